This design comes from an exercise in tuning for small area on the open sky130 flow, not from production work. Where RTL was checked, it was by simulation tests only, not by an equivalence proof against the original. The runs stand in the order in which they began. Some may have run side by side, so a run need not build on the results above it, and the first need not be the original design. Not every run is shown, and edits may drop behaviour that the tests do not exercise. No functional check of the RTL was part of runs 1 and 2.

## design.v

```verilog
module rf433_core (
    input  wire         clk,
    input  wire         rst,           
    input  wire         cmd_valid,
    output wire         cmd_ready,
    input  wire [71:0]  cmd_data,
    output wire         rec_valid,
    input  wire         rec_ready,
    output wire [199:0] rec_data,
    input  wire [4:0]   stat_idx,
    output wire [63:0]  stat_data,
    output wire         fault
);
    localparam [3:0] OP_SETRATE  = 4'h1;
    localparam [3:0] OP_SETASIZE = 4'h2;
    localparam [3:0] OP_START    = 4'h3;
    localparam [3:0] OP_EDGE     = 4'h4;
    localparam [3:0] OP_EOS      = 4'h5;
    localparam [1:0] RS_CONFIG = 2'd0;
    localparam [1:0] RS_RUN    = 2'd1;
    localparam [1:0] RS_FAULT  = 2'd2;
    localparam [2:0] F_CONFIG  = 3'd1;
    localparam [2:0] F_ORDER   = 3'd2;
    localparam [2:0] F_LEVEL   = 3'd3;
    localparam [2:0] F_ILLEGAL = 3'd4;
    localparam [2:0] F_SEQ     = 3'd5;
    localparam [2:0] S_IDLE = 3'd0;
    localparam [2:0] S_P1   = 3'd1;
    localparam [2:0] S_P2   = 3'd2;
    localparam [2:0] S_REC  = 3'd3;
    localparam [2:0] S_P3   = 3'd4;
    reg [31:0] sample_rate;
    reg [7:0]  address_size;
    reg [1:0]  run_state;
    reg [2:0]  fault_code;      
    reg [71:0] fault_cmd;       
    reg        seeded;
    reg [63:0] last_pos;
    reg        last_lvl;
    reg        in_frame;
    reg [4:0]  bit_count;
    reg [63:0] sync_w;
    reg [27:0] addr_buf;
    reg [4:0]  addr_len;
    reg [63:0] frame_start;
    reg [63:0] addr_start;
    reg [63:0] last_bit_end;
    reg [63:0] btn_start;
    reg [63:0] anti_start;
    reg [2:0] st;
    reg [6:0] cnt;
    reg [6:0] pend;             
    reg       bit_val;          
    reg       m_clr;            
    reg       m_rate;           
    reg       m_rclr;           
    reg       m_lp;             
    reg       m_sync;           
    reg       m_bs;             
    reg       m_xs;             
    reg       m_lbe;            
    reg       m_abclr;          
    reg       m_p3;             
    wire idle  = (st == S_IDLE);
    wire in_p1 = (st == S_P1);
    wire in_p2 = (st == S_P2);
    wire in_p3 = (st == S_P3);
    wire first = (cnt == 7'd0);
    wire lo64  = ~cnt[6];
    wire lo32  = ~cnt[6] & ~cnt[5];
    wire pass  = in_p1 | in_p2 | in_p3;
    wire p1_end = in_p1 && (cnt == 7'd79);
    wire p2_end = in_p2 && (cnt == 7'd63);
    wire p3_end = in_p3 && (cnt == 7'd63);
    assign cmd_ready = idle && !rst;
    assign rec_valid = (st == S_REC);
    assign fault     = (run_state == RS_FAULT);
    wire [3:0]  op  = fault_cmd[71:68];
    wire        lvl = fault_cmd[64];
    wire dbit = lo64 & fault_cmd[cnt[5:0]];
    wire lbit = lo64 & last_pos[0];
    reg  bw;                                    
    wire bw_in = first ? 1'b0 : bw;
    wire wbit  = dbit ^ lbit ^ bw_in;
    wire bw_nx = (~dbit & lbit) | (~(dbit ^ lbit) & bw_in);
    reg        w_nz;        
    reg        r_nz;        
    reg        d_hi32;      
    reg        d_hi8;       
    reg        d_any;       
    reg [13:1] hw;
    reg [7:1]  hy;
    wire [13:1] hwv = first ? 13'd0 : hw;
    wire [7:1]  hyv = first ? 7'd0 : hy;
    wire ybit = in_frame ? (lo64 & sync_w[0]) : (lo32 & sample_rate[0]);
    reg [2:0] ca;
    reg [1:0] cb1, cb2;
    reg       cb3;
    wire [2:0] cav  = first ? 3'd0 : ca;
    wire [1:0] cb1v = first ? 2'd0 : cb1;
    wire [1:0] cb2v = first ? 2'd0 : cb2;
    wire       cb3v = first ? 1'b0 : cb3;
    wire [3:0] sa = in_frame
        ? ({3'd0, hwv[1]} + {3'd0, hwv[2]} + {3'd0, hwv[3]} + {3'd0, hwv[5]} + {1'b0, cav})
        : ({3'd0, hwv[4]} + {3'd0, hwv[8]} + {3'd0, hwv[9]} + {3'd0, hwv[10]}
           + {3'd0, hwv[13]} + {1'b0, cav});
    wire [2:0] sb1 = in_frame
        ? ({2'd0, ybit} + {1'b0, cb1v})
        : ({2'd0, hyv[2]} + {2'd0, hyv[3]} + {2'd0, hyv[4]} + {2'd0, hyv[6]} + {1'b0, cb1v});
    wire [2:0] sb2 = in_frame
        ? ({2'd0, ybit} + {2'd0, hyv[1]} + {1'b0, cb2v})
        : ({2'd0, hyv[1]} + {2'd0, hyv[3]} + {2'd0, hyv[7]} + {1'b0, cb2v});
    wire [1:0] sb3 = {1'b0, ybit} + {1'b0, hyv[2]} + {1'b0, cb3v};
    reg gt1, lt2, gt2, lt3;     
    wire gt1v = first ? 1'b0 : gt1;
    wire lt2v = first ? 1'b0 : lt2;
    wire gt2v = first ? 1'b0 : gt2;
    wire lt3v = first ? 1'b0 : lt3;
    always @(posedge clk) begin
        if (in_p1 | in_p2) begin
            bw <= bw_nx;
        end
        if (in_p1) begin
            w_nz   <= (first ? 1'b0 : w_nz) | wbit;
            r_nz   <= (first ? 1'b0 : r_nz) | (lo32 & sample_rate[0]);
            d_hi32 <= (first ? 1'b0 : d_hi32) | (dbit & cnt[5]);
            d_hi8  <= (first ? 1'b0 : d_hi8) | (dbit & (cnt[5:3] != 3'd0));
            d_any  <= (first ? 1'b0 : d_any) | dbit;
            hw     <= {hwv[12:1], wbit};
            hy     <= {hyv[6:1], ybit};
            ca     <= sa[3:1];
            cb1    <= sb1[2:1];
            cb2    <= sb2[2:1];
            cb3    <= sb3[1];
            gt1    <= (sa[0] != sb1[0]) ? sa[0] : gt1v;
            lt2    <= (sa[0] != sb2[0]) ? sb2[0] : lt2v;
            gt2    <= (sa[0] != sb2[0]) ? sa[0] : gt2v;
            lt3    <= (sa[0] != sb3[0]) ? sb3[0] : lt3v;
        end
    end
    reg legal;
    always @(*) begin
        case (op)
            OP_SETRATE:  legal = !lvl && !d_hi32;
            OP_SETASIZE: legal = !lvl && !d_hi8;
            OP_START:    legal = !lvl && !d_any;
            OP_EDGE:     legal = 1'b1;
            OP_EOS:      legal = !lvl && !d_any;
            default:     legal = 1'b0;
        endcase
        if (fault_cmd[67:65] != 3'b000) legal = 1'b0;
    end
    reg [2:0] fcode;
    always @(*) begin
        fcode = 3'd0;
        if (!legal) fcode = F_ILLEGAL;
        else case (op)
            OP_SETRATE, OP_SETASIZE:
                if (run_state != RS_CONFIG) fcode = F_SEQ;
            OP_START:
                if (run_state != RS_CONFIG) fcode = F_SEQ;
                else if (!r_nz)             fcode = F_CONFIG;
            OP_EOS:
                if (run_state != RS_RUN)    fcode = F_SEQ;
            default:
                if (run_state != RS_RUN)    fcode = F_SEQ;
                else if (!seeded) begin
                    if (lvl == last_lvl)    fcode = F_LEVEL;
                end
                else if (bw || !w_nz)       fcode = F_ORDER;
                else if (lvl == last_lvl)   fcode = F_LEVEL;
        endcase
    end
    wire pv      = ~lvl;
    wire is_sync = !in_frame && !pv && gt1 && lt2;
    wire in_band = in_frame && pv && (bit_count < 5'd29);
    wire is_b1   = gt1 && lt2;
    wire is_b0   = gt2 && lt3;
    wire is_bit  = in_band && (is_b1 || is_b0);
    wire is_rej  = in_band && !(is_b1 || is_b0);
    wire marker  = (bit_count == 5'd0);
    wire [4:0] k = bit_count;
    wire app     = ({3'd0, k} <= address_size);
    wire k_asz   = ({3'd0, k} == address_size);
    wire k_24    = (k == 5'd24);
    wire k_28    = (k == 5'd28);
    wire [6:0] pend_low  = pend & (~pend + 7'd1);
    wire [6:0] pend_rest = pend & ~pend_low;
    always @(posedge clk) begin
        if (rst) begin
            st           <= S_P2;
            cnt          <= 7'd0;
            pend         <= 7'd0;
            m_clr        <= 1'b1;
            m_rclr       <= 1'b1;
            m_rate       <= 1'b0;
            m_lp         <= 1'b0;
            m_sync       <= 1'b0;
            m_bs         <= 1'b0;
            m_xs         <= 1'b0;
            m_lbe        <= 1'b0;
            m_abclr      <= 1'b1;
            m_p3         <= 1'b0;
            address_size <= 8'd22;
            run_state    <= RS_CONFIG;
            seeded       <= 1'b0;
            last_lvl     <= 1'b0;
            in_frame     <= 1'b0;
            bit_count    <= 5'd0;
            addr_len     <= 5'd0;
        end else begin
            case (st)
            S_IDLE: begin
                if (cmd_valid && run_state != RS_FAULT) begin
                    st  <= S_P1;
                    cnt <= 7'd0;
                end
            end
            S_P1: begin
                cnt     <= cnt + 7'd1;
                m_clr   <= 1'b0;
                m_rclr  <= 1'b0;
                m_rate  <= 1'b0;
                m_lp    <= 1'b0;
                m_sync  <= 1'b0;
                m_bs    <= 1'b0;
                m_xs    <= 1'b0;
                m_lbe   <= 1'b0;
                m_abclr <= 1'b0;
                m_p3    <= 1'b0;
                if (p1_end) begin
                    cnt <= 7'd0;
                    st  <= S_IDLE;
                    if (fcode != 3'd0) begin
                        fault_code <= fcode;
                        run_state  <= RS_FAULT;
                    end else case (op)
                        OP_SETRATE: begin
                            m_rate <= 1'b1;
                            st     <= S_P2;
                        end
                        OP_SETASIZE: address_size <= fault_cmd[7:0];
                        OP_START: begin
                            seeded    <= 1'b0;
                            last_lvl  <= 1'b0;
                            in_frame  <= 1'b0;
                            bit_count <= 5'd0;
                            addr_len  <= 5'd0;
                            run_state <= RS_RUN;
                            m_clr     <= 1'b1;
                            m_abclr   <= 1'b1;
                            st        <= S_P2;
                        end
                        OP_EOS: run_state <= RS_CONFIG;
                        default: begin  
                            last_lvl <= lvl;
                            m_lp     <= 1'b1;
                            st       <= S_P2;
                            if (!seeded) begin
                                seeded <= 1'b1;
                            end else if (is_sync) begin
                                m_sync    <= 1'b1;
                                m_abclr   <= 1'b1;
                                in_frame  <= 1'b1;
                                bit_count <= 5'd0;
                                addr_len  <= 5'd0;
                                pend      <= 7'b0000111;
                            end else if (is_rej) begin
                                in_frame <= 1'b0;
                            end else if (is_bit) begin
                                if (marker) begin
                                    m_lbe     <= 1'b1;
                                    bit_count <= 5'd1;
                                end else begin
                                    if (app) addr_len <= addr_len + 5'd1;
                                    bit_val   <= is_b1;
                                    m_p3      <= 1'b1;
                                    m_bs      <= k_asz;
                                    m_xs      <= k_24;
                                    pend      <= {k_28, k_24, k_asz, 1'b1, 3'b000};
                                    bit_count <= k + 5'd1;
                                    if (k_28) begin
                                        bit_count <= 5'd0;
                                        in_frame  <= 1'b0;
                                    end
                                end
                            end
                        end
                    endcase
                end
            end
            S_P2: begin
                cnt <= cnt + 7'd1;
                if (p2_end) begin
                    cnt <= 7'd0;
                    st  <= (pend != 7'd0) ? S_REC : S_IDLE;
                end
            end
            S_REC: begin
                if (rec_ready) begin
                    pend <= pend_rest;
                    if (pend_rest == 7'd0) st <= m_p3 ? S_P3 : S_IDLE;
                end
            end
            default: begin  
                cnt <= cnt + 7'd1;
                if (p3_end) begin
                    cnt <= 7'd0;
                    st  <= S_IDLE;
                end
            end
            endcase
        end
    end
    always @(posedge clk) begin
        if (cmd_ready && cmd_valid && run_state != RS_FAULT)
            fault_cmd <= cmd_data;
    end
    wire ab_app = p1_end && (fcode == 3'd0) && (op == OP_EDGE) && seeded &&
                  !is_sync && is_bit && !marker && app;
    always @(posedge clk) begin
        if (ab_app || (in_p2 && m_abclr && (cnt < 7'd28)))
            addr_buf <= {addr_buf[26:0], ab_app & is_b1};
    end
    wire sh64 = pass & lo64;
    wire sh32 = pass & lo32;
    wire c2   = in_p2 & m_clr;
    wire lp_in  = c2 ? 1'b0 : (in_p2 & m_lp)             ? dbit : last_pos[0];
    wire fs_in  = c2 ? 1'b0 : (in_p2 & m_sync)           ? last_pos[0] : frame_start[0];
    wire sw_in  = c2 ? 1'b0 : (in_p2 & m_sync)           ? wbit : sync_w[0];
    wire as_in  = c2 ? 1'b0 : (in_p2 & m_sync)           ? dbit : addr_start[0];
    wire bs_in  = c2 ? 1'b0 : (in_p2 & (m_sync | m_bs))  ? dbit : btn_start[0];
    wire xs_in  = c2 ? 1'b0 : (in_p2 & (m_sync | m_xs))  ? dbit : anti_start[0];
    wire lbe_in = c2 ? 1'b0 : (in_p2 & (m_sync | m_lbe)) ? dbit :
                  in_p3 ? last_pos[0] : last_bit_end[0];
    wire sr_in  = (in_p2 & m_rclr) ? 1'b0 : (in_p2 & m_rate) ? dbit : sample_rate[0];
    always @(posedge clk) begin
        if (sh64) begin
            last_pos     <= {lp_in,  last_pos[63:1]};
            frame_start  <= {fs_in,  frame_start[63:1]};
            sync_w       <= {sw_in,  sync_w[63:1]};
            addr_start   <= {as_in,  addr_start[63:1]};
            btn_start    <= {bs_in,  btn_start[63:1]};
            anti_start   <= {xs_in,  anti_start[63:1]};
            last_bit_end <= {lbe_in, last_bit_end[63:1]};
        end
        if (sh32)
            sample_rate  <= {sr_in, sample_rate[31:1]};
    end
    reg [2:0] kind;
    always @(*) begin
        casez (pend)
            7'b??????1: kind = 3'd0;
            7'b?????10: kind = 3'd1;
            7'b????100: kind = 3'd2;
            7'b???1000: kind = 3'd3;
            7'b??10000: kind = 3'd4;
            7'b?100000: kind = 3'd5;
            default:    kind = 3'd6;
        endcase
    end
    reg [1:0]  chan;
    reg [4:0]  rsel;
    reg [63:0] payload;
    always @(*) begin
        case (kind)
            3'd0:    begin chan = 2'd0; rsel = 5'h06; payload = sync_w; end
            3'd1:    begin chan = 2'd1; rsel = 5'h06; payload = 64'd0; end
            3'd2:    begin chan = 2'd2; rsel = 5'h06; payload = sync_w; end
            3'd3:    begin chan = 2'd1; rsel = 5'h08; payload = {63'd0, bit_val}; end
            3'd4:    begin chan = 2'd2; rsel = 5'h07; payload = {31'd0, addr_len, addr_buf}; end
            3'd5:    begin chan = 2'd2; rsel = 5'h09; payload = 64'd0; end
            default: begin chan = 2'd2; rsel = 5'h0A; payload = 64'd0; end
        endcase
    end
    wire [4:0] sidx = idle ? stat_idx : rsel;
    reg [63:0] mux;
    always @(*) begin
        case (sidx)
            5'h00: mux = {45'd0, fault ? fault_code : 3'd0, 6'd0, bit_count,
                          in_frame, last_lvl, seeded, run_state};
            5'h01: mux = {32'd0, sample_rate};
            5'h02: mux = {56'd0, address_size};
            5'h03: mux = last_pos;
            5'h04: mux = sync_w;
            5'h05: mux = {31'd0, addr_len, addr_buf};
            5'h06: mux = frame_start;
            5'h07: mux = addr_start;
            5'h08: mux = last_bit_end;
            5'h09: mux = btn_start;
            5'h0A: mux = anti_start;
            5'h0B: mux = fault ? fault_cmd[63:0] : 64'd0;
            5'h0C: mux = fault ? {56'd0, fault_cmd[71:64]} : 64'd0;
            default: mux = 64'd0;
        endcase
    end
    assign stat_data = mux;
    assign rec_data  = {1'b0, kind, 2'b00, chan, mux, last_pos, payload};
endmodule
```

## run.sh

```bash
#!/bin/bash
# synth_recipe.tcl (not shown) runs the flow's synth.tcl, then flattens the netlist and writes it again
# the make line also repeats each setting of config.mk as NAME=value (left out here)
make -C /OpenROAD-flow-scripts/flow DESIGN_CONFIG=/design/flow/config.mk WORK_HOME=/design/flow/orfs CLKGATE_MAP_FILE= SYNTH_SCRIPT=/design/flow/synth_recipe.tcl finish
```

## config.mk

```make
export PLATFORM = sky130hd
export DESIGN_NAME = rf433_core
export DESIGN_NICKNAME = rf433_core
export VERILOG_FILES = /design/flow/design.v
export SDC_FILE = /design/flow/constraint.sdc
export NUM_CORES = 4
export LEC_CHECK = 0
export CAP_MARGIN = 20
export CORE_MARGIN = 2
export CORE_UTILIZATION = 40
export SLEW_MARGIN = 20
```

## constraint.sdc

```tcl
create_clock -name core_clock -period 15.0 [get_ports {clk}]
set_input_delay 3.0000 -clock core_clock [delete_from_list [all_inputs] [get_ports {clk}]]
set_output_delay 3.0000 -clock core_clock [all_outputs]
set_load 0.01 [all_outputs]
```

==> impl_metrics.ini, run 1 <==
[run_status]
outcome = timing/DRC/antenna clean

[worst_setup_path]
timing.critical_path.fanout_max = 70
cp-start-kind = input port
critPathRequiredTime_ns = 12.00
worst-endpoint-arrival_ns = 7.70
critical_path.endpoint_type = primary output
setup.worst_path.class = in -> out

[clocking]
cts.path.max_buffers = 3
postCtsHoldBufs = 0
cts_made_buffers = 73
cts.root.buffer_cell = sky130_fd_sc_hd__clkbuf_16
clkSinkCount = 672
insertion_delay_ns = 0.63
post_cts.resized_instances = 0
postCtsSetupRepairBufs = 0
htree_levels = 3
clk_transition_reported_paths_ns = 0.07
cts_tree = done

[timing]
final_hold_viol_count = 0
fmax_mhz = 93.5
timing.slew.headroom_pct = 16.9
finClkSkew_ns = 0.0363
setup_viols_final = 0
worst-slew-pin-transition_ns = 1.25
final.setup.worst_slack_ns = 4.30
slew_viol_final = 0
layout_worst_path_cycle_share_pct = 71.3
period_needed_ns = 10.70
setup_repair_after_global_routing_missed_its_margin = no
tns_ns = 0

[placement]
place_ws_ns = 4.36
port_buffers = 344
gp_congestion = 0.926
detailedPlacementHpwl_um = 63900

[die]
rows = 98
floorplan.die.width_um = 273
die_height_um = 273
starting_density_of_the_core_pct = 40.5
pin_count = 348
die_area_um2 = 74700
core_area_um2 = 71600

[synthesis]
postSynthRegisterBits = 672
post_synth_num_cell_types = 88
register_area_share_after_synthesis_pct = 67.8
synth.yosys.warnings = 1
post_synth.cell_area_avg_um2 = 14.2
synth.cell_area_um2 = 29000
count_of_flip_flops_with_a_built_in_enable_after_synthesis = 622
postSynthCellCount = 2039
synth_ff_type = sky130_fd_sc_hd__edfxtp_1
asyncSetResetFlopFracSynth_pct = 0

[routing]
firstDrtPassIters = 9
detail_route.wirelength_um = 94200
first_iter_violations = 2943
detail_route.wl_per_cell_um = 28.5
antenna_left = 0
drt_drc_violations_left = 0
routed-via-count = 20200
vias_per_cell = 6.12

[final_layout]
layout-drive-gt1-share_pct = 10.0
layout.cells.most_common_list = 622 x sky130_fd_sc_hd__edfxtp_1, 343 x sky130_fd_sc_hd__clkdlybuf4s50_1, 148 x sky130_fd_sc_hd__nand2_1
fin_util_pct = 49.5
antennaDiodeCount = 0
mostFrequentLayoutCell = sky130_fd_sc_hd__edfxtp_1
area.growth.synth_to_final_pct = 22.2
finish.net_count = 2411

[global_routing]
grt_first_pass_wirelength_um = 136000
global_route.usage.total_pct = 24.7
grt_start_max_net_pins = 91
gr-total-overflow = 0
antenna_violations_before_repair = 0
grt_pass1_vias = 19800

[job]
cap_viol_max_count = 0

[min_path]
holdCritPathClass = reg -> reg
## Yosys cell counts, types with 13 or more instances
cell type | number | area share (%)
sky130_fd_sc_hd__a21oi_1 | 66 | 1.1
sky130_fd_sc_hd__a221oi_1 | 30 | 0.91
sky130_fd_sc_hd__a222oi_1 | 73 | 2.5
sky130_fd_sc_hd__a22o_1 | 54 | 1.6
sky130_fd_sc_hd__a22oi_1 | 77 | 2.0
sky130_fd_sc_hd__a32o_1 | 18 | 0.62
sky130_fd_sc_hd__and2_1 | 63 | 1.4
sky130_fd_sc_hd__and3_1 | 16 | 0.35
sky130_fd_sc_hd__buf_1 | 14 | 0.18
sky130_fd_sc_hd__buf_2 | 42 | 0.72
sky130_fd_sc_hd__buf_4 | 68 | 1.8
sky130_fd_sc_hd__clkbuf_1 | 76 | 0.98
sky130_fd_sc_hd__dfxtp_1 | 50 | 3.4
sky130_fd_sc_hd__edfxtp_1 | 622 | 64
sky130_fd_sc_hd__fa_1 | 14 | 0.97
sky130_fd_sc_hd__ha_1 | 19 | 0.82
sky130_fd_sc_hd__inv_1 | 56 | 0.72
sky130_fd_sc_hd__mux2_2 | 15 | 0.58
sky130_fd_sc_hd__mux2i_1 | 19 | 0.66
sky130_fd_sc_hd__mux4_2 | 17 | 1.3
sky130_fd_sc_hd__nand2_1 | 150 | 1.9
sky130_fd_sc_hd__nand2b_1 | 13 | 0.28
sky130_fd_sc_hd__nand3_1 | 43 | 0.74
sky130_fd_sc_hd__nand4_1 | 21 | 0.45
sky130_fd_sc_hd__nor2_1 | 68 | 0.88
sky130_fd_sc_hd__nor3_1 | 26 | 0.45
sky130_fd_sc_hd__o211ai_1 | 14 | 0.36
sky130_fd_sc_hd__o21ai_0 | 48 | 0.83
sky130_fd_sc_hd__o22a_1 | 33 | 1.0
sky130_fd_sc_hd__o22ai_1 | 16 | 0.35
sky130_fd_sc_hd__or4_1 | 13 | 0.34
## cell families (layout without fill, tap and decap cells)
family / count (synthesis) / after routing / synth area share (%)
simple gates: 475 / 475 / 8.43
compound gates: 535 / 535 / 14.5
other cells: 1 / 3 / 0.0129
flops: 672 / 672 / 67.8
mux: 52 / 52 / 2.63
buf+inv: 261 / 575 / 4.52
xor+xnor: 9 / 9 / 0.272
fa+ha+maj: 34 / 34 / 1.82
## stage by stage
stage / std cells / cell area, um2 / hold slack, ns
floorplan: 2041 / 29000 / 0.417
global placement: 3172 / 33000 / 0.428
detailed placement: 3172 / 33000 / 0.427
CTS: 3305 / 35400 / 0.435
global route: 3305 / 35500 / 0.451
finish: 3305 / 35500 / 0.437
## flip-flops by register name (all words and copies together), names as in the netlist, 28 cells and up
name and count:
addr_buf 28, addr_start 64, anti_start 64, sync_w 64
btn_start 64, sample_rate 32, frame_start 64, fault_cmd 72
last_bit_end 64, last_pos 64
## path summary, 6_finish.rpt
kind | startpoint | end | slack (ns) | cells after the start
hold / removal | anti_start[6] | anti_start[5] | 0.44 | 0
setup / recovery | stat_idx[0] | stat_data[32] | 4.30 | 9
setup reg to reg | cnt[3] | gt2 | 10.82 | 14
hold reg to reg | anti_start[6] | anti_start[5] | 0.44 | 0
## metal layers
metal  global-route usage (%)  wire [um]  share of wire (%)
met4                     8.01       2800                3.0
met2                     39.8      44700                 47
met1                     34.0      38200                 40
met5                        0          0                  0
met3                     4.18       8540                9.1
## worst max-delay path, stage by stage
cell                              delay [ns]
sky130_fd_sc_hd__clkdlybuf4s50_1        0.73
sky130_fd_sc_hd__or4b_2                 0.87
sky130_fd_sc_hd__mux2i_4                0.63
sky130_fd_sc_hd__buf_4                  0.82
sky130_fd_sc_hd__a22o_1                 0.23
sky130_fd_sc_hd__a221o_1                0.10
sky130_fd_sc_hd__a211oi_1               0.05
sky130_fd_sc_hd__o22ai_1                0.51
sky130_fd_sc_hd__clkdlybuf4s50_1        0.66
## cell type report
type / count / area, um2
fill: 6175 / 36200
sequential: 672 / 19700
multi-input combinational: 1108 / 8140
timing repair buffer: 384 / 3740
clock buffer: 89 / 1960
tap: 950 / 1190
clock inverter: 44 / 524
inverter: 58 / 219
Power of run 1 is not shown: the default activity estimate is doubtful for this run.
==> run 2: changes to the inputs <==
--- a/design.v
+++ b/design.v
@@ -8,7 +8,7 @@
     input  wire         rec_ready,
     output wire [199:0] rec_data,
     input  wire [4:0]   stat_idx,
-    output wire [63:0]  stat_data,
+    output reg  [63:0]  stat_data,
     output wire         fault
 );
     localparam [3:0] OP_SETRATE  = 4'h1;
@@ -26,10 +26,12 @@
     localparam [2:0] F_SEQ     = 3'd5;
     localparam [2:0] S_IDLE = 3'd0;
     localparam [2:0] S_P1   = 3'd1;
-    localparam [2:0] S_P2   = 3'd2;
-    localparam [2:0] S_REC  = 3'd3;
-    localparam [2:0] S_P3   = 3'd4;
-    reg [31:0] sample_rate;
+    localparam [2:0] S_W2   = 3'd2;    
+    localparam [2:0] S_P2   = 3'd3;
+    localparam [2:0] S_REC  = 3'd4;
+    localparam [2:0] S_WC   = 3'd5;    
+    localparam [2:0] S_CPY  = 3'd6;
+    reg [31:0] sample_rate;     
     reg [7:0]  address_size;
     reg [1:0]  run_state;
     reg [2:0]  fault_code;      
@@ -42,45 +44,46 @@
     reg [63:0] sync_w;
     reg [27:0] addr_buf;
     reg [4:0]  addr_len;
-    reg [63:0] frame_start;
-    reg [63:0] addr_start;
-    reg [63:0] last_bit_end;
-    reg [63:0] btn_start;
-    reg [63:0] anti_start;
+    reg [63:0] frame_start;     
+    reg [63:0] addr_start;      
+    reg [63:0] last_bit_end;    
+    reg [63:0] btn_start;       
+    reg [63:0] anti_start;      
+    reg [5:0] ph;               
     reg [2:0] st;
-    reg [6:0] cnt;
+    reg [6:0] cnt;              
     reg [6:0] pend;             
     reg       bit_val;          
     reg       m_clr;            
-    reg       m_rate;           
     reg       m_rclr;           
+    reg       m_rate;           
     reg       m_lp;             
     reg       m_sync;           
     reg       m_bs;             
     reg       m_xs;             
     reg       m_lbe;            
+    reg       m_bit;            
     reg       m_abclr;          
-    reg       m_p3;             
-    wire idle  = (st == S_IDLE);
-    wire in_p1 = (st == S_P1);
-    wire in_p2 = (st == S_P2);
-    wire in_p3 = (st == S_P3);
-    wire first = (cnt == 7'd0);
-    wire lo64  = ~cnt[6];
-    wire lo32  = ~cnt[6] & ~cnt[5];
-    wire pass  = in_p1 | in_p2 | in_p3;
+    wire idle   = (st == S_IDLE);
+    wire in_p1  = (st == S_P1);
+    wire in_p2  = (st == S_P2);
+    wire in_cpy = (st == S_CPY);
+    wire ph0    = (ph == 6'd0);
+    wire ph63   = (ph == 6'd63);
+    wire first  = (cnt == 7'd0);
+    wire lo64   = ~cnt[6];
+    wire lo32   = ~cnt[6] & ~cnt[5];
     wire p1_end = in_p1 && (cnt == 7'd79);
-    wire p2_end = in_p2 && (cnt == 7'd63);
-    wire p3_end = in_p3 && (cnt == 7'd63);
-    assign cmd_ready = idle && !rst;
+    assign cmd_ready = idle && ph0 && !rst;
     assign rec_valid = (st == S_REC);
     assign fault     = (run_state == RS_FAULT);
+    wire accept = cmd_ready && cmd_valid && (run_state != RS_FAULT);
     wire [3:0]  op  = fault_cmd[71:68];
     wire        lvl = fault_cmd[64];
-    wire dbit = lo64 & fault_cmd[cnt[5:0]];
-    wire lbit = lo64 & last_pos[0];
+    wire dbit = (in_p2 | lo64) & fault_cmd[0];
+    wire lbit = (in_p2 | lo64) & last_pos[0];
     reg  bw;                                    
-    wire bw_in = first ? 1'b0 : bw;
+    wire bw_in = (in_p1 ? first : ph0) ? 1'b0 : bw;
     wire wbit  = dbit ^ lbit ^ bw_in;
     wire bw_nx = (~dbit & lbit) | (~(dbit ^ lbit) & bw_in);
     reg        w_nz;        
@@ -92,7 +95,8 @@
     reg [7:1]  hy;
     wire [13:1] hwv = first ? 13'd0 : hw;
     wire [7:1]  hyv = first ? 7'd0 : hy;
-    wire ybit = in_frame ? (lo64 & sync_w[0]) : (lo32 & sample_rate[0]);
+    wire rbit = lo32 & sample_rate[31];
+    wire ybit = in_frame ? (lo64 & sync_w[0]) : rbit;
     reg [2:0] ca;
     reg [1:0] cb1, cb2;
     reg       cb3;
@@ -122,7 +126,7 @@
         end
         if (in_p1) begin
             w_nz   <= (first ? 1'b0 : w_nz) | wbit;
-            r_nz   <= (first ? 1'b0 : r_nz) | (lo32 & sample_rate[0]);
+            r_nz   <= (first ? 1'b0 : r_nz) | rbit;
             d_hi32 <= (first ? 1'b0 : d_hi32) | (dbit & cnt[5]);
             d_hi8  <= (first ? 1'b0 : d_hi8) | (dbit & (cnt[5:3] != 3'd0));
             d_any  <= (first ? 1'b0 : d_any) | dbit;
@@ -188,6 +192,7 @@
     wire [6:0] pend_rest = pend & ~pend_low;
     always @(posedge clk) begin
         if (rst) begin
+            ph           <= 6'd0;
             st           <= S_P2;
             cnt          <= 7'd0;
             pend         <= 7'd0;
@@ -199,8 +204,8 @@
             m_bs         <= 1'b0;
             m_xs         <= 1'b0;
             m_lbe        <= 1'b0;
+            m_bit        <= 1'b0;
             m_abclr      <= 1'b1;
-            m_p3         <= 1'b0;
             address_size <= 8'd22;
             run_state    <= RS_CONFIG;
             seeded       <= 1'b0;
@@ -209,9 +214,10 @@
             bit_count    <= 5'd0;
             addr_len     <= 5'd0;
         end else begin
+            ph <= ph + 6'd1;
             case (st)
             S_IDLE: begin
-                if (cmd_valid && run_state != RS_FAULT) begin
+                if (accept) begin
                     st  <= S_P1;
                     cnt <= 7'd0;
                 end
@@ -226,18 +232,17 @@
                 m_bs    <= 1'b0;
                 m_xs    <= 1'b0;
                 m_lbe   <= 1'b0;
+                m_bit   <= 1'b0;
                 m_abclr <= 1'b0;
-                m_p3    <= 1'b0;
                 if (p1_end) begin
-                    cnt <= 7'd0;
-                    st  <= S_IDLE;
+                    st <= S_IDLE;
                     if (fcode != 3'd0) begin
                         fault_code <= fcode;
                         run_state  <= RS_FAULT;
                     end else case (op)
                         OP_SETRATE: begin
                             m_rate <= 1'b1;
-                            st     <= S_P2;
+                            st     <= S_W2;
                         end
                         OP_SETASIZE: address_size <= fault_cmd[7:0];
                         OP_START: begin
@@ -249,13 +254,13 @@
                             run_state <= RS_RUN;
                             m_clr     <= 1'b1;
                             m_abclr   <= 1'b1;
-                            st        <= S_P2;
+                            st        <= S_W2;
                         end
                         OP_EOS: run_state <= RS_CONFIG;
                         default: begin  
                             last_lvl <= lvl;
                             m_lp     <= 1'b1;
-                            st       <= S_P2;
+                            st       <= S_W2;
                             if (!seeded) begin
                                 seeded <= 1'b1;
                             end else if (is_sync) begin
@@ -268,13 +273,13 @@
                             end else if (is_rej) begin
                                 in_frame <= 1'b0;
                             end else if (is_bit) begin
+                                m_lbe <= 1'b1;
                                 if (marker) begin
-                                    m_lbe     <= 1'b1;
                                     bit_count <= 5'd1;
                                 end else begin
                                     if (app) addr_len <= addr_len + 5'd1;
                                     bit_val   <= is_b1;
-                                    m_p3      <= 1'b1;
+                                    m_bit     <= 1'b1;
                                     m_bs      <= k_asz;
                                     m_xs      <= k_24;
                                     pend      <= {k_28, k_24, k_asz, 1'b1, 3'b000};
@@ -289,63 +294,52 @@
                     endcase
                 end
             end
-            S_P2: begin
-                cnt <= cnt + 7'd1;
-                if (p2_end) begin
-                    cnt <= 7'd0;
-                    st  <= (pend != 7'd0) ? S_REC : S_IDLE;
-                end
-            end
+            S_W2: if (ph63) st <= S_P2;
+            S_P2: if (ph63) st <= (pend != 7'd0) ? S_REC : S_IDLE;
             S_REC: begin
                 if (rec_ready) begin
                     pend <= pend_rest;
-                    if (pend_rest == 7'd0) st <= m_p3 ? S_P3 : S_IDLE;
-                end
-            end
-            default: begin  
-                cnt <= cnt + 7'd1;
-                if (p3_end) begin
-                    cnt <= 7'd0;
-                    st  <= S_IDLE;
+                    if (pend_rest == 7'd0)
+                        st <= S_IDLE;
+                    else if (pend_rest[2:1] == 2'd0)
+                        st <= S_WC;        
                 end
             end
+            S_WC:  if (ph63) st <= S_CPY;
+            default: if (ph63) st <= S_REC;    
             endcase
         end
     end
-    always @(posedge clk) begin
-        if (cmd_ready && cmd_valid && run_state != RS_FAULT)
-            fault_cmd <= cmd_data;
-    end
     wire ab_app = p1_end && (fcode == 3'd0) && (op == OP_EDGE) && seeded &&
                   !is_sync && is_bit && !marker && app;
     always @(posedge clk) begin
-        if (ab_app || (in_p2 && m_abclr && (cnt < 7'd28)))
+        if (ab_app || (in_p2 && m_abclr && (ph < 6'd28)))
             addr_buf <= {addr_buf[26:0], ab_app & is_b1};
     end
-    wire sh64 = pass & lo64;
-    wire sh32 = pass & lo32;
-    wire c2   = in_p2 & m_clr;
-    wire lp_in  = c2 ? 1'b0 : (in_p2 & m_lp)             ? dbit : last_pos[0];
-    wire fs_in  = c2 ? 1'b0 : (in_p2 & m_sync)           ? last_pos[0] : frame_start[0];
-    wire sw_in  = c2 ? 1'b0 : (in_p2 & m_sync)           ? wbit : sync_w[0];
-    wire as_in  = c2 ? 1'b0 : (in_p2 & m_sync)           ? dbit : addr_start[0];
-    wire bs_in  = c2 ? 1'b0 : (in_p2 & (m_sync | m_bs))  ? dbit : btn_start[0];
-    wire xs_in  = c2 ? 1'b0 : (in_p2 & (m_sync | m_xs))  ? dbit : anti_start[0];
-    wire lbe_in = c2 ? 1'b0 : (in_p2 & (m_sync | m_lbe)) ? dbit :
-                  in_p3 ? last_pos[0] : last_bit_end[0];
-    wire sr_in  = (in_p2 & m_rclr) ? 1'b0 : (in_p2 & m_rate) ? dbit : sample_rate[0];
+    wire c2 = in_p2 & m_clr;
+    wire fs_in  = c2 ? 1'b0 : (in_p2 & m_sync)                   ? last_pos[0] : frame_start[0];
+    wire as_in  = c2 ? 1'b0 : (in_p2 & m_sync)                   ? dbit : addr_start[0];
+    wire bs_in  = c2 ? 1'b0 : (in_p2 & (m_sync | m_bs))          ? dbit : btn_start[0];
+    wire xs_in  = c2 ? 1'b0 : (in_p2 & (m_sync | m_xs))          ? dbit : anti_start[0];
+    wire lbe_in = c2 ? 1'b0 : (in_p2 & (m_sync | m_lbe))         ? dbit : last_bit_end[0];
+    wire sr_wr  = in_p2 & ~ph[5];
+    wire sr_in  = (sr_wr & m_rclr) ? 1'b0 : (sr_wr & m_rate) ? dbit : sample_rate[0];
+    always @(posedge clk) begin
+        frame_start  <= {fs_in,  frame_start[63:1]};
+        addr_start   <= {as_in,  addr_start[63:1]};
+        btn_start    <= {bs_in,  btn_start[63:1]};
+        anti_start   <= {xs_in,  anti_start[63:1]};
+        last_bit_end <= {lbe_in, last_bit_end[63:1]};
+        sample_rate  <= {sr_in,  sample_rate[31:1]};
+    end
+    wire rot = (in_p1 & lo64) | in_p2;
+    wire lp_in = c2 ? 1'b0 : (in_p2 & m_lp)   ? dbit : last_pos[0];
+    wire sw_in = c2 ? 1'b0 : (in_p2 & m_sync) ? wbit : sync_w[0];
     always @(posedge clk) begin
-        if (sh64) begin
-            last_pos     <= {lp_in,  last_pos[63:1]};
-            frame_start  <= {fs_in,  frame_start[63:1]};
-            sync_w       <= {sw_in,  sync_w[63:1]};
-            addr_start   <= {as_in,  addr_start[63:1]};
-            btn_start    <= {bs_in,  btn_start[63:1]};
-            anti_start   <= {xs_in,  anti_start[63:1]};
-            last_bit_end <= {lbe_in, last_bit_end[63:1]};
+        if (rot) begin
+            last_pos <= {lp_in, last_pos[63:1]};
+            sync_w   <= {sw_in, sync_w[63:1]};
         end
-        if (sh32)
-            sample_rate  <= {sr_in, sample_rate[31:1]};
     end
     reg [2:0] kind;
     always @(*) begin
@@ -359,41 +353,46 @@
             default:    kind = 3'd6;
         endcase
     end
+    wire buf_in = in_cpy ? (kind == 3'd4 ? addr_start[0] :
+                            kind == 3'd5 ? btn_start[0] : anti_start[0]) :
+                  (in_p2 & m_sync) ? last_pos[0] :
+                  (in_p2 & m_bit)  ? last_bit_end[0] : fault_cmd[0];
+    always @(posedge clk) begin
+        if (accept)
+            fault_cmd <= cmd_data;
+        else if (rot | in_cpy)
+            fault_cmd[63:0] <= {buf_in, fault_cmd[63:1]};
+    end
     reg [1:0]  chan;
-    reg [4:0]  rsel;
     reg [63:0] payload;
     always @(*) begin
         case (kind)
-            3'd0:    begin chan = 2'd0; rsel = 5'h06; payload = sync_w; end
-            3'd1:    begin chan = 2'd1; rsel = 5'h06; payload = 64'd0; end
-            3'd2:    begin chan = 2'd2; rsel = 5'h06; payload = sync_w; end
-            3'd3:    begin chan = 2'd1; rsel = 5'h08; payload = {63'd0, bit_val}; end
-            3'd4:    begin chan = 2'd2; rsel = 5'h07; payload = {31'd0, addr_len, addr_buf}; end
-            3'd5:    begin chan = 2'd2; rsel = 5'h09; payload = 64'd0; end
-            default: begin chan = 2'd2; rsel = 5'h0A; payload = 64'd0; end
+            3'd0:    begin chan = 2'd0; payload = sync_w; end
+            3'd1:    begin chan = 2'd1; payload = 64'd0; end
+            3'd2:    begin chan = 2'd2; payload = sync_w; end
+            3'd3:    begin chan = 2'd1; payload = {63'd0, bit_val}; end
+            3'd4:    begin chan = 2'd2; payload = {31'd0, addr_len, addr_buf}; end
+            default: begin chan = 2'd2; payload = 64'd0; end
         endcase
     end
-    wire [4:0] sidx = idle ? stat_idx : rsel;
-    reg [63:0] mux;
+    assign rec_data = {1'b0, kind, 2'b00, chan, fault_cmd[63:0], last_pos, payload};
     always @(*) begin
-        case (sidx)
-            5'h00: mux = {45'd0, fault ? fault_code : 3'd0, 6'd0, bit_count,
-                          in_frame, last_lvl, seeded, run_state};
-            5'h01: mux = {32'd0, sample_rate};
-            5'h02: mux = {56'd0, address_size};
-            5'h03: mux = last_pos;
-            5'h04: mux = sync_w;
-            5'h05: mux = {31'd0, addr_len, addr_buf};
-            5'h06: mux = frame_start;
-            5'h07: mux = addr_start;
-            5'h08: mux = last_bit_end;
-            5'h09: mux = btn_start;
-            5'h0A: mux = anti_start;
-            5'h0B: mux = fault ? fault_cmd[63:0] : 64'd0;
-            5'h0C: mux = fault ? {56'd0, fault_cmd[71:64]} : 64'd0;
-            default: mux = 64'd0;
+        case (stat_idx)
+            5'h00: stat_data = {45'd0, fault ? fault_code : 3'd0, 6'd0, bit_count,
+                                in_frame, last_lvl, seeded, run_state};
+            5'h01: stat_data = {32'd0, sample_rate};
+            5'h02: stat_data = {56'd0, address_size};
+            5'h03: stat_data = last_pos;
+            5'h04: stat_data = sync_w;
+            5'h05: stat_data = {31'd0, addr_len, addr_buf};
+            5'h06: stat_data = frame_start;
+            5'h07: stat_data = addr_start;
+            5'h08: stat_data = last_bit_end;
+            5'h09: stat_data = btn_start;
+            5'h0A: stat_data = anti_start;
+            5'h0B: stat_data = fault ? fault_cmd[63:0] : 64'd0;
+            5'h0C: stat_data = fault ? {56'd0, fault_cmd[71:64]} : 64'd0;
+            default: stat_data = 64'd0;
         endcase
     end
-    assign stat_data = mux;
-    assign rec_data  = {1'b0, kind, 2'b00, chan, mux, last_pos, payload};
 endmodule
--- a/config.mk
+++ b/config.mk
@@ -5,7 +5,9 @@
 export SDC_FILE = /design/flow/constraint.sdc
 export NUM_CORES = 4
 export LEC_CHECK = 0
+export ABC_AREA = 1
 export CAP_MARGIN = 20
 export CORE_MARGIN = 2
-export CORE_UTILIZATION = 40
+export CORE_UTILIZATION = 60
+export CTS_BUF_LIST = sky130_fd_sc_hd__clkbuf_4
 export SLEW_MARGIN = 20
==> run 2 against run 1 <==
Against the previous run: setup slack improved by 1.0 ns; clock skew increased by 0.022 ns; critical path depth increased by 1; still clean on timing, DRC and antenna; via count increased by 2.1%; critical path type unchanged; area after synthesis decreased by 12%.
==> impl_metrics.ini, run 2 <==
[run_status]
outcome = timing/DRC/antenna clean

[timing]
layout_worst_path_cycle_share_pct = 64.4
timing.slew.headroom_pct = 27.8
setup_repair_after_global_routing_missed_its_margin = no
setup_viols_final = 0
final_hold_viol_count = 0
fmax_mhz = 103
finClkSkew_ns = 0.0583
tns_ns = 0
period_needed_ns = 9.67
worst-slew-pin-transition_ns = 1.08
slew_viol_final = 0

[clocking]
cts_made_buffers = 166
clkSinkCount = 678
postCtsHoldBufs = 0
htree_levels = 4
clk_transition_reported_paths_ns = 0.09
post_cts.resized_instances = 0
insertion_delay_ns = 1.00
postCtsSetupRepairBufs = 0
cts.root.buffer_cell = sky130_fd_sc_hd__clkbuf_4
cts_tree = done
cts.path.max_buffers = 3

[placement]
port_buffers = 344
gp_congestion = 0.958
numPlacedInstances = 3267
detailedPlacementHpwl_um = 53200

[min_path]
holdCritPathClass = reg -> reg
whs_path_depth = 0

[synthesis]
post_synth.cell_area_avg_um2 = 10.1
register_area_share_after_synthesis_pct = 63.7
synth_commonest_cells = 516 x sky130_fd_sc_hd__nand2_1, 408 x sky130_fd_sc_hd__dfxtp_1, 313 x sky130_fd_sc_hd__inv_1, 270 x sky130_fd_sc_hd__edfxtp_1, 215 x sky130_fd_sc_hd__nor2_1
postSynthRegisterBits = 678
cell_taking_the_most_area_after_synthesis = sky130_fd_sc_hd__dfxtp_1
synth.yosys.warnings = 1
post_synth_num_cell_types = 49
postSynthCellCount = 2517
synth_ff_type = sky130_fd_sc_hd__dfxtp_1
synthMostInstantiatedCell = sky130_fd_sc_hd__nand2_1
synth.cell_area_um2 = 25500
asyncSetResetFlopFracSynth_pct = 0
count_of_flip_flops_with_a_built_in_enable_after_synthesis = 270
ys_top_cells_by_area = sky130_fd_sc_hd__dfxtp_1 32%, sky130_fd_sc_hd__edfxtp_1 32%, sky130_fd_sc_hd__nand2_1 7.6%
synth_top_area_share_pct = 32.0

[routing]
detail_route.wl_per_cell_um = 21.9
firstDrtPassIters = 7
vias_per_cell = 5.77
first_iter_violations = 2125
detail_route.wirelength_um = 78500
drt_drc_violations_left = 0
routed-via-count = 20700
antenna_left = 0

[final_layout]
area.growth.synth_to_final_pct = 22.7
top_register = fault_cmd
mostFrequentLayoutCell = sky130_fd_sc_hd__nand2_1
largest_register_ffs = 72
finish.net_count = 3012
layout.cells.most_common_list = 516 x sky130_fd_sc_hd__nand2_1, 408 x sky130_fd_sc_hd__dfxtp_1, 344 x sky130_fd_sc_hd__clkdlybuf4s50_1
layout-drive-gt1-share_pct = 11.6
instances_no_fill = 3580

[global_routing]
grt_util_met3_pct = 10.8
grt_start_max_net_pins = 69
grt_first_pass_wirelength_um = 118000
gr-total-overflow = 0
grt_util_met2_pct = 55.4
grt_pass1_vias = 20500
antenna_violations_before_repair = 2
grt-busiest-layer = met2
global_route.usage.total_pct = 35.5
grtUsageMet1_pct = 46.3

[job]
cap_viol_max_count = 0

[worst_setup_path]
critical_path.endpoint_type = primary output
worst-endpoint-arrival_ns = 6.67
critPathRequiredTime_ns = 12.00
setup.worst_path.class = in -> out
critPathMaxStageDelay_ns = 0.90
worstRegToRegCells = 16
critical_path.slowest_cell = sky130_fd_sc_hd__inv_1
cp-start-kind = input port
timing.critical_path.fanout_max = 7
critical_path.cell_chain = clkdlybuf4s50_1 > inv_1 > nor2_1 > nand4_1 > inv_1 > nand3_1 > o2111ai_1 > nor3_1 > o211ai_1 > clkdlybuf4s50_1

[die]
floorplan.die.width_um = 210
rows = 75
die_height_um = 210
pin_count = 348
core_area_um2 = 41900
die_area_um2 = 44200
starting_density_of_the_core_pct = 60.9
## run 2: cells by family (layout without fill, tap and decap cells)
family	after synthesis	count (layout)	share of synthesized area, %
muxes	1	1	0.0392
buffers and inverters	486	1005	8.20
and+or+nand+nor	881	881	14.3
adders and majority gates	35	35	2.13
AOI/OAI and AO/OA	428	428	11.4
xor gates and xnor gates	7	7	0.240
DFF	678	678	63.7
other	1	6	0.0147
## run 2: routing by layer
metal	part of all wire, %	vias up
li1	-	9324
met1	40	9913
met2	46	1263
met3	10	170
met4	3.4	0
met5	0	-
## run 2: stage by stage
step                hold slack, ns  setup WS, ns  util (%)  area (um2)
finish                       0.326          5.33      74.7       31300
global route                 0.326          5.29      74.7       31300
CTS                          0.322          5.66      74.7       31300
detailed placement           0.336          5.68      69.3       29100
global placement             0.332          5.66      69.3       29100
floorplan                    0.327          2.82         -       25500
## run 2: final cells by class
class	count	area [um2]
sequential	678	16300
fill	2945	10600
multi-input combinational	1355	7260
timing repair buffer	370	3640
clock buffer	256	1920
inverter	325	1220
tap	539	674
clock inverter	54	338
antenna	3	7.51
## run 2: path summary, 6_finish.rpt
| check | from | end | slack (ns) |
|---|---|---|---|
| min reg2reg | frame_start[18] | frame_start[17] | 0.33 |
| min | frame_start[18] | frame_start[17] | 0.33 |
| max | stat_idx[3] | stat_data[4] | 5.33 |
| max reg2reg | cnt[3] | lt2 | 11.03 |
## run 2: critical path: cells and delay by family
kind	cells	cell delay [ns]
buffers and inverters	4	2.11
AND/OR/NAND/NOR	4	1.25
AO/OA/AOI/OAI	2	0.30
Power of run 2 is not shown: the default activity estimate is doubtful for this run.
==> run 3: changes to the inputs <==
==> design.v (replaced) <==
module rf433_core (
    input  wire         clk,
    input  wire         rst,           
    input  wire         cmd_valid,
    output wire         cmd_ready,
    input  wire [71:0]  cmd_data,
    output wire         rec_valid,
    input  wire         rec_ready,
    output wire [199:0] rec_data,
    input  wire [4:0]   stat_idx,
    output reg  [63:0]  stat_data,
    output wire         fault
);
    localparam [3:0] OP_SETRATE  = 4'h1;
    localparam [3:0] OP_SETASIZE = 4'h2;
    localparam [3:0] OP_START    = 4'h3;
    localparam [3:0] OP_EDGE     = 4'h4;
    localparam [3:0] OP_EOS      = 4'h5;
    localparam [1:0] RS_CONFIG = 2'd0;
    localparam [1:0] RS_RUN    = 2'd1;
    localparam [1:0] RS_FAULT  = 2'd2;
    localparam [2:0] F_CONFIG  = 3'd1;
    localparam [2:0] F_ORDER   = 3'd2;
    localparam [2:0] F_LEVEL   = 3'd3;
    localparam [2:0] F_ILLEGAL = 3'd4;
    localparam [2:0] F_SEQ     = 3'd5;
    localparam [2:0] S_IDLE = 3'd0;
    localparam [2:0] S_P1   = 3'd1;
    localparam [2:0] S_P2   = 3'd2;
    localparam [2:0] S_REC  = 3'd3;
    localparam [2:0] S_WC   = 3'd4;    
    localparam [2:0] S_CPY  = 3'd5;
    reg [31:0] sample_rate;     
    reg [7:0]  address_size;
    reg [1:0]  run_state;
    reg [2:0]  fault_code;      
    reg [71:0] fault_cmd;       
    reg        seeded;
    reg [63:0] last_pos;
    reg        last_lvl;
    reg        in_frame;
    reg [4:0]  bit_count;
    reg [63:0] sync_w;
    reg [27:0] addr_buf;
    reg [4:0]  addr_len;
    reg [63:0] frame_start;     
    reg [63:0] addr_start;      
    reg [63:0] last_bit_end;    
    reg [63:0] btn_start;       
    reg [63:0] anti_start;      
    reg [4:0] ph;               
    reg [2:0] st;
    reg [6:0] pend;             
    reg       bit_val;          
    reg       m_rst;            
    wire idle   = (st == S_IDLE);
    wire in_p1  = (st == S_P1);
    wire in_p2  = (st == S_P2);
    wire in_cpy = (st == S_CPY);
    wire ph0    = (ph == 5'd0);
    wire ph31   = (ph == 5'd31);
    assign cmd_ready = idle && ph0 && !rst;
    assign rec_valid = (st == S_REC);
    assign fault     = (run_state == RS_FAULT);
    wire accept = cmd_ready && cmd_valid && (run_state != RS_FAULT);
    wire [3:0]  op  = fault_cmd[71:68];
    wire        lvl = fault_cmd[64];
    wire act   = (idle & ph0) | in_p1;
    wire first = idle;
    wire [1:0] dd = idle ? cmd_data[1:0] : fault_cmd[1:0];
    wire [1:0] ld = last_pos[1:0];
    reg  bw1;                                   
    reg  bw2;                                   
    wire bwi = in_p2 ? (ph0 ? 1'b0 : bw2) : (first ? 1'b0 : bw1);
    wire w0  = dd[0] ^ ld[0] ^ bwi;
    wire bm  = (~dd[0] & ld[0]) | (~(dd[0] ^ ld[0]) & bwi);
    wire w1  = dd[1] ^ ld[1] ^ bm;
    wire bo  = (~dd[1] & ld[1]) | (~(dd[1] ^ ld[1]) & bm);
    reg        w_nz;        
    reg        w_big;       
    reg        r_nz;        
    reg        d_hi32;      
    reg        d_hi8;       
    reg        d_any;       
    reg [13:1] hw;
    reg [7:1]  hy;
    wire        rlo = ~ph[4];                   
    wire [1:0]  rd  = rlo ? sample_rate[1:0] : 2'b00;
    wire [1:0]  yd  = in_frame ? sync_w[1:0] : rd;
    wire [14:0] wv = {hw, w0, w1};
    wire [8:0]  yv = {hy, yd[0], yd[1]};
    reg [2:0] ca;
    reg [1:0] cb1, cb2;
    reg       cb3;
    wire [2:0] cav  = first ? 3'd0 : ca;
    wire [1:0] cb1v = first ? 2'd0 : cb1;
    wire [1:0] cb2v = first ? 2'd0 : cb2;
    wire       cb3v = first ? 1'b0 : cb3;
    function [2:0] tapa;        
        input [14:0] v; input s; input fr;
        reg [14:0] u;
        begin
            u = s ? (v >> 1) : v;
            tapa = fr ? ({2'd0, u[1]} + {2'd0, u[2]} + {2'd0, u[3]} + {2'd0, u[5]})
                      : ({2'd0, u[4]} + {2'd0, u[8]} + {2'd0, u[9]} + {2'd0, u[10]}
                         + {2'd0, u[13]});
        end
    endfunction
    function [2:0] tapb1;       
        input [8:0] v; input s; input fr;
        reg [8:0] u;
        begin
            u = s ? (v >> 1) : v;
            tapb1 = fr ? {2'd0, u[0]}
                       : ({2'd0, u[2]} + {2'd0, u[3]} + {2'd0, u[4]} + {2'd0, u[6]});
        end
    endfunction
    function [1:0] tapb2;       
        input [8:0] v; input s; input fr;
        reg [8:0] u;
        begin
            u = s ? (v >> 1) : v;
            tapb2 = fr ? ({1'd0, u[0]} + {1'd0, u[1]})
                       : ({1'd0, u[1]} + {1'd0, u[3]} + {1'd0, u[7]});
        end
    endfunction
    function [1:0] tapb3;       
        input [8:0] v; input s;
        reg [8:0] u;
        begin
            u = s ? (v >> 1) : v;
            tapb3 = {1'd0, u[0]} + {1'd0, u[2]};
        end
    endfunction
    wire [3:0] sa0  = {1'b0, tapa(wv, 1'b1, in_frame)}  + {1'b0, cav};
    wire [3:0] sa1  = {1'b0, tapa(wv, 1'b0, in_frame)}  + {1'b0, sa0[3:1]};
    wire [2:0] sb10 = tapb1(yv, 1'b1, in_frame) + {1'b0, cb1v};
    wire [2:0] sb11 = tapb1(yv, 1'b0, in_frame) + {1'b0, sb10[2:1]};
    wire [2:0] sb20 = {1'b0, tapb2(yv, 1'b1, in_frame)} + {1'b0, cb2v};
    wire [2:0] sb21 = {1'b0, tapb2(yv, 1'b0, in_frame)} + {1'b0, sb20[2:1]};
    wire [1:0] sb30 = tapb3(yv, 1'b1) + {1'b0, cb3v};
    wire [1:0] sb31 = tapb3(yv, 1'b0) + {1'b0, sb30[1]};
    reg gt1, lt2, gt2, lt3;     
    wire gt1v = first ? 1'b0 : gt1;
    wire lt2v = first ? 1'b0 : lt2;
    wire gt2v = first ? 1'b0 : gt2;
    wire lt3v = first ? 1'b0 : lt3;
    wire gt1m = (sa0[0] != sb10[0]) ? sa0[0]  : gt1v;
    wire lt2m = (sa0[0] != sb20[0]) ? sb20[0] : lt2v;
    wire gt2m = (sa0[0] != sb20[0]) ? sa0[0]  : gt2v;
    wire lt3m = (sa0[0] != sb30[0]) ? sb30[0] : lt3v;
    always @(posedge clk) begin
        if (act) begin
            bw1    <= bo;
            w_nz   <= (first ? 1'b0 : w_nz) | w0 | w1;
            w_big  <= (first ? 1'b0 : w_big) | ((w0 | w1) & (ph >= 5'd13));
            r_nz   <= (first ? 1'b0 : r_nz) | rd[0] | rd[1];
            d_hi32 <= (first ? 1'b0 : d_hi32) | ((dd[0] | dd[1]) & ph[4]);
            d_hi8  <= (first ? 1'b0 : d_hi8) | ((dd[0] | dd[1]) & (ph[4:2] != 3'd0));
            d_any  <= (first ? 1'b0 : d_any) | dd[0] | dd[1];
            ca     <= sa1[3:1];
            cb1    <= sb11[2:1];
            cb2    <= sb21[2:1];
            cb3    <= sb31[1];
            gt1    <= (sa1[0] != sb11[0]) ? sa1[0]  : gt1m;
            lt2    <= (sa1[0] != sb21[0]) ? sb21[0] : lt2m;
            gt2    <= (sa1[0] != sb21[0]) ? sa1[0]  : gt2m;
            lt3    <= (sa1[0] != sb31[0]) ? sb31[0] : lt3m;
        end
        if (in_p2) bw2 <= bo;
        hw <= {hw[11:1], act & w0, act & w1};
        hy <= {hy[5:1], act & yd[0], act & yd[1]};
    end
    reg legal;
    always @(*) begin
        case (op)
            OP_SETRATE:  legal = !lvl && !d_hi32;
            OP_SETASIZE: legal = !lvl && !d_hi8;
            OP_START:    legal = !lvl && !d_any;
            OP_EDGE:     legal = 1'b1;
            OP_EOS:      legal = !lvl && !d_any;
            default:     legal = 1'b0;
        endcase
        if (fault_cmd[67:65] != 3'b000) legal = 1'b0;
    end
    reg [2:0] fcode;
    always @(*) begin
        fcode = 3'd0;
        if (!legal) fcode = F_ILLEGAL;
        else case (op)
            OP_SETRATE, OP_SETASIZE:
                if (run_state != RS_CONFIG) fcode = F_SEQ;
            OP_START:
                if (run_state != RS_CONFIG) fcode = F_SEQ;
                else if (!r_nz)             fcode = F_CONFIG;
            OP_EOS:
                if (run_state != RS_RUN)    fcode = F_SEQ;
            default:
                if (run_state != RS_RUN)    fcode = F_SEQ;
                else if (!seeded) begin
                    if (lvl == last_lvl)    fcode = F_LEVEL;
                end
                else if (bw1 || !w_nz)      fcode = F_ORDER;
                else if (lvl == last_lvl)   fcode = F_LEVEL;
        endcase
    end
    wire ok      = !m_rst && (fcode == 3'd0);
    wire e_edge  = ok && (op == OP_EDGE);
    wire e_pulse = e_edge && seeded;
    wire pv      = ~lvl;
    wire is_sync = !in_frame && !pv && gt1 && lt2 && !w_big;
    wire in_band = in_frame && pv && (bit_count < 5'd29);
    wire is_b1   = gt1 && lt2 && !w_big;
    wire is_b0   = gt2 && lt3 && !w_big;
    wire is_bit  = in_band && (is_b1 || is_b0);
    wire is_rej  = in_band && !(is_b1 || is_b0);
    wire marker  = (bit_count == 5'd0);
    wire [4:0] k = bit_count;
    wire app     = ({3'd0, k} <= address_size);
    wire k_asz   = ({3'd0, k} == address_size);
    wire k_24    = (k == 5'd24);
    wire k_28    = (k == 5'd28);
    wire c_clr  = m_rst || (ok && op == OP_START);      
    wire c_rate = ok && (op == OP_SETRATE);
    wire c_sync = e_pulse && is_sync;
    wire c_bit  = e_pulse && is_bit && !marker;         
    wire c_mark = e_pulse && is_bit && marker;          
    wire c_bs   = c_bit && k_asz;                       
    wire c_xs   = c_bit && k_24;                        
    wire [6:0] pend_low  = pend & (~pend + 7'd1);
    wire [6:0] pend_rest = pend & ~pend_low;
    always @(posedge clk) begin
        if (rst) begin
            ph           <= 5'd0;
            st           <= S_P2;
            pend         <= 7'd0;
            m_rst        <= 1'b1;
            address_size <= 8'd22;
            run_state    <= RS_CONFIG;
            seeded       <= 1'b0;
            last_lvl     <= 1'b0;
            in_frame     <= 1'b0;
            bit_count    <= 5'd0;
            addr_len     <= 5'd0;
        end else begin
            ph <= ph + 5'd1;
            case (st)
            S_IDLE: if (accept) st <= S_P1;
            S_P1:   if (ph31) st <= S_P2;
            S_P2: if (ph31) begin
                st    <= S_IDLE;
                m_rst <= 1'b0;
                if (!m_rst) begin
                    if (fcode != 3'd0) begin
                        fault_code <= fcode;
                        run_state  <= RS_FAULT;
                    end else case (op)
                        OP_SETASIZE: address_size <= fault_cmd[9:2];    
                        OP_START: begin
                            seeded    <= 1'b0;
                            last_lvl  <= 1'b0;
                            in_frame  <= 1'b0;
                            bit_count <= 5'd0;
                            addr_len  <= 5'd0;
                            run_state <= RS_RUN;
                        end
                        OP_EOS: run_state <= RS_CONFIG;
                        OP_EDGE: begin
                            last_lvl <= lvl;
                            if (!seeded) begin
                                seeded <= 1'b1;
                            end else if (is_sync) begin
                                in_frame  <= 1'b1;
                                bit_count <= 5'd0;
                                addr_len  <= 5'd0;
                                pend      <= 7'b0000111;
                                st        <= S_REC;
                            end else if (is_rej) begin
                                in_frame <= 1'b0;
                            end else if (is_bit) begin
                                if (marker) begin
                                    bit_count <= 5'd1;
                                end else begin
                                    if (app) addr_len <= addr_len + 5'd1;
                                    bit_val   <= is_b1;
                                    pend      <= {k_28, k_24, k_asz, 1'b1, 3'b000};
                                    st        <= S_REC;
                                    bit_count <= k + 5'd1;
                                    if (k_28) begin
                                        bit_count <= 5'd0;
                                        in_frame  <= 1'b0;
                                    end
                                end
                            end
                        end
                        default: ;
                    endcase
                end
            end
            S_REC: begin
                if (rec_ready) begin
                    pend <= pend_rest;
                    if (pend_rest == 7'd0)
                        st <= S_IDLE;
                    else if (pend_rest[2:1] == 2'd0)
                        st <= S_WC;        
                end
            end
            S_WC:  if (ph31) st <= S_CPY;
            default: if (ph31) st <= S_REC;    
            endcase
        end
    end
    wire ab_app  = in_p2 && ph31 && c_bit && app;
    wire ab_clr  = in_p2 && (c_clr || c_sync) && (ph < 5'd28);
    always @(posedge clk) begin
        if (ab_app || ab_clr)
            addr_buf <= {addr_buf[26:0], ab_app & is_b1};
    end
    wire c2 = in_p2 & c_clr;
    wire [1:0] wd  = {w1, w0};
    wire [1:0] zero2 = 2'b00;
    wire [1:0] fs_in  = c2 ? zero2 : (in_p2 & c_sync)            ? ld : frame_start[1:0];
    wire [1:0] as_in  = c2 ? zero2 : (in_p2 & c_sync)            ? dd : addr_start[1:0];
    wire [1:0] bs_in  = c2 ? zero2 : (in_p2 & (c_sync | c_bs))   ? dd : btn_start[1:0];
    wire [1:0] xs_in  = c2 ? zero2 : (in_p2 & (c_sync | c_xs))   ? dd : anti_start[1:0];
    wire [1:0] lbe_in = c2 ? zero2 : (in_p2 & (c_sync | c_bit | c_mark)) ? dd : last_bit_end[1:0];
    wire       sr_wr  = in_p2 & ~ph[4];
    wire [1:0] sr_in  = (sr_wr & m_rst) ? zero2 : (sr_wr & c_rate) ? dd : sample_rate[1:0];
    always @(posedge clk) begin
        frame_start  <= {fs_in,  frame_start[63:2]};
        addr_start   <= {as_in,  addr_start[63:2]};
        btn_start    <= {bs_in,  btn_start[63:2]};
        anti_start   <= {xs_in,  anti_start[63:2]};
        last_bit_end <= {lbe_in, last_bit_end[63:2]};
        sample_rate  <= {sr_in,  sample_rate[31:2]};
    end
    wire rot = accept | in_p1 | in_p2;
    wire [1:0] lp_in = c2 ? zero2 : (in_p2 & e_edge) ? dd : ld;
    wire [1:0] sw_in = c2 ? zero2 : (in_p2 & c_sync) ? wd : sync_w[1:0];
    always @(posedge clk) begin
        if (rot) begin
            last_pos <= {lp_in, last_pos[63:2]};
            sync_w   <= {sw_in, sync_w[63:2]};
        end
    end
    reg [2:0] kind;
    always @(*) begin
        casez (pend)
            7'b??????1: kind = 3'd0;
            7'b?????10: kind = 3'd1;
            7'b????100: kind = 3'd2;
            7'b???1000: kind = 3'd3;
            7'b??10000: kind = 3'd4;
            7'b?100000: kind = 3'd5;
            default:    kind = 3'd6;
        endcase
    end
    wire [1:0] buf_in = in_cpy ? (kind == 3'd4 ? addr_start[1:0] :
                                  kind == 3'd5 ? btn_start[1:0] : anti_start[1:0]) :
                        (in_p2 & c_sync) ? ld :
                        (in_p2 & c_bit)  ? last_bit_end[1:0] : fault_cmd[1:0];
    always @(posedge clk) begin
        if (accept)      
            fault_cmd <= {cmd_data[71:64], cmd_data[1:0], cmd_data[63:2]};
        else if (in_p1 | in_p2 | in_cpy)
            fault_cmd[63:0] <= {buf_in, fault_cmd[63:2]};
    end
    reg [1:0]  chan;
    reg [63:0] payload;
    always @(*) begin
        case (kind)
            3'd0:    begin chan = 2'd0; payload = sync_w; end
            3'd1:    begin chan = 2'd1; payload = 64'd0; end
            3'd2:    begin chan = 2'd2; payload = sync_w; end
            3'd3:    begin chan = 2'd1; payload = {63'd0, bit_val}; end
            3'd4:    begin chan = 2'd2; payload = {31'd0, addr_len, addr_buf}; end
            default: begin chan = 2'd2; payload = 64'd0; end
        endcase
    end
    assign rec_data = {1'b0, kind, 2'b00, chan, fault_cmd[63:0], last_pos, payload};
    always @(*) begin
        case (stat_idx)
            5'h00: stat_data = {45'd0, fault ? fault_code : 3'd0, 6'd0, bit_count,
                                in_frame, last_lvl, seeded, run_state};
            5'h01: stat_data = {32'd0, sample_rate};
            5'h02: stat_data = {56'd0, address_size};
            5'h03: stat_data = last_pos;
            5'h04: stat_data = sync_w;
            5'h05: stat_data = {31'd0, addr_len, addr_buf};
            5'h06: stat_data = frame_start;
            5'h07: stat_data = addr_start;
            5'h08: stat_data = last_bit_end;
            5'h09: stat_data = btn_start;
            5'h0A: stat_data = anti_start;
            5'h0B: stat_data = fault ? fault_cmd[63:0] : 64'd0;
            5'h0C: stat_data = fault ? {56'd0, fault_cmd[71:64]} : 64'd0;
            default: stat_data = 64'd0;
        endcase
    end
endmodule
==> flow/run.sh (new file) <==
#!/bin/bash
# Own layout flow: the standard ORFS flow (standard.sh, unchanged synthesis,
# floorplan, power grid and tap cells), with two placement/CTS arguments changed:
#  - port buffers use the smallest buffer cell (every port still gets one);
#  - the clock tree uses clkbuf_8 cells in larger sink clusters, without dummy loads.
# All tool output goes to standard.log in the work folder; ORFS's own per-step
# logs stay under orfs/logs/.
set -euo pipefail
export BUFFER_PORTS_ARGS="-buffer_cell sky130_fd_sc_hd__buf_1"
export CTS_ARGS="-sink_clustering_enable -repair_clock_nets -buf_list sky130_fd_sc_hd__clkbuf_8 -sink_clustering_size 14 -sink_clustering_max_diameter 45 -dont_use_dummy_load"
bash standard.sh > standard.log 2>&1
==> standard.sh (new file) <==
#!/bin/bash
# synth_recipe.tcl (not shown) runs the flow's synth.tcl, then flattens the netlist and writes it again
# the make line also repeats each setting of config.mk as NAME=value (left out here)
make -C /OpenROAD-flow-scripts/flow DESIGN_CONFIG=/design/flow/config.mk WORK_HOME=/design/flow/orfs CLKGATE_MAP_FILE= SYNTH_SCRIPT=/design/flow/synth_recipe.tcl "${@:-finish}"
==> config.mk (replaced) <==
export PLATFORM = sky130hd
export DESIGN_NAME = rf433_core
export DESIGN_NICKNAME = rf433_core
export VERILOG_FILES = /design/flow/design.v
export SDC_FILE = /design/flow/constraint.sdc
export NUM_CORES = 4
export LEC_CHECK = 0
export CAP_MARGIN = 20
export CORE_MARGIN = 2
export CORE_UTILIZATION = 55
export SLEW_MARGIN = 20
removed: run.sh
==> run 3 against run 2 <==
Against the previous run: maximum frequency up 14%; synthesized cell count shrank 20%; first-iteration DRC count is 0.19% higher; clock skew is 0.012 ns higher; sequential share of layout area rose by 6.7 points; critical path type unchanged; largest cell class unchanged; highest routed layer unchanged.
==> impl_metrics.ini, run 3 <==
[timing]
finClkSkew_ns = 0.0704
tns_ns = 0
setup_viols_final = 0
fmax_mhz = 118
period_needed_ns = 8.48
setup_repair_after_global_routing_missed_its_margin = no
final_hold_viol_count = 0
layout_worst_path_cycle_share_pct = 56.6
timing.slew.headroom_pct = 24.8
worst-slew-pin-transition_ns = 1.12
slew_viol_final = 0

[worst_setup_path]
cp-start-kind = input port
critical_path.cell_chain = buf_1 > nand2_1 > nor3_2 > buf_4 > a22o_1 > a221oi_1 > nand3_1 > buf_1
timing.critical_path.from = stat_idx[0]
worst-endpoint-arrival_ns = 5.48
timing.critical_path.mode_cell = sky130_fd_sc_hd__buf_1
setup.worst_path.class = in -> out
critical_path_buf_inv_count = 3
timing.critical_path.fanout_max = 64
critPathRequiredTime_ns = 12.00
worst_reg2reg_startpoint = st[2]
largest_delay_contributor_family_on_the_critical_path = buffers and inverters
critPathMaxStageDelay_ns = 0.79
critical_path.slowest_cell = sky130_fd_sc_hd__buf_4
critical_path.endpoint_type = primary output

[global_routing]
grt_pass1_vias = 17500
grt_util_met3_pct = 5.97
grt_util_met2_pct = 47.9
global_route.usage.total_pct = 30.8
antenna_violations_before_repair = 0
gr-total-overflow = 0
grt-busiest-layer = met2
grt_start_max_net_pins = 129
grt_first_pass_wirelength_um = 108000
grtUsageMet1_pct = 43.1

[routing]
first_iter_violations = 2129
antenna_left = 0
vias_per_cell = 6.17
detail_route.wirelength_um = 72600
routed-via-count = 17800
detail_route.wl_per_cell_um = 25.2
drt_drc_violations_left = 0
firstDrtPassIters = 8

[die]
die_area_um2 = 46300
starting_density_of_the_core_pct = 55.6
pin_count = 348
floorplan.die.width_um = 215
core_area_um2 = 44100
rows = 77
die_height_um = 215

[synthesis]
post_synth.cell_area_avg_um2 = 12.1
postSynthRegisterBits = 663
synthMostInstantiatedCell = sky130_fd_sc_hd__dfxtp_1
cell_taking_the_most_area_after_synthesis = sky130_fd_sc_hd__dfxtp_1
ys_top_cells_by_area = sky130_fd_sc_hd__dfxtp_1 34%, sky130_fd_sc_hd__edfxtp_1 31%, sky130_fd_sc_hd__a22oi_1 4.3%
synth_ff_type = sky130_fd_sc_hd__dfxtp_1
asyncSetResetFlopFracSynth_pct = 0
register_area_share_after_synthesis_pct = 64.4
count_of_flip_flops_with_a_built_in_enable_after_synthesis = 252
synth.yosys.warnings = 1
synth.cell_area_um2 = 24500
postSynthCellCount = 2026
synth_top_area_share_pct = 33.5
post_synth_num_cell_types = 74
synth_commonest_cells = 411 x sky130_fd_sc_hd__dfxtp_1, 252 x sky130_fd_sc_hd__edfxtp_1, 241 x sky130_fd_sc_hd__nand2_1, 139 x sky130_fd_sc_hd__a22oi_1, 104 x sky130_fd_sc_hd__a22o_1

[clocking]
cts.path.max_buffers = 3
postCtsHoldBufs = 0
cts_tree = done
cts_made_buffers = 70
postCtsSetupRepairBufs = 0
clk_transition_reported_paths_ns = 0.08
post_cts.resized_instances = 0
insertion_delay_ns = 0.66
clkSinkCount = 663
htree_levels = 3
cts.root.buffer_cell = sky130_fd_sc_hd__clkbuf_8

[job]
cap_viol_max_count = 0

[final_layout]
multi_input_comb_area_um2 = 7720
mostFrequentLayoutCell = sky130_fd_sc_hd__dfxtp_1
largest_register_ffs = 72
final_design_area_no_fill_um2 = 26900
sequential_cell_area_um2 = 15800
layout.cells.most_common_list = 411 x sky130_fd_sc_hd__dfxtp_1, 344 x sky130_fd_sc_hd__buf_1, 252 x sky130_fd_sc_hd__edfxtp_1
layout-drive-gt1-share_pct = 6.03
fillerInstances = 3735
antennaDiodeCount = 0
area.growth.synth_to_final_pct = 9.70
top_register = fault_cmd
finish.net_count = 2429

[placement]
port_buffers = 344
gp_congestion = 0.954
detailedPlacementHpwl_um = 47200
placed_cell_area_um2 = 26000

[min_path]
holdCritPathClass = reg -> reg
hp-start = anti_start[55]

[run_status]
outcome = timing/DRC/antenna clean
## run 3: metrics by stage
step | hold WS, ns | worst slack [ns] | cells | util (%)
after floorplan | 0.310 | 4.37 | 2028 | -
after global placement | 0.310 | 6.68 | 2809 | 58.8
after detailed placement | 0.312 | 6.63 | 2810 | 58.8
after CTS | 0.308 | 6.61 | 2880 | 61.0
after global routing | 0.308 | 6.40 | 2880 | 61.0
final | 0.314 | 6.52 | 2880 | 61.0
## run 3: logic make-up after synthesis
group / count (synthesis) / share of synthesized area (%)
buf+inv: 236 / 4.70
other cells: 1 / 0.0153
mux: 27 / 1.16
simple gates: 554 / 10.8
fa+ha+maj: 62 / 3.73
flops: 663 / 64.4
xor+xnor: 11 / 0.393
compound gates: 472 / 14.8
## run 3: area by class of cell
cell class / count / share of cell area, %
sequential: 663 / 58.7
multi-input combinational: 1129 / 28.7
timing repair buffer: 368 / 5.51
clock buffer: 70 / 3.58
tap: 592 / 2.75
inverter: 58 / 0.809
## run 3: worst paths after layout
check / endpoint / slack [ns] / cells past startpoint
setup / recovery: stat_data[61] / 6.52 / 8
hold / removal: anti_start[53] / 0.31 / 0
setup reg to reg: ca[2] / 10.59 / 13
hold reg to reg: anti_start[53] / 0.31 / 0
## run 3: layer usage
metal  up-vias  wire length, um
met2       956            33300
li1       7910                -
met4         0             2430
met1      8733            30400
met5         -                0
met3       172             6500
Power of run 3 is not shown: the default activity estimate is doubtful for this run.
==> run 4: changes to the inputs <==
--- a/flow/run.sh
+++ b/flow/run.sh
@@ -7,5 +7,5 @@
 # logs stay under orfs/logs/.
 set -euo pipefail
 export BUFFER_PORTS_ARGS="-buffer_cell sky130_fd_sc_hd__buf_1"
-export CTS_ARGS="-sink_clustering_enable -repair_clock_nets -buf_list sky130_fd_sc_hd__clkbuf_8 -sink_clustering_size 14 -sink_clustering_max_diameter 45 -dont_use_dummy_load"
+export CTS_ARGS="-sink_clustering_enable -repair_clock_nets -buf_list sky130_fd_sc_hd__clkbuf_8 -sink_clustering_size 18 -sink_clustering_max_diameter 50 -dont_use_dummy_load"
 bash standard.sh > standard.log 2>&1
==> run 4 against run 3 <==
Against the previous run: setup slack improved by 0.056 ns; maximum frequency is 0.66% higher; sequential share of layout area grew 0.48 points; synthesized cell count unchanged; critical path type unchanged; critical endpoint unchanged.
==> impl_metrics.ini, run 4 <==
[run_status]
outcome = timing/DRC/antenna clean

[final_layout]
antennaDiodeCount = 0
largest_register_ffs = 72
mostFrequentLayoutCell = sky130_fd_sc_hd__dfxtp_1
layout.cells.most_common_list = 411 x sky130_fd_sc_hd__dfxtp_1, 344 x sky130_fd_sc_hd__buf_1, 252 x sky130_fd_sc_hd__edfxtp_1
layout-drive-gt1-share_pct = 5.37
top_register = fault_cmd
finish.net_count = 2413
area.growth.synth_to_final_pct = 8.81
fillerInstances = 3763

[worst_setup_path]
critPathRequiredTime_ns = 12.00
timing.critical_path.fanout_max = 64
worstRegToRegCells = 13
cp-start-kind = input port
timing.critical_path.to = stat_data[61]
setup.worst_path.class = in -> out
worst-endpoint-arrival_ns = 5.43
crit-reg2reg-capture = ca[2]
worst_reg2reg_startpoint = st[2]
r2r_setup_slack_ns = 10.54
timing.critical_path.from = stat_idx[0]
critical_path.endpoint_type = primary output

[timing]
tns_ns = 0
fin_worst_hold_slack_ns = 0.304
fmax_mhz = 119
slew_viol_final = 0
finClkSkew_ns = 0.0684
timing.slew.headroom_pct = 19.9
layout_worst_path_cycle_share_pct = 56.2
setup_repair_after_global_routing_missed_its_margin = no
period_needed_ns = 8.43
worst-slew-pin-transition_ns = 1.19
setup_viols_final = 0
final_hold_viol_count = 0

[die]
die_area_um2 = 46300
rows = 77
pin_count = 348
floorplan.die.width_um = 215
starting_density_of_the_core_pct = 55.6
die_height_um = 215
core_area_um2 = 44100

[synthesis]
post_synth.cell_area_avg_um2 = 12.1
synth_commonest_cells = 411 x sky130_fd_sc_hd__dfxtp_1, 252 x sky130_fd_sc_hd__edfxtp_1, 241 x sky130_fd_sc_hd__nand2_1, 139 x sky130_fd_sc_hd__a22oi_1, 104 x sky130_fd_sc_hd__a22o_1
postSynthRegisterBits = 663
synth_ff_type = sky130_fd_sc_hd__dfxtp_1
synth.cell_area_um2 = 24500
ys_top_cells_by_area = sky130_fd_sc_hd__dfxtp_1 34%, sky130_fd_sc_hd__edfxtp_1 31%, sky130_fd_sc_hd__a22oi_1 4.3%
synth_top_area_share_pct = 33.5
post_synth_num_cell_types = 74
count_of_flip_flops_with_a_built_in_enable_after_synthesis = 252
cell_taking_the_most_area_after_synthesis = sky130_fd_sc_hd__dfxtp_1
register_area_share_after_synthesis_pct = 64.4
synthMostInstantiatedCell = sky130_fd_sc_hd__dfxtp_1
asyncSetResetFlopFracSynth_pct = 0
postSynthCellCount = 2026
synth.yosys.warnings = 1

[routing]
firstDrtPassIters = 6
routed-via-count = 17600
antenna_left = 0
detail_route.wl_per_cell_um = 25.3
drt_drc_violations_left = 0
vias_per_cell = 6.15
detail_route.wirelength_um = 72400
first_iter_violations = 2041

[clocking]
post_cts.resized_instances = 0
htree_levels = 2
postCtsSetupRepairBufs = 0
clkSinkCount = 663
cts.path.max_buffers = 3
cts.root.buffer_cell = sky130_fd_sc_hd__clkbuf_8
clk_transition_reported_paths_ns = 0.10
cts_made_buffers = 54
cts_tree = done
insertion_delay_ns = 0.69
postCtsHoldBufs = 0

[global_routing]
gr-total-overflow = 0
grt_first_pass_wirelength_um = 107000
grt_start_max_net_pins = 129
grt_pass1_vias = 17400
global_route.usage.total_pct = 30.5
antenna_violations_before_repair = 0

[min_path]
whs_path_depth = 0
holdCritPathClass = reg -> reg

[placement]
detailedPlacementHpwl_um = 47200
gp_congestion = 0.954
port_buffers = 344

[job]
cap_viol_max_count = 0
==> run 4: cell counts after synthesis <==
Identical to the previous run, type by type.
==> run 4: logic make-up (layout without fill, tap and decap cells) <==
| group | after synthesis | count (layout) | share of synthesized area, % |
|---|---|---|---|
| compound gates | 472 | 472 | 14.8 |
| xor+xnor | 11 | 11 | 0.393 |
| fa+ha+maj | 62 | 62 | 3.73 |
| buf+inv | 236 | 480 | 4.70 |
| flops | 663 | 663 | 64.4 |
| mux | 27 | 27 | 1.16 |
| other cells | 1 | 3 | 0.0153 |
| simple gates | 554 | 554 | 10.8 |
==> run 4: layout make-up <==
type	count	area (um2)	area share, %
Sequential cell	663	15800	59.2
Timing Repair Buffer	368	1480	5.56
Clock buffer	54	743	2.78
Multi-Input combinational cell	1129	7720	28.9
Inverter	58	218	0.815
Tap cell	592	741	2.77
==> run 4: worst min path at each step <==
stage / startpoint / to / slack (ns)
6_report: frame_start[62] / frame_start[60] / 0.30
5_1_grt: frame_start[62] / frame_start[60] / 0.31
4_1_cts: frame_start[62] / frame_start[60] / 0.31
3_5_place_dp: hw[11] / hw[13] / 0.31
3_3_place_gp: hw[11] / hw[13] / 0.31
2_1_floorplan: hw[11] / hw[13] / 0.31
==> run 4: critical path: stages <==
cell	delay (ns)
sky130_fd_sc_hd__buf_1	0.38
sky130_fd_sc_hd__nand2_1	0.29
sky130_fd_sc_hd__nor3_2	0.23
sky130_fd_sc_hd__buf_4	0.75
sky130_fd_sc_hd__a22o_1	0.27
sky130_fd_sc_hd__a221oi_1	0.05
sky130_fd_sc_hd__nand3_1	0.21
sky130_fd_sc_hd__buf_1	0.19
==> run 4: per-stage QoR <==
stage          worst slack [ns]  std cells  utilization, %  cell area, um2
2_1_floorplan              4.37       2028               -           24500
3_3_place_gp               6.68       2809            58.8           25900
3_5_place_dp               6.63       2810            58.8           26000
4_1_cts                    6.61       2864            60.5           26700
5_1_grt                    6.42       2864            60.5           26700
6_report                   6.57       2864            60.5           26700
==> run 4: routing by layer <==
layer	part of all wire [%]	up-vias	routed length [um]	global-route usage, %
li1	-	7892	-	-
met1	42	8636	30600	42.6
met2	46	912	33100	47.7
met3	8.8	161	6350	6.47
met4	3.3	0	2370	9.86
met5	0	-	0	0
Power of run 4 is not shown: the default activity estimate is doubtful for this run.
==> run 5: changes to the inputs <==
--- a/flow/run.sh
+++ b/flow/run.sh
@@ -7,5 +7,5 @@
 # logs stay under orfs/logs/.
 set -euo pipefail
 export BUFFER_PORTS_ARGS="-buffer_cell sky130_fd_sc_hd__buf_1"
-export CTS_ARGS="-sink_clustering_enable -repair_clock_nets -buf_list sky130_fd_sc_hd__clkbuf_8 -sink_clustering_size 18 -sink_clustering_max_diameter 50 -dont_use_dummy_load"
+export CTS_ARGS="-sink_clustering_enable -repair_clock_nets -buf_list sky130_fd_sc_hd__clkbuf_16 -sink_clustering_size 30 -sink_clustering_max_diameter 60 -dont_use_dummy_load"
 bash standard.sh > standard.log 2>&1
==> run 5 against run 4 <==
Against the previous run: sequential cell count is the same; hold slack gained 0.0068 ns; maximum frequency is essentially flat; register-to-register slack is essentially flat; die area is the same; final cell count shrank 0.42%; area after synthesis is the same; utilization grew 0.70 points; non-clock buffer count is the same; synthesized cell count is the same; clock skew shrank 0.011 ns.
==> impl_metrics.ini, run 5 <==
[timing]
setup_viols_final = 0
tns_ns = 0
fmax_mhz = 119
layout_worst_path_cycle_share_pct = 56.2
timing.slew.headroom_pct = 27.1
finClkSkew_ns = 0.0572
period_needed_ns = 8.43
setup_repair_after_global_routing_missed_its_margin = no
fin_worst_hold_slack_ns = 0.311
final_hold_viol_count = 0
final.setup.worst_slack_ns = 6.57
worst-slew-pin-transition_ns = 1.08
slew_viol_final = 0

[final_layout]
layout.cells.most_common_list = 411 x sky130_fd_sc_hd__dfxtp_1, 344 x sky130_fd_sc_hd__buf_1, 252 x sky130_fd_sc_hd__edfxtp_1
antennaDiodeCount = 0
finish.net_count = 2401
layout-drive-gt1-share_pct = 4.87
largest_register_ffs = 72
multi_input_comb_area_um2 = 7720
mostFrequentLayoutCell = sky130_fd_sc_hd__dfxtp_1
fillerInstances = 3706
top_register = fault_cmd
area.growth.synth_to_final_pct = 10.1
sequential_cell_area_um2 = 15800

[placement]
place_ws_ns = 6.63
detailedPlacementHpwl_um = 47200
port_buffers = 344
gp_congestion = 0.954

[synthesis]
ys_top_cells_by_area = sky130_fd_sc_hd__dfxtp_1 34%, sky130_fd_sc_hd__edfxtp_1 31%, sky130_fd_sc_hd__a22oi_1 4.3%
synth.yosys.warnings = 1
count_of_flip_flops_with_a_built_in_enable_after_synthesis = 252
synth.cell_area_um2 = 24500
register_area_share_after_synthesis_pct = 64.4
synth_commonest_cells = 411 x sky130_fd_sc_hd__dfxtp_1, 252 x sky130_fd_sc_hd__edfxtp_1, 241 x sky130_fd_sc_hd__nand2_1, 139 x sky130_fd_sc_hd__a22oi_1, 104 x sky130_fd_sc_hd__a22o_1
synthMostInstantiatedCell = sky130_fd_sc_hd__dfxtp_1
postSynthCellCount = 2026
cell_taking_the_most_area_after_synthesis = sky130_fd_sc_hd__dfxtp_1
asyncSetResetFlopFracSynth_pct = 0
post_synth.cell_area_avg_um2 = 12.1
synth_ff_type = sky130_fd_sc_hd__dfxtp_1
post_synth_num_cell_types = 74
synth_top_area_share_pct = 33.5
postSynthRegisterBits = 663

[worst_setup_path]
worst-endpoint-arrival_ns = 5.43
timing.critical_path.fanout_max = 64
setup.worst_path.class = in -> out
critical_path.endpoint_type = primary output
cp-start-kind = input port
critPathRequiredTime_ns = 12.00

[routing]
drt_drc_violations_left = 0
vias_per_cell = 6.18
first_iter_violations = 2127
firstDrtPassIters = 8
antenna_left = 0
routed-via-count = 17600
detail_route.wirelength_um = 72300
detail_route.wl_per_cell_um = 25.3

[clocking]
clk_transition_reported_paths_ns = 0.10
cts_made_buffers = 42
post_cts.resized_instances = 0
htree_levels = 2
postCtsHoldBufs = 0
cts_tree = done
cts.path.max_buffers = 3
clkSinkCount = 663
cts.root.buffer_cell = sky130_fd_sc_hd__clkbuf_16
insertion_delay_ns = 0.60
postCtsSetupRepairBufs = 0

[die]
starting_density_of_the_core_pct = 55.6
core_area_um2 = 44100
die_area_um2 = 46300
pin_count = 348
die_height_um = 215
floorplan.die.width_um = 215
rows = 77

[global_routing]
grt_pass1_vias = 17300
global_route.usage.total_pct = 30.5
grt_first_pass_wirelength_um = 107000
gr-total-overflow = 0
antenna_violations_before_repair = 0
grt_start_max_net_pins = 129

[min_path]
holdCritPathClass = reg -> reg

[job]
cap_viol_max_count = 0

[run_status]
outcome = timing/DRC/antenna clean
## run 5: cell counts after synthesis
Identical to the previous run, type by type.
## run 5: area by class of cell
cell class	instances	area share, %
clock buffer	42	3.89
inverter	58	0.806
sequential	663	58.5
multi-input combinational	1129	28.6
timing repair buffer	368	5.49
tap	592	2.74
## run 5: logic make-up after synthesis
logic type	Yosys count	synth area share, %
AOI/OAI and AO/OA	472	14.8
xor gates and xnor gates	11	0.393
buffers and inverters	236	4.70
muxes	27	1.16
and+or+nand+nor	554	10.8
DFF	663	64.4
other	1	0.0153
adders and majority gates	62	3.73
## run 5: worst max-delay path, stage by stage
cell                       delay [ns]
sky130_fd_sc_hd__buf_1           0.37
sky130_fd_sc_hd__nand2_1         0.29
sky130_fd_sc_hd__nor3_2          0.23
sky130_fd_sc_hd__buf_4           0.76
sky130_fd_sc_hd__a22o_1          0.27
sky130_fd_sc_hd__a221oi_1        0.05
sky130_fd_sc_hd__nand3_1         0.22
sky130_fd_sc_hd__buf_1           0.19
## run 5: final timing paths
check / startpoint / to / slack (ns) / cells after the start
max: stat_idx[0] / stat_data[61] / 6.57 / 8
min: frame_start[62] / frame_start[60] / 0.31 / 0
max reg2reg: st[2] / ca[2] / 10.55 / 13
min reg2reg: frame_start[62] / frame_start[60] / 0.31 / 0
## run 5: routing by layer
metal  vias to the layer above  global-route usage [%]  share of wire (%)  wire length [um]
li1                       7876                       -                  -                 -
met1                      8724                    42.9                 43             30900
met2                       867                    48.1                 46             33200
met3                       152                    5.69                8.2              5910
met4                         0                    9.47                3.1              2220
met5                         -                       0                  0                 0
## run 5: stage by stage
stage / instance area (um2) / util, % / cells
3_5_place_dp: 26000 / 58.8 / 2810
2_1_floorplan: 24500 / - / 2028
4_1_cts: 27000 / 61.2 / 2852
6_report: 27000 / 61.2 / 2852
5_1_grt: 27000 / 61.2 / 2852
3_3_place_gp: 25900 / 58.8 / 2809
Power of run 5 is not shown: the default activity estimate is doubtful for this run.
==> run 6: changes to the inputs <==
--- a/flow/run.sh
+++ b/flow/run.sh
@@ -7,5 +7,5 @@
 # logs stay under orfs/logs/.
 set -euo pipefail
 export BUFFER_PORTS_ARGS="-buffer_cell sky130_fd_sc_hd__buf_1"
-export CTS_ARGS="-sink_clustering_enable -repair_clock_nets -buf_list sky130_fd_sc_hd__clkbuf_16 -sink_clustering_size 30 -sink_clustering_max_diameter 60 -dont_use_dummy_load"
+export CTS_ARGS="-sink_clustering_enable -repair_clock_nets -buf_list sky130_fd_sc_hd__clkbuf_8 -sink_clustering_size 18 -sink_clustering_max_diameter 50 -dont_use_dummy_load"
 bash standard.sh > standard.log 2>&1
--- a/config.mk
+++ b/config.mk
@@ -7,5 +7,5 @@
 export LEC_CHECK = 0
 export CAP_MARGIN = 20
 export CORE_MARGIN = 2
-export CORE_UTILIZATION = 55
+export CORE_UTILIZATION = 85
 export SLEW_MARGIN = 20
==> run 6 against run 5 <==
Against the previous run: global-route usage up 26 points; final cell count down 7.2%; die area down 35%.
==> impl_metrics.ini, run 6 <==
[clocking]
post_cts.resized_instances = 0
insertion_delay_ns = 0.64
cts.root.buffer_cell = sky130_fd_sc_hd__clkbuf_8
cts_made_buffers = 47
htree_levels = 2
clkSinkCount = 663
postCtsSetupRepairBufs = 0
cts_tree = done
postCtsHoldBufs = 0
clk_transition_reported_paths_ns = 0.10
cts.path.max_buffers = 3

[die]
die_height_um = 174
pin_count = 348
rows = 62
floorplan.die.width_um = 174
die_area_um2 = 30200
starting_density_of_the_core_pct = 86.0
core_area_um2 = 28500

[placement]
gp_congestion = 1.05
port_buffers = 344
place_ws_ns = 6.43
numPlacedInstances = 2599
placed_cell_area_um2 = 25600
detailedPlacementHpwl_um = 50800

[synthesis]
postSynthCellCount = 2026
synth_ff_type = sky130_fd_sc_hd__dfxtp_1
postSynthRegisterBits = 663
synth_commonest_cells = 411 x sky130_fd_sc_hd__dfxtp_1, 252 x sky130_fd_sc_hd__edfxtp_1, 241 x sky130_fd_sc_hd__nand2_1, 139 x sky130_fd_sc_hd__a22oi_1, 104 x sky130_fd_sc_hd__a22o_1
synth.yosys.warnings = 1
post_synth.cell_area_avg_um2 = 12.1
register_area_share_after_synthesis_pct = 64.4
synthMostInstantiatedCell = sky130_fd_sc_hd__dfxtp_1
asyncSetResetFlopFracSynth_pct = 0
count_of_flip_flops_with_a_built_in_enable_after_synthesis = 252
synth_top_area_share_pct = 33.5
ys_top_cells_by_area = sky130_fd_sc_hd__dfxtp_1 34%, sky130_fd_sc_hd__edfxtp_1 31%, sky130_fd_sc_hd__a22oi_1 4.3%
synth.cell_area_um2 = 24500
post_synth_num_cell_types = 74
cell_taking_the_most_area_after_synthesis = sky130_fd_sc_hd__dfxtp_1

[worst_setup_path]
critical_path.cell_chain = buf_1 > nand2b_1 > nor2_4 > buf_4 > a22oi_1 > nand3_1 > buf_1
critical_path_buf_inv_count = 3
timing.critical_path.mode_cell = sky130_fd_sc_hd__buf_1
critical_path.endpoint_type = primary output
cp-start-kind = input port
largest_delay_contributor_family_on_the_critical_path = simple AND/OR/NAND/NOR gates
timing.critical_path.fanout_max = 34
critical_path.slowest_cell = sky130_fd_sc_hd__nor2_4
critPathMaxStageDelay_ns = 0.85
setup.worst_path.class = in -> out
critPathRequiredTime_ns = 12.00
worst-endpoint-arrival_ns = 6.05

[final_layout]
top_register = fault_cmd
area.growth.synth_to_final_pct = 7.22
instances_no_fill = 2647
largest_register_ffs = 72
antennaDiodeCount = 0
mostFrequentLayoutCell = sky130_fd_sc_hd__dfxtp_1
final_design_area_no_fill_um2 = 26300
layout.cells.most_common_list = 411 x sky130_fd_sc_hd__dfxtp_1, 344 x sky130_fd_sc_hd__buf_1, 252 x sky130_fd_sc_hd__edfxtp_1
finish.net_count = 2404
layout-drive-gt1-share_pct = 5.04

[timing]
setup_viols_final = 0
finClkSkew_ns = 0.0766
tns_ns = 0
timing.slew.headroom_pct = 25.4
setup_repair_after_global_routing_missed_its_margin = no
final_hold_viol_count = 0
fmax_mhz = 111
slew_viol_final = 0
layout_worst_path_cycle_share_pct = 60.3
worst-slew-pin-transition_ns = 1.12
period_needed_ns = 9.05
final.setup.worst_slack_ns = 5.95

[global_routing]
antenna_violations_before_repair = 3
gr-total-overflow = 0
grt_start_max_net_pins = 81
global_route.usage.total_pct = 56.1
grt_pass1_vias = 20400
grt_first_pass_wirelength_um = 127000

[routing]
detail_route.wl_per_cell_um = 32.3
detail_route.wirelength_um = 85500
antenna_left = 0
first_iter_violations = 4819
routed-via-count = 20800
firstDrtPassIters = 11
drt_drc_violations_left = 0
vias_per_cell = 7.86

[job]
cap_viol_max_count = 0

[run_status]
outcome = timing/DRC/antenna clean

[min_path]
holdCritPathClass = reg -> reg
==> run 6: metal layers <==
metal | up-vias | part of all wire [%] | GRT usage (%)
met1 | 9356 | 30 | 67.9
met5 | - | 0.027 | 0.641
met2 | 2698 | 44 | 84.5
li1 | 7880 | - | -
met4 | 4 | 9.3 | 37.0
met3 | 874 | 17 | 21.8
==> run 6: final cells by class <==
cell class | instances | area [um2]
fill | 955 | 2240
multi-input combinational | 1129 | 7710
sequential | 663 | 15800
clock buffer | 47 | 647
timing repair buffer | 366 | 1460
inverter | 58 | 218
tap | 384 | 480
==> run 6: worst register-to-register path: stages, from the launching register on <==
cell	delay [ns]
sky130_fd_sc_hd__dfxtp_1	0.50
sky130_fd_sc_hd__or3_1	0.81
sky130_fd_sc_hd__nor3b_1	0.68
sky130_fd_sc_hd__nand3_4	0.88
sky130_fd_sc_hd__inv_2	0.26
sky130_fd_sc_hd__or3_2	0.74
sky130_fd_sc_hd__buf_4	0.64
==> run 6: per-stage QoR <==
step / hold WS (ns) / util (%)
global placement: 0.311 / 89.8
CTS: 0.314 / 92.1
detailed placement: 0.315 / 89.8
finish: 0.319 / 92.2
global route: 0.312 / 92.2
floorplan: 0.310 / -
==> run 6: final timing paths <==
| check | end | slack, ns | cells after the start | startpoint |
|---|---|---|---|---|
| min | last_bit_end[0] | 0.32 | 0 | last_bit_end[2] |
| max reg2reg | fault_cmd[60] | 10.09 | 6 | st[2] |
| min reg2reg | last_bit_end[0] | 0.32 | 0 | last_bit_end[2] |
| max | stat_data[48] | 5.95 | 7 | stat_idx[0] |
==> run 6: logic make-up after synthesis <==
logic type | count (synthesis) | synth area share [%]
flops | 663 | 64.4
simple gates | 554 | 10.8
compound gates | 472 | 14.8
buf+inv | 236 | 4.70
fa+ha+maj | 62 | 3.73
mux | 27 | 1.16
xor+xnor | 11 | 0.393
other cells | 1 | 0.0153
Power of run 6 is not shown: the default activity estimate is doubtful for this run.
==> run 7: changes to the inputs <==
--- a/config.mk
+++ b/config.mk
@@ -7,5 +7,5 @@
 export LEC_CHECK = 0
 export CAP_MARGIN = 20
 export CORE_MARGIN = 2
-export CORE_UTILIZATION = 85
+export CORE_UTILIZATION = 70
 export SLEW_MARGIN = 20
==> run 7 against run 6 <==
Against the previous run: global-route usage down 20 points; critical endpoint is now stat_data[1]; sequential cell count unchanged; still clean; clock-buffer cell count up 1; final cell count up 2.6%.
==> impl_metrics.ini, run 7 <==
[final_layout]
layout.cells.most_common_list = 411 x sky130_fd_sc_hd__dfxtp_1, 344 x sky130_fd_sc_hd__buf_1, 252 x sky130_fd_sc_hd__edfxtp_1
mostFrequentLayoutCell = sky130_fd_sc_hd__dfxtp_1
area.growth.synth_to_final_pct = 7.63
antennaDiodeCount = 0
largest_register_ffs = 72
layout-drive-gt1-share_pct = 5.00
final_design_area_no_fill_um2 = 26400
finish.net_count = 2403
top_register = fault_cmd

[synthesis]
postSynthRegisterBits = 663
post_synth_num_cell_types = 74
synth_commonest_cells = 411 x sky130_fd_sc_hd__dfxtp_1, 252 x sky130_fd_sc_hd__edfxtp_1, 241 x sky130_fd_sc_hd__nand2_1, 139 x sky130_fd_sc_hd__a22oi_1, 104 x sky130_fd_sc_hd__a22o_1
ys_top_cells_by_area = sky130_fd_sc_hd__dfxtp_1 34%, sky130_fd_sc_hd__edfxtp_1 31%, sky130_fd_sc_hd__a22oi_1 4.3%
synth.cell_area_um2 = 24500
cell_taking_the_most_area_after_synthesis = sky130_fd_sc_hd__dfxtp_1
count_of_flip_flops_with_a_built_in_enable_after_synthesis = 252
post_synth.cell_area_avg_um2 = 12.1
asyncSetResetFlopFracSynth_pct = 0
register_area_share_after_synthesis_pct = 64.4
synth_ff_type = sky130_fd_sc_hd__dfxtp_1
synthMostInstantiatedCell = sky130_fd_sc_hd__dfxtp_1
synth.yosys.warnings = 1
postSynthCellCount = 2026
synth_top_area_share_pct = 33.5

[global_routing]
grt_pass1_vias = 17400
antenna_violations_before_repair = 0
global_route.usage.total_pct = 36.3
gr-total-overflow = 0
grt_start_max_net_pins = 129
grt_first_pass_wirelength_um = 100000

[min_path]
hp-start = btn_start[52]
worstHoldEndpoint = btn_start[50]
whs_path_depth = 0
holdCritPathClass = reg -> reg

[die]
floorplan.die.width_um = 191
core_area_um2 = 34500
die_area_um2 = 36600
die_height_um = 191
starting_density_of_the_core_pct = 71.0
pin_count = 348
rows = 68

[worst_setup_path]
crit-reg2reg-capture = lt2
timing.critical_path.from = stat_idx[2]
worst_reg2reg_startpoint = st[2]
timing.critical_path.fanout_max = 64
critPathRequiredTime_ns = 12.00
cp-start-kind = input port
r2r_setup_slack_ns = 10.20
worstRegToRegCells = 12
critical_path.endpoint_type = primary output
setup.worst_path.class = in -> out
worst-endpoint-arrival_ns = 5.41

[routing]
detail_route.wl_per_cell_um = 24.9
first_iter_violations = 2252
detail_route.wirelength_um = 67600
firstDrtPassIters = 6
routed-via-count = 17900
antenna_left = 0
vias_per_cell = 6.58
drt_drc_violations_left = 0

[clocking]
cts_made_buffers = 48
postCtsSetupRepairBufs = 0
cts.root.buffer_cell = sky130_fd_sc_hd__clkbuf_8
post_cts.resized_instances = 0
htree_levels = 2
insertion_delay_ns = 0.66
postCtsHoldBufs = 0
clk_transition_reported_paths_ns = 0.10
cts_tree = done
clkSinkCount = 663
cts.path.max_buffers = 3

[timing]
timing.slew.headroom_pct = 29.6
setup_repair_after_global_routing_missed_its_margin = no
finClkSkew_ns = 0.0788
setup_viols_final = 0
tns_ns = 0
period_needed_ns = 8.41
fmax_mhz = 119
final_hold_viol_count = 0
layout_worst_path_cycle_share_pct = 56.1
slew_viol_final = 0
worst-slew-pin-transition_ns = 1.05

[run_status]
outcome = timing/DRC/antenna clean

[placement]
placed_cell_area_um2 = 25700
port_buffers = 344
detailedPlacementHpwl_um = 44300
gp_congestion = 0.972

[job]
cap_viol_max_count = 0
run 7: cell counts after synthesis:
No cell type changed its count.
run 7: cells by family (layout without fill, tap and decap cells):
kind of cell | count (synthesis) | in the layout | share of synthesized area (%)
flip-flops | 663 | 663 | 64.4
AND/OR/NAND/NOR | 554 | 554 | 10.8
XOR/XNOR | 11 | 11 | 0.393
AO/OA/AOI/OAI | 472 | 472 | 14.8
adder cells (fa/ha/maj) | 62 | 62 | 3.73
other | 1 | 3 | 0.0153
buffers and inverters | 236 | 470 | 4.70
multiplexers | 27 | 27 | 1.16
run 7: metal layers:
metal / global-route usage (%) / up-vias / share of wire (%)
met5: 0 / - / 0
met4: 14.5 / 0 / 3.6
met3: 7.45 / 187 / 11
met2: 58.2 / 1197 / 47
met1: 48.9 / 8614 / 39
li1: - / 7880 / -
run 7: stage by stage:
| stage | std cells | utilization, % | hold WS (ns) | worst slack (ns) |
|---|---|---|---|---|
| global route | 2717 | 76.5 | 0.312 | 6.54 |
| CTS | 2717 | 76.4 | 0.315 | 6.68 |
| global placement | 2669 | 74.5 | 0.311 | 6.75 |
| finish | 2717 | 76.5 | 0.313 | 6.59 |
| detailed placement | 2669 | 74.5 | 0.316 | 6.69 |
| floorplan | 2028 | - | 0.310 | 4.37 |
run 7: how the worst max path moves through the flow:
stage | to | cells after the start
after CTS | stat_data[0] | 9
after floorplan | last_pos[0] | 4
after global routing | stat_data[2] | 9
final | stat_data[1] | 9
after global placement | stat_data[2] | 9
after detailed placement | stat_data[0] | 9
run 7: critical path, stage by stage:
cell,delay (ns)
sky130_fd_sc_hd__buf_1,0.15
sky130_fd_sc_hd__or3b_2,0.57
sky130_fd_sc_hd__nor2_4,0.11
sky130_fd_sc_hd__buf_4,0.69
sky130_fd_sc_hd__a22o_1,0.26
sky130_fd_sc_hd__a221o_1,0.12
sky130_fd_sc_hd__a221oi_1,0.06
sky130_fd_sc_hd__nand3_1,0.20
sky130_fd_sc_hd__buf_1,0.18
run 7: layout make-up:
type                       count  area, um2
sequential                   663      15800
fill                        2269       8130
multi-input combinational   1129       7710
timing repair buffer         364       1450
clock buffer                  48        661
tap                          455        569
inverter                      58        218
Power of run 7 is not shown: the default activity estimate is doubtful for this run.
==> run 8: changes to the inputs <==
--- a/design.v
+++ b/design.v
@@ -40,7 +40,7 @@
     reg        last_lvl;
     reg        in_frame;
     reg [4:0]  bit_count;
-    reg [63:0] sync_w;
+    reg [25:0] sync_w;          
     reg [27:0] addr_buf;
     reg [4:0]  addr_len;
     reg [63:0] frame_start;     
@@ -86,7 +86,8 @@
     reg [7:1]  hy;
     wire        rlo = ~ph[4];                   
     wire [1:0]  rd  = rlo ? sample_rate[1:0] : 2'b00;
-    wire [1:0]  yd  = in_frame ? sync_w[1:0] : rd;
+    wire        wlo = (ph < 5'd13);             
+    wire [1:0]  yd  = in_frame ? (wlo ? sync_w[1:0] : 2'b00) : rd;
     wire [14:0] wv = {hw, w0, w1};
     wire [8:0]  yv = {hy, yd[0], yd[1]};
     reg [2:0] ca;
@@ -339,10 +340,10 @@
     wire [1:0] lp_in = c2 ? zero2 : (in_p2 & e_edge) ? dd : ld;
     wire [1:0] sw_in = c2 ? zero2 : (in_p2 & c_sync) ? wd : sync_w[1:0];
     always @(posedge clk) begin
-        if (rot) begin
+        if (rot)
             last_pos <= {lp_in, last_pos[63:2]};
-            sync_w   <= {sw_in, sync_w[63:2]};
-        end
+        if (rot & wlo)
+            sync_w   <= {sw_in, sync_w[25:2]};
     end
     reg [2:0] kind;
     always @(*) begin
@@ -370,9 +371,9 @@
     reg [63:0] payload;
     always @(*) begin
         case (kind)
-            3'd0:    begin chan = 2'd0; payload = sync_w; end
+            3'd0:    begin chan = 2'd0; payload = {38'd0, sync_w}; end
             3'd1:    begin chan = 2'd1; payload = 64'd0; end
-            3'd2:    begin chan = 2'd2; payload = sync_w; end
+            3'd2:    begin chan = 2'd2; payload = {38'd0, sync_w}; end
             3'd3:    begin chan = 2'd1; payload = {63'd0, bit_val}; end
             3'd4:    begin chan = 2'd2; payload = {31'd0, addr_len, addr_buf}; end
             default: begin chan = 2'd2; payload = 64'd0; end
@@ -386,7 +387,7 @@
             5'h01: stat_data = {32'd0, sample_rate};
             5'h02: stat_data = {56'd0, address_size};
             5'h03: stat_data = last_pos;
-            5'h04: stat_data = sync_w;
+            5'h04: stat_data = {38'd0, sync_w};
             5'h05: stat_data = {31'd0, addr_len, addr_buf};
             5'h06: stat_data = frame_start;
             5'h07: stat_data = addr_start;
==> run 8 against run 7 <==
Against the previous run: die area down 5.6%; maximum frequency up 1.0%; register-to-register slack better by 0.02 ns; utilization down 0.39 points; sequential share of layout area down 0.59 points; via count down 7.0%; clock-buffer cell count down 1; global-route usage down 0.95 points; synthesized cell count down 3.9%; first-iteration DRC count down 9.9%; critical path depth unchanged; routed wire length down 7.7%; largest cell class unchanged.
==> impl_metrics.ini, run 8 <==
[worst_setup_path]
cp-start-kind = input port
critical_path.endpoint_type = primary output
timing.critical_path.to = stat_data[8]
worst-path-stages = 9
crit-reg2reg-capture = lt2
worst_reg2reg_startpoint = st[1]
worst-endpoint-arrival_ns = 5.32
r2r_setup_slack_ns = 10.22
critical_path.cell_chain = buf_1 > or3b_2 > nor2_4 > buf_4 > a22o_1 > a221oi_1 > and3_1 > nand2_1 > buf_1
timing.critical_path.mode_cell = sky130_fd_sc_hd__buf_1
critPathRequiredTime_ns = 12.00
critPathMaxStageDelay_ns = 0.68
setup.worst_path.class = in -> out
timing.critical_path.from = stat_idx[3]
timing.critical_path.fanout_max = 64
worstRegToRegCells = 13
critical_path_buf_inv_count = 3
largest_delay_contributor_family_on_the_critical_path = simple AND/OR/NAND/NOR gates
critical_path.slowest_cell = sky130_fd_sc_hd__buf_4

[clocking]
htree_levels = 2
post_cts.resized_instances = 0
clkSinkCount = 625
postCtsSetupRepairBufs = 0
postCtsHoldBufs = 0
cts.path.max_buffers = 3
clk_transition_reported_paths_ns = 0.10
cts.root.buffer_cell = sky130_fd_sc_hd__clkbuf_8
insertion_delay_ns = 0.62
cts_tree = done
cts_made_buffers = 47

[placement]
port_buffers = 313
gp_congestion = 0.979
detailedPlacementHpwl_um = 42000

[timing]
layout_worst_path_cycle_share_pct = 55.5
fmax_mhz = 120
setup_viols_final = 0
finClkSkew_ns = 0.0922
slew_viol_final = 0
worst-slew-pin-transition_ns = 1.12
period_needed_ns = 8.32
setup_repair_after_global_routing_missed_its_margin = no
timing.slew.headroom_pct = 24.9
tns_ns = 0
final_hold_viol_count = 0

[global_routing]
gr-total-overflow = 0
grt_first_pass_wirelength_um = 92100
global_route.usage.total_pct = 35.4
antenna_violations_before_repair = 1
grt_pass1_vias = 15700
grt_start_max_net_pins = 76

[routing]
drt_drc_violations_left = 0
detail_route.wirelength_um = 62400
vias_per_cell = 6.40
detail_route.wl_per_cell_um = 24.0
routed-via-count = 16600
firstDrtPassIters = 8
first_iter_violations = 2030
antenna_left = 0

[run_status]
outcome = timing/DRC/antenna clean

[die]
starting_density_of_the_core_pct = 71.1
die_height_um = 186
floorplan.die.width_um = 186
pin_count = 348
rows = 66
core_area_um2 = 32500
die_area_um2 = 34500

[synthesis]
post_synth_num_cell_types = 77
synthMostInstantiatedCell = sky130_fd_sc_hd__dfxtp_1
register_area_share_after_synthesis_pct = 63.4
synth_ff_type = sky130_fd_sc_hd__dfxtp_1
post_synth.cell_area_avg_um2 = 11.9
synth.yosys.warnings = 1
synth_top_area_share_pct = 35.6
synth_commonest_cells = 411 x sky130_fd_sc_hd__dfxtp_1, 253 x sky130_fd_sc_hd__nand2_1, 214 x sky130_fd_sc_hd__edfxtp_1, 116 x sky130_fd_sc_hd__a22oi_1, 98 x sky130_fd_sc_hd__buf_4
ys_top_cells_by_area = sky130_fd_sc_hd__dfxtp_1 36%, sky130_fd_sc_hd__edfxtp_1 28%, sky130_fd_sc_hd__nand2_1 4.1%
synth.cell_area_um2 = 23100
count_of_flip_flops_with_a_built_in_enable_after_synthesis = 214
asyncSetResetFlopFracSynth_pct = 0
postSynthCellCount = 1947
cell_taking_the_most_area_after_synthesis = sky130_fd_sc_hd__dfxtp_1
postSynthRegisterBits = 625

[final_layout]
area.growth.synth_to_final_pct = 7.01
layout.cells.most_common_list = 411 x sky130_fd_sc_hd__dfxtp_1, 313 x sky130_fd_sc_hd__buf_1, 252 x sky130_fd_sc_hd__nand2_1
fillerInstances = 2164
layout-drive-gt1-share_pct = 4.77
multi_input_comb_area_um2 = 7340
fin_util_pct = 76.1
sequential_cell_area_um2 = 14700
mostFrequentLayoutCell = sky130_fd_sc_hd__dfxtp_1
top_register = fault_cmd
finish.net_count = 2299
antennaDiodeCount = 0
largest_register_ffs = 72

[job]
cap_viol_max_count = 0

[min_path]
holdCritPathClass = reg -> reg
==> run 8: cell count changes in the layout (fill, tap and decap cells not counted), sizes merged, moves of 23 or more <==
cell,previous run,this run
edfxtp,252,214
a222oi,10,47
a22o,104,69
conb,3,34
buf,364,334
a221oi,76,47
and2,41,13
a22oi,139,116
==> run 8: how the worst min path moves through the flow <==
stage,startpoint,to,slack [ns],cells after the start
after floorplan,hw[11],hw[13],0.31,0
after global placement,hw[11],hw[13],0.31,0
after detailed placement,hw[11],hw[13],0.32,0
after CTS,hw[6],hw[8],0.28,0
after global routing,hw[6],hw[8],0.28,0
final,hw[6],hw[8],0.27,0
==> run 8: layer usage <==
| layer | up-vias | GRT usage [%] | wire (um) |
|---|---|---|---|
| li1 | 7417 | - | - |
| met1 | 7927 | 47.3 | 24100 |
| met2 | 1112 | 56.0 | 28900 |
| met3 | 177 | 8.69 | 7050 |
| met4 | 2 | 13.8 | 2360 |
| met5 | - | 0 | 12 |
==> run 8: final cells by class <==
cell class	instances	share of cell area, %
Clock buffer	47	2.61
Tap cell	442	2.23
Inverter	60	0.910
Timing Repair Buffer	334	5.38
Sequential cell	625	59.2
Multi-Input combinational cell	1092	29.6
==> run 8: stage by stage <==
step                setup slack, ns  std cells  instance area [um2]  hold slack (ns)
floorplan                      5.29       1980                23300            0.310
global placement               6.80       2553                24100            0.313
detailed placement             6.72       2553                24100            0.319
CTS                            6.71       2600                24700            0.278
global route                   6.57       2600                24700            0.279
finish                         6.68       2600                24700            0.271
==> run 8: worst reg2reg max path, cell delays in order, from the launching register on <==
cell,delay [ns]
sky130_fd_sc_hd__dfxtp_1,0.76
sky130_fd_sc_hd__or3_1,0.71
sky130_fd_sc_hd__nand2_1,0.12
sky130_fd_sc_hd__nand2_1,0.31
sky130_fd_sc_hd__fa_1,0.50
sky130_fd_sc_hd__inv_1,0.17
sky130_fd_sc_hd__fa_1,0.45
sky130_fd_sc_hd__inv_1,0.07
sky130_fd_sc_hd__ha_1,0.21
sky130_fd_sc_hd__nand2_1,0.06
sky130_fd_sc_hd__o21ai_0,0.13
sky130_fd_sc_hd__ha_1,0.59
sky130_fd_sc_hd__inv_1,0.13
sky130_fd_sc_hd__maj3_1,0.35
==> run 8: logic make-up after synthesis <==
group / Yosys count / share of synthesized area (%)
buf+inv: 263 / 5.90
compound gates: 419 / 14.3
xor+xnor: 10 / 0.379
fa+ha+maj: 61 / 3.92
other cells: 1 / 0.0162
simple gates: 538 / 10.8
flops: 625 / 63.4
mux: 30 / 1.35
Power of run 8 is not shown: the default activity estimate is doubtful for this run.

==> what the ideal ports hide <==
No port has a modelled driver above. Below, the same layouts with a new extraction and two added sets of constraints. Step 1 assumes that a clkbuf_16 drives the clock port and a buf_2 every other input. Step 2, shift: input delay + t, output delay - t, t = (earliest + latest rising clock arrival at the registers) / 2. This alone moves slack from input paths to output paths. Slacks: ideal ports / drivers / drivers and shift; pairs: ideal ports / drivers.
| run | shift t [ns] | slack for setup (ns) | worst hold slack (ns) | slew at the worst register clock pin (ns) |
|---|---|---|---|---|
| run 1 | 0.677 | 4.303 / 4.270 / 4.270 | 0.437 / 0.437 / 0.437 | 0.07 / 0.07 |
| run 2 | 1.024 | 5.335 / 5.308 / 5.308 | 0.326 / 0.326 / 0.326 | 0.09 / 0.09 |
| run 3 | 0.684 | 6.517 / 6.493 / 6.493 | 0.314 / 0.314 / 0.314 | 0.09 / 0.09 |
| run 4 | 0.710 | 6.572 / 6.549 / 6.549 | 0.304 / 0.304 / 0.304 | 0.11 / 0.11 |
| run 5 | 0.633 | 6.569 / 6.545 / 6.545 | 0.311 / 0.311 / 0.311 | 0.10 / 0.10 |
| run 6 | 0.650 | 5.951 / 5.925 / 5.925 | 0.319 / 0.319 / 0.319 | 0.12 / 0.12 |
| run 7 | 0.674 | 6.592 / 6.568 / 6.568 | 0.313 / 0.313 / 0.313 | 0.11 / 0.11 |
| run 8 | 0.623 | 6.679 / 6.657 / 6.657 | 0.271 / 0.271 / 0.271 | 0.11 / 0.11 |
After both steps every run listed still meets setup and hold. For run 1, which loses most, drivers alone change the setup slack by -0.033 ns; drivers and shift together by -0.033 ns.
